This design comes from an exercise in tuning for small area on the open sky130 flow, not from production work. Where RTL was checked, it was by simulation tests only, not by an equivalence proof against the original. Runs are listed by start time; runs that overlapped did not see each other's results, and the first one shown may already differ from the original design. Some runs may be left out. An edit can pass the tests and still lose a function that they never use. Function not checked in run 6: the RTL went through the layout flow alone. Power figures rest on the tool's default switching activity, not on a simulated workload. The flow treats the clock pin as an ideal source, which a real chip does not have.

### run.sh
#!/bin/bash
# synth_recipe.tcl (not shown) runs the flow's synth.tcl, then flattens the netlist and writes it again
# the make line also repeats each setting of config.mk as NAME=value (left out here)
make -C /OpenROAD-flow-scripts/flow DESIGN_CONFIG=/design/flow/config.mk WORK_HOME=/design/flow/orfs CLKGATE_MAP_FILE= SYNTH_SCRIPT=/design/flow/synth_recipe.tcl finish
### config.mk
export PLATFORM = sky130hd
export DESIGN_NAME = gfe
export DESIGN_NICKNAME = gfe
export VERILOG_FILES = /design/flow/design.v
export SDC_FILE = /design/flow/constraint.sdc
export NUM_CORES = 4
export LEC_CHECK = 0
export CAP_MARGIN = 20
export CORE_MARGIN = 2
export CORE_UTILIZATION = 40
export SLEW_MARGIN = 20
### constraint.sdc
create_clock -name core_clock -period 10.0 [get_ports {clk}]
set_input_delay 2.0000 -clock core_clock [delete_from_list [all_inputs] [get_ports {clk}]]
set_output_delay 2.0000 -clock core_clock [all_outputs]
set_load 0.01 [all_outputs]
### design.v
module gfe #(
    parameter RXMAX = 128
) (
    input  wire        clk,
    input  wire        rst,
    input  wire        cmd_valid,
    output wire        cmd_ready,
    input  wire [23:0] cmd_word,
    output reg         rsp_valid,
    input  wire        rsp_ready,
    output reg  [3:0]  rsp_rc,
    output reg  [15:0] rsp_val,
    output reg  [2:0]  rsp_nout,
    output reg  [39:0] rsp_out
);
    localparam RXDMAX = RXMAX - 6;
    localparam LW     = $clog2(RXMAX + 1);   
    localparam IW     = $clog2(RXMAX);       
    localparam [3:0] RC_OK = 4'd0, RC_ILLEGAL = 4'd1, RC_SEQ = 4'd2,
                     RC_RANGE = 4'd3, RC_OVF = 4'd4, RC_TRAIL = 4'd5;
    localparam [7:0] OP_NOP     = 8'h00, OP_GET     = 8'h01,
                     OP_CRC_CLR = 8'h10, OP_CRC_PUT = 8'h11,
                     OP_ESC_PUT = 8'h20, OP_UNE_CLR = 8'h21,
                     OP_UNE_PUT = 8'h22, OP_UNE_END = 8'h23,
                     OP_TX_START = 8'h30, OP_TX_PUT = 8'h31,
                     OP_TX_END  = 8'h32, OP_TX_CLR  = 8'h33,
                     OP_RX_CLR  = 8'h40, OP_RX_PUT  = 8'h41,
                     OP_RX_END  = 8'h42, OP_RX_LD   = 8'h43;
    localparam [2:0] ST_FILL = 3'd0, ST_FRAME = 3'd1, ST_ACKD = 3'd2,
                     ST_EMPTY = 3'd3, ST_SHORT = 3'd4, ST_TYPE = 3'd5,
                     ST_CSUM = 3'd6, ST_OVFL = 3'd7;
    function [15:0] crc_byte;
        input [15:0] r;
        input [7:0]  d;
        integer k;
        reg   [15:0] t;
        begin
            t = r;
            for (k = 7; k >= 0; k = k - 1) begin
                if (t[15])
                    t = {t[14:0], d[k]} ^ 16'h1021;
                else
                    t = {t[14:0], d[k]};
            end
            crc_byte = t;
        end
    endfunction
    function in_escset;
        input [7:0] b;
        begin
            in_escset = (b == 8'h0D) || (b == 8'h06) || (b == 8'h1B) ||
                        (b == 8'h80) || (b == 8'h40);
        end
    endfunction
    function [15:0] esc_bytes;
        input [7:0] b;
        begin
            if (in_escset(b))
                esc_bytes = {~b, 8'h1B};
            else
                esc_bytes = {8'h00, b};
        end
    endfunction
    function [1:0] esc_len;
        input [7:0] b;
        begin
            esc_len = in_escset(b) ? 2'd2 : 2'd1;
        end
    endfunction
    reg [15:0]   crc;
    reg          unepend;
    reg          txph;
    reg [1:0]    txcnt;
    reg [15:0]   txcrc;
    reg [LW-1:0] rxlen;
    reg          rxovf;
    reg [2:0]    rxstat;
    reg [7:0]    rxtype;
    reg [7:0]    rxaddr;
    reg [7:0]    rxcmd;
    reg [LW-1:0] rxdlen;
    reg [7:0]    rxbuf  [0:RXMAX-1];
    reg [7:0]    rxdata [0:RXDMAX-1];
    reg          busy;
    reg [LW-1:0] dec_idx;     
    reg          dec_pend;    
    reg [LW-1:0] dec_mlen;    
    reg [15:0]   dec_crc;     
    reg [7:0]    dec_a;
    reg [7:0]    dec_c;
    assign cmd_ready = !busy && !rsp_valid;
    wire        accept = cmd_valid && cmd_ready;
    wire [7:0]  opc    = cmd_word[23:16];
    wire [15:0] arg    = cmd_word[15:0];
    wire [7:0]  b      = arg[7:0];
    reg legal;
    always @(*) begin
        case (opc)
            OP_NOP, OP_CRC_CLR, OP_UNE_CLR, OP_UNE_END,
            OP_TX_END, OP_TX_CLR, OP_RX_CLR, OP_RX_END:
                legal = (arg == 16'd0);
            OP_CRC_PUT, OP_ESC_PUT, OP_UNE_PUT, OP_TX_PUT, OP_RX_PUT:
                legal = (arg[15:8] == 8'd0);
            OP_GET:
                legal = (arg <= 16'd10);
            OP_TX_START:
                legal = (arg[15:8] == 8'd0) &&
                        (b == 8'h80 || b == 8'h40 || b == 8'h06);
            OP_RX_LD:
                legal = 1'b1;
            default:
                legal = 1'b0;
        endcase
    end
    reg [15:0] sr_val;
    always @(*) begin
        case (arg[3:0])
            4'd0:    sr_val = crc;
            4'd1:    sr_val = {15'd0, unepend};
            4'd2:    sr_val = {13'd0, txcnt, txph};
            4'd3:    sr_val = txcrc;
            4'd4:    sr_val = {{(16-LW){1'b0}}, rxlen};
            4'd5:    sr_val = {15'd0, rxovf};
            4'd6:    sr_val = {13'd0, rxstat};
            4'd7:    sr_val = {8'd0, rxtype};
            4'd8:    sr_val = {8'd0, rxaddr};
            4'd9:    sr_val = {8'd0, rxcmd};
            4'd10:   sr_val = {{(16-LW){1'b0}}, rxdlen};
            default: sr_val = 16'd0;
        endcase
    end
    wire [15:0] txcrc_end = crc_byte(crc_byte(txcrc, 8'h00), 8'h00);
    wire [15:0] esc_hi    = esc_bytes(txcrc_end[15:8]);
    wire [15:0] esc_lo    = esc_bytes(txcrc_end[7:0]);
    wire [1:0]  len_hi    = esc_len(txcrc_end[15:8]);
    wire [1:0]  len_lo    = esc_len(txcrc_end[7:0]);
    reg  [39:0] txend_out;
    always @(*) begin
        case ({len_hi, len_lo})
            4'b0101: txend_out = {16'd0, 8'h0D, esc_lo[7:0], esc_hi[7:0]};
            4'b0110: txend_out = {8'd0, 8'h0D, esc_lo, esc_hi[7:0]};
            4'b1001: txend_out = {8'd0, 8'h0D, esc_lo[7:0], esc_hi};
            default: txend_out = {8'h0D, esc_lo, esc_hi};
        endcase
    end
    wire [7:0]  dec_raw    = rxbuf[dec_idx[IW-1:0]];
    wire        dec_inner  = (dec_idx + 1'b1) < rxlen;   
    wire        dec_emit   = dec_pend || (dec_raw != 8'h1B);
    wire [7:0]  dec_byte   = dec_pend ? ~dec_raw : dec_raw;
    wire [7:0]  raw_first  = rxbuf[0];
    wire [7:0]  raw_last   = rxbuf[rxlen[IW-1:0] - 1'b1];
    wire [LW-1:0] dec_didx = dec_mlen - 2'd2;               
    always @(posedge clk) begin
        if (rst) begin
            crc       <= 16'd0;
            unepend   <= 1'b0;
            txph      <= 1'b0;
            txcnt     <= 2'd0;
            txcrc     <= 16'd0;
            rxlen     <= {LW{1'b0}};
            rxovf     <= 1'b0;
            rxstat    <= ST_FILL;
            rxtype    <= 8'd0;
            rxaddr    <= 8'd0;
            rxcmd     <= 8'd0;
            rxdlen    <= {LW{1'b0}};
            busy      <= 1'b0;
            dec_idx   <= {LW{1'b0}};
            dec_pend  <= 1'b0;
            dec_mlen  <= {LW{1'b0}};
            dec_crc   <= 16'd0;
            dec_a     <= 8'd0;
            dec_c     <= 8'd0;
            rsp_valid <= 1'b0;
            rsp_rc    <= RC_OK;
            rsp_val   <= 16'd0;
            rsp_nout  <= 3'd0;
            rsp_out   <= 40'd0;
        end else begin
            if (rsp_valid && rsp_ready)
                rsp_valid <= 1'b0;
            if (accept) begin
                rsp_valid <= 1'b1;
                rsp_rc    <= RC_OK;
                rsp_val   <= 16'd0;
                rsp_nout  <= 3'd0;
                rsp_out   <= 40'd0;
                if (!legal) begin
                    rsp_rc <= RC_ILLEGAL;
                end else begin
                    case (opc)
                        OP_NOP: ;
                        OP_GET:
                            rsp_val <= sr_val;
                        OP_CRC_CLR:
                            crc <= 16'd0;
                        OP_CRC_PUT:
                            crc <= crc_byte(crc, b);
                        OP_ESC_PUT: begin
                            rsp_nout <= {1'b0, esc_len(b)};
                            rsp_out  <= {24'd0, esc_bytes(b)};
                        end
                        OP_UNE_CLR:
                            unepend <= 1'b0;
                        OP_UNE_PUT: begin
                            if (unepend) begin
                                unepend  <= 1'b0;
                                rsp_nout <= 3'd1;
                                rsp_out  <= {32'd0, ~b};
                            end else if (b == 8'h1B) begin
                                unepend  <= 1'b1;
                            end else begin
                                rsp_nout <= 3'd1;
                                rsp_out  <= {32'd0, b};
                            end
                        end
                        OP_UNE_END: begin
                            unepend <= 1'b0;
                            if (unepend)
                                rsp_rc <= RC_TRAIL;
                        end
                        OP_TX_START: begin
                            if (txph) begin
                                rsp_rc <= RC_SEQ;
                            end else begin
                                txcnt    <= 2'd0;
                                txcrc    <= 16'd0;
                                txph     <= (b != 8'h06);
                                rsp_nout <= 3'd1;
                                rsp_out  <= {32'd0, b};
                            end
                        end
                        OP_TX_PUT: begin
                            if (!txph) begin
                                rsp_rc <= RC_SEQ;
                            end else begin
                                txcrc    <= crc_byte(txcrc, b);
                                if (txcnt != 2'd2)
                                    txcnt <= txcnt + 2'd1;
                                rsp_nout <= {1'b0, esc_len(b)};
                                rsp_out  <= {24'd0, esc_bytes(b)};
                            end
                        end
                        OP_TX_END: begin
                            if (!txph || txcnt != 2'd2) begin
                                rsp_rc <= RC_SEQ;
                            end else begin
                                txcrc    <= txcrc_end;
                                txph     <= 1'b0;
                                txcnt    <= 2'd0;
                                rsp_nout <= {1'b0, len_hi} + {1'b0, len_lo} + 3'd1;
                                rsp_out  <= txend_out;
                            end
                        end
                        OP_TX_CLR: begin
                            txph  <= 1'b0;
                            txcnt <= 2'd0;
                            txcrc <= 16'd0;
                        end
                        OP_RX_CLR: begin
                            rxlen  <= {LW{1'b0}};
                            rxovf  <= 1'b0;
                            rxstat <= ST_FILL;
                            rxtype <= 8'd0;
                            rxaddr <= 8'd0;
                            rxcmd  <= 8'd0;
                            rxdlen <= {LW{1'b0}};
                        end
                        OP_RX_PUT: begin
                            if (rxstat != ST_FILL) begin
                                rsp_rc <= RC_SEQ;
                            end else if (rxlen == RXMAX) begin
                                rxovf  <= 1'b1;
                                rsp_rc <= RC_OVF;
                            end else begin
                                rxbuf[rxlen[IW-1:0]] <= b;
                                rxlen <= rxlen + 1'b1;
                            end
                        end
                        OP_RX_END: begin
                            if (rxstat != ST_FILL) begin
                                rsp_rc <= RC_SEQ;
                            end else if (rxovf) begin
                                rxtype  <= raw_first;
                                rxstat  <= ST_OVFL;
                                rsp_val <= {13'd0, ST_OVFL};
                            end else if (rxlen == 0) begin
                                rxtype  <= 8'd0;
                                rxstat  <= ST_EMPTY;
                                rsp_val <= {13'd0, ST_EMPTY};
                            end else begin
                                rsp_valid <= 1'b0;
                                busy      <= 1'b1;
                                dec_idx   <= {{(LW-1){1'b0}}, 1'b1};
                                dec_pend  <= 1'b0;
                                dec_mlen  <= {LW{1'b0}};
                                dec_crc   <= 16'd0;
                                dec_a     <= 8'd0;
                                dec_c     <= 8'd0;
                            end
                        end
                        OP_RX_LD: begin
                            if (rxstat != ST_FRAME)
                                rsp_rc <= RC_SEQ;
                            else if (arg >= {{(16-LW){1'b0}}, rxdlen})
                                rsp_rc <= RC_RANGE;
                            else
                                rsp_val <= {8'd0, rxdata[arg[IW-1:0]]};
                        end
                        default: ;
                    endcase
                end
            end
            if (busy) begin
                if (dec_inner) begin
                    dec_idx <= dec_idx + 1'b1;
                    if (dec_emit) begin
                        dec_pend <= 1'b0;
                        dec_crc  <= crc_byte(dec_crc, dec_byte);
                        dec_mlen <= dec_mlen + 1'b1;
                        if (dec_mlen == 0)
                            dec_a <= dec_byte;
                        if (dec_mlen == 1)
                            dec_c <= dec_byte;
                        if (dec_mlen >= 2 && dec_didx < RXDMAX)
                            rxdata[dec_didx[IW-1:0]] <= dec_byte;
                    end else begin
                        dec_pend <= 1'b1;
                    end
                end else begin
                    busy      <= 1'b0;
                    rsp_valid <= 1'b1;
                    rsp_rc    <= RC_OK;
                    rsp_nout  <= 3'd0;
                    rsp_out   <= 40'd0;
                    rxtype    <= raw_first;
                    rxaddr    <= 8'd0;
                    rxcmd     <= 8'd0;
                    rxdlen    <= {LW{1'b0}};
                    if (dec_pend) begin
                        rxstat  <= ST_SHORT;
                        rsp_val <= {13'd0, ST_SHORT};
                    end else if (raw_first == 8'h06) begin
                        rxstat  <= ST_ACKD;
                        rsp_val <= {13'd0, ST_ACKD};
                    end else if (raw_first != 8'h00 && raw_first != 8'h80 &&
                                 raw_first != 8'h40) begin
                        rxstat  <= ST_TYPE;
                        rsp_val <= {13'd0, ST_TYPE};
                    end else if (dec_mlen < 4) begin
                        rxstat  <= ST_SHORT;
                        rsp_val <= {13'd0, ST_SHORT};
                    end else if (dec_crc != 16'd0) begin
                        rxstat  <= ST_CSUM;
                        rsp_val <= {13'd0, ST_CSUM};
                    end else if (raw_last != 8'h0D) begin
                        rxstat  <= ST_SHORT;
                        rsp_val <= {13'd0, ST_SHORT};
                    end else begin
                        rxstat  <= ST_FRAME;
                        rsp_val <= {13'd0, ST_FRAME};
                        rxaddr  <= dec_a;
                        rxcmd   <= dec_c;
                        rxdlen  <= dec_mlen - 3'd4;
                    end
                end
            end
        end
    end
endmodule
==> metrics.md, run 1 <==
| Metric | Value |
|---|---|
| Synthesis warning total | `1` |
| Buf/Inv on CP | `1` |
| Placer Congestion | `0.941` |
| Final min period | `6970 ps` |
| H-tree depth | `4` |
| Critical path peak fanout | `123` |
| Routed len/inst | `31.1 um` |
| Routing usage on met2 | `36.3%` |
| Slowest stage cell, crit path | `nor2_1` |
| Hold-fix buffers, CTS | `0` |
| Port-buffer cells | `92` |
| Reg-to-reg slack, setup | `3030 ps` |
| Worst hold path stage count | `2` |
| TritonCTS sink count | `2,194` |
| Slew Viols, Final | `0` |
| 1st-iter DRT viols | `7,249` |
| Wire length of the first global-routing pass | `395 mm` |
| R2R depth | `11` |
| WS Path Type | `register to register` |
| CP startpoint kind | `register` |
| Endpoints failing setup | `0` |
| Most common cell after layout, fill and taps aside | `edfxtp_1` |
| Grt met1 use | `31.3%` |
| Final Cycle Share | `69.7%` |
| Area of the die | `236,000 sq um` |
| CTS Root Cell | `clkbuf_16` |
| DR pass1 iterations | `5` |
| GRT Overall Usage | `22.9%` |
| Crit end category | `register` |
| Synth Flop Type | `edfxtp_1` |
| Yosys top cell area share | `64.6%` |
| Largest delay contributor family on the critical path | `simple AND/OR/NAND/NOR gates` |
| Vias per cell | `6.19` |
| DP Wirelength | `175 mm` |
| Pwr dens | `179 nW/um^2` |
| Met3 GRT Util | `4.49%` |
| Worst hold path startpoint | `rsp_nout[0]` |
| Worst clock skew | `39.6 ps` |
| Syn-to-layout area delta | `12.3%` |
| IO Count | `93` |
| Setup Fix Bufs, Post-CTS | `0` |
| Setup TNS | `0 ps` |
| Relative slew slack | `21.8%` |
| Drc violations | `0` |
| Commonest cells after routing, fill and taps aside | `edfxtp_1 (2,000), mux4_2 (521), nor2_1 (482)` |
| Nets | `5,665` |
| Peak VDD IR | `0.000160 V` |
| CP Data Required Time | `10,460 ps` |
| Clk buf depth | `3` |
| Initial Util | `40.3%` |
| Post-cts resize count | `0` |
| Outcome | `complete, no violations` |
| Total wire length | `274 mm` |
| Vias in the first global route | `54,500` |
| Largest net degree at the start of global routing | `144` |
| Register area share after synthesis | `68.8%` |
| Core footprint | `231,000 sq um` |
| RR Startpoint | `dec_idx[0]` |
| Max Fclk | `143 MHz` |
| Post-route ant nets | `0` |
| RSZ-0062 raised after global routing | `false` |
| Post-Syn Area | `93,000 sq um` |
| Crit-path cells | `buf_12 -> mux2_2 -> o22ai_1 -> o21ai_0 -> a31oi_1 -> nor4_1 -> o32ai_1 -> nand2b_1 -> o31a_4 -> nand4_2 -> nor2_1` |
| Worst-margin pin slew | `1170 ps` |
| Top Usage Layer GRT | `met2` |
| Hold WC Path Type | `register to register` |
| Synth Area per Inst | `16.8 sq um` |
| Distinct cells, synth | `94` |
| Layout cell share with drive strength beyond 1 | `18.2%` |
| Worst slack, placed | `2710 ps` |
| Cell Rows | `176` |
| Top cells by area, synth | `edfxtp_1 (65%), mux4_2 (13%), dfxtp_1 (4.2%)` |
| Grt ovf | `0` |
| Clock slew at reported path FFs | `60 ps` |
| R2r endpoint | `rxdata[102][4]` |
| Die height | `486 um` |
| Cell count after synthesis | `5,526` |
| LEAKAGE | `0.0315 uW` |
| CTS tree | `built` |
| Crit path DAT | `7440 ps` |
| Post-route setup slack | `3030 ps` |
| Vias | `54,600` |
| Hold Vio Cnt, Final | `0` |
| Max Cap Viol | `0` |
| Worst Hold Path EP | `rsp_nout[0]` |
| Worst path max stage delay | `1170 ps` |
| Yosys reg bits | `2,194` |
| Yosys top cell by area | `edfxtp_1` |
| Final Core Density | `45.3%` |
| Later-pin clock latency in the skew report | `860 ps` |
| Initial antenna violation count | `10` |
| Async SR Flop Fraction | `0%` |
| Num CTS Buffers | `210` |
| Post-synth EDFFs | `2,000` |
| Die W | `486 um` |
## layout make-up
cell class | count | area (sq um)
repair buffers | 203 | 1870
clock inverters | 136 | 1550
inverters | 45 | 176
flip-flops and latches | 2194 | 64000
clock buffers | 262 | 5600
fillers | 19600 | 126000
well taps | 3026 | 3790
multi-input cells | 2952 | 27500
diodes | 5 | 12.5
## Yosys cell counts (all sizes together), types with 14 or more instances
cell    count
mux4      523
a31oi      47
and4b      22
nor4bb     22
nand3      73
nand4      32
ha         31
a32o       16
edfxtp   2000
and3       19
nand2b     27
nor4b      39
inv        41
a211oi     31
dfxtp     194
nor2      486
and2       24
nand3b     21
o22ai      64
xnor2      83
a311oi     18
clkbuf    172
or4        23
buf       163
nand2     242
o221ai     17
nand4b     47
o21ai     108
nor4       78
a22oi      77
a21oi     179
nor3       99
mux2i     192
a22o       18
mux2       32
nor2b      34
a221oi     14
xor2       47
## sequential cells by signal (all words and copies together), names as in the netlist, 3 cells and up
| signal | flops |
|---|---|
| rxlen | 8 |
| dec_a | 8 |
| rxaddr | 8 |
| txcrc | 16 |
| rsp_val | 16 |
| crc | 16 |
| rxtype | 8 |
| dec_crc | 16 |
| rxdata | 976 |
| rxstat | 3 |
| dec_idx | 8 |
| rsp_rc | 4 |
| dec_mlen | 8 |
| dec_c | 8 |
| rxcmd | 8 |
| rxbuf | 1024 |
| rsp_out | 40 |
| rsp_nout | 3 |
| rxdlen | 8 |
## per-stage QoR
stage	power (uW)	instances	hold slack, ps	area (sq um)
6_report	18600	8823	454	104000
5_1_grt	19100	8818	469	104000
4_1_cts	18700	8818	456	104000
3_5_place_dp	10600	8420	441	97200
3_3_place_gp	10600	8418	437	97200
2_1_floorplan	10400	5526	425	93000
## cells by family after synthesis
family                   after synthesis  share of synthesized area (%)
multiplexers                         747                           15.1
XOR/XNOR                             137                           1.40
adder cells (fa/ha/maj)               31                          0.417
buffers and inverters                380                           1.89
AO/OA/AOI/OAI                        709                           5.09
flip-flops                          2194                           68.8
AND/OR/NAND/NOR                     1328                           7.30
## worst min-delay path, cell delays in order, from the launching register on
cell,delay [ps]
dfxtp_1,310
nand2_1,50
a21oi_1,50
## routing by layer
metal / vias to the layer above / part of all wire, %
met5: - / 0.013
met2: 2992 / 47
met1: 28500 / 40
li1: 22600 / -
met3: 541 / 8.7
met4: 6 / 4.0
## where the power goes
group | internal [uW] | total [uW] | switching [uW]
Combinational | 177 | 497 | 321
Sequential | 9920 | 9920 | 0.436
Clock | 4670 | 8220 | 3550
## how the worst max path moves through the flow
stage	cells past startpoint	endpoint	startpoint
after CTS	11	rxdata[62][3]	dec_idx[1]
final	11	rxdata[102][4]	dec_idx[0]
after floorplan	12	rxdata[0][5]	dec_idx[0]
after global routing	11	rxdata[102][4]	dec_idx[1]
after global placement	11	rxbuf[108][4]	cmd_word[22]
after detailed placement	11	rxbuf[12][1]	cmd_word[22]
==> inputs of run 2 (changes only) <==
==> design.v (replaced) <==
module gfe #(
    parameter RXMAX = 128
) (
    input  wire        clk,
    input  wire        rst,
    input  wire        cmd_valid,
    output wire        cmd_ready,
    input  wire [23:0] cmd_word,
    output reg         rsp_valid,
    input  wire        rsp_ready,
    output wire [3:0]  rsp_rc,
    output reg  [15:0] rsp_val,
    output reg  [2:0]  rsp_nout,
    output reg  [39:0] rsp_out
);
    localparam PB = 3;
    localparam NP = 1 << PB;
    localparam SB = 7 - PB;           
    localparam [2:0] RC_OK = 3'd0, RC_ILLEGAL = 3'd1, RC_SEQ = 3'd2,
                     RC_RANGE = 3'd3, RC_OVF = 3'd4, RC_TRAIL = 3'd5;
    localparam [7:0] OP_NOP     = 8'h00, OP_GET     = 8'h01,
                     OP_CRC_CLR = 8'h10, OP_CRC_PUT = 8'h11,
                     OP_ESC_PUT = 8'h20, OP_UNE_CLR = 8'h21,
                     OP_UNE_PUT = 8'h22, OP_UNE_END = 8'h23,
                     OP_TX_START = 8'h30, OP_TX_PUT = 8'h31,
                     OP_TX_END  = 8'h32, OP_TX_CLR  = 8'h33,
                     OP_RX_CLR  = 8'h40, OP_RX_PUT  = 8'h41,
                     OP_RX_END  = 8'h42, OP_RX_LD   = 8'h43;
    localparam [2:0] ST_FILL = 3'd0, ST_FRAME = 3'd1, ST_ACKD = 3'd2,
                     ST_EMPTY = 3'd3, ST_SHORT = 3'd4, ST_TYPE = 3'd5,
                     ST_CSUM = 3'd6, ST_OVFL = 3'd7;
    localparam [3:0] K_NONE  = 4'd0,    
                     K_GET   = 4'd1,    
                     K_ESC   = 4'd2,    
                     K_TXPUT = 4'd3,    
                     K_BYTE  = 4'd4,    
                     K_TXEND = 4'd5,    
                     K_CRC   = 4'd6,    
                     K_PUT   = 4'd7,    
                     K_END   = 4'd8,    
                     K_READ  = 4'd9;    
    function [15:0] crc_bit;
        input [15:0] r;
        input        x;
        begin
            crc_bit = {r[14:0], x} ^ (r[15] ? 16'h1021 : 16'h0000);
        end
    endfunction
    function in_escset;
        input [7:0] b;
        begin
            in_escset = (b == 8'h0D) || (b == 8'h06) || (b == 8'h1B) ||
                        (b == 8'h80) || (b == 8'h40);
        end
    endfunction
    reg [15:0]  crc;
    reg         unepend;
    reg         txph;
    reg [1:0]   txcnt;
    reg [15:0]  txcrc;
    reg [7:0]   rxlen;
    reg         rxovf;
    reg [2:0]   rxstat;
    reg [7:0]   wp;        
    reg         esc2;      
    reg         sec;       
    reg [15:0]  dcrc;      
    reg [1023:0] ring;
    reg [6:0]    ph;
    reg         wpend;     
    reg         rpend;     
    reg         stg;       
    reg [3:0]   sc;        
    reg         srun;      
    reg [3:0]   kind;
    reg [2:0]   rc;
    reg [7:0]   R;         
    wire busy = wpend || rpend || srun;
    assign cmd_ready = !busy && !rsp_valid;
    assign rsp_rc    = {1'b0, rc};
    wire        accept = cmd_valid && cmd_ready;
    wire [7:0]  opc    = cmd_word[23:16];
    wire [15:0] arg    = cmd_word[15:0];
    wire [7:0]  b      = arg[7:0];
    reg legal;
    always @(*) begin
        case (opc)
            OP_NOP, OP_CRC_CLR, OP_UNE_CLR, OP_UNE_END,
            OP_TX_END, OP_TX_CLR, OP_RX_CLR, OP_RX_END:
                legal = (arg == 16'd0);
            OP_CRC_PUT, OP_ESC_PUT, OP_UNE_PUT, OP_TX_PUT, OP_RX_PUT:
                legal = (arg[15:8] == 8'd0);
            OP_GET:
                legal = (arg <= 16'd10);
            OP_TX_START:
                legal = (arg[15:8] == 8'd0) &&
                        (b == 8'h80 || b == 8'h40 || b == 8'h06);
            OP_RX_LD:
                legal = 1'b1;
            default:
                legal = 1'b0;
        endcase
    end
    wire       frame = (rxstat == ST_FRAME);
    wire [6:0] dlen  = wp[6:0] - 7'd6;      
    always @(*) begin
        case (R[3:0])
            4'd0:    rsp_val = crc;
            4'd1:    rsp_val = {15'd0, unepend};
            4'd2:    rsp_val = {13'd0, txcnt, txph};
            4'd3:    rsp_val = txcrc;
            4'd4:    rsp_val = {8'd0, rxlen};
            4'd5:    rsp_val = {15'd0, rxovf};
            4'd6:    rsp_val = {13'd0, rxstat};
            default: rsp_val = {9'd0, frame ? dlen : 7'd0};
        endcase
        if (kind != K_GET)
            rsp_val = (kind == K_END || kind == K_READ) ? {8'd0, R} : 16'd0;
    end
    wire        txe = (kind == K_TXEND);
    wire [7:0]  F   = txe ? txcrc[15:8] : R;
    wire [7:0]  L   = txcrc[7:0];
    wire        eF  = in_escset(F);
    wire        eL  = in_escset(L);
    always @(*) begin
        rsp_out[7:0]   = (kind == K_BYTE) ? R : (eF ? 8'h1B : F);
        rsp_out[15:8]  = eF ? ~F : (eL ? 8'h1B : L);
        rsp_out[23:16] = eF ? (eL ? 8'h1B : L) : (eL ? ~L : 8'h0D);
        rsp_out[31:24] = (eF && eL) ? ~L : 8'h0D;
        rsp_out[39:32] = 8'h0D;
        case (kind)
            K_BYTE:         rsp_nout = 3'd1;
            K_ESC, K_TXPUT: rsp_nout = {1'b0, eF, !eF};
            K_TXEND:        rsp_nout = 3'd3 + eF + eL;
            default:        rsp_nout = 3'd0;
        endcase
    end
    wire          use_wp = (kind == K_PUT) || stg;
    wire [6:0]    tgt    = use_wp ? wp[6:0] : R[6:0];
    wire          at     = (ph[SB-1:0] == tgt[SB-1:0]);
    wire [PB-1:0] port   = ph[6:SB] - tgt[6:SB];
    wire          wr     = wpend && at;
    wire          rd     = rpend && at;
    reg [7:0] rdata;
    integer j;
    always @(*) begin
        rdata = 8'd0;
        for (j = 0; j < NP; j = j + 1)
            if (port == j)
                rdata = ring[8*(j << SB) +: 8];
    end
    genvar g;
    generate
        for (g = 0; g < 128; g = g + 1) begin : slot
            wire [7:0] prev = ring[8*((g + 127) % 128) +: 8];
            if (g % (1 << SB) == 0) begin : wport
                always @(posedge clk)
                    ring[8*g +: 8] <= (wr && port == (g >> SB)) ? R : prev;
            end else begin : plain
                always @(posedge clk)
                    ring[8*g +: 8] <= prev;
            end
        end
    endgenerate
    wire       lastopen = esc2;     
    wire [7:0] mlen     = wp + lastopen;
    reg  [2:0] cls;
    always @(*) begin
        if (sec)
            cls = ST_SHORT;
        else if (R == 8'h06)
            cls = ST_ACKD;
        else if (R != 8'h00 && R != 8'h80 && R != 8'h40)
            cls = ST_TYPE;
        else if (mlen < 8'd6)
            cls = ST_SHORT;
        else if (dcrc != {8'h00, lastopen ? 8'h00 : rdata})
            cls = ST_CSUM;
        else if (lastopen || rdata != 8'h0D)
            cls = ST_SHORT;
        else
            cls = ST_FRAME;
    end
    wire sbit = !txe && R[~sc[2:0]];
    always @(posedge clk) begin
        if (rst) begin
            crc       <= 16'd0;
            unepend   <= 1'b0;
            txph      <= 1'b0;
            txcnt     <= 2'd0;
            txcrc     <= 16'd0;
            rxlen     <= 8'd0;
            rxovf     <= 1'b0;
            rxstat    <= ST_FILL;
            wp        <= 8'd0;
            esc2      <= 1'b0;
            sec       <= 1'b0;
            dcrc      <= 16'd0;
            ph        <= 7'd0;
            wpend     <= 1'b0;
            rpend     <= 1'b0;
            stg       <= 1'b0;
            srun      <= 1'b0;
            sc        <= 4'd0;
            kind      <= K_NONE;
            rc        <= RC_OK;
            rsp_valid <= 1'b0;
        end else begin
            ph <= ph + 1'b1;
            if (rsp_valid && rsp_ready)
                rsp_valid <= 1'b0;
            if (srun) begin
                sc <= sc + 1'b1;
                if (sc == 4'd15) begin
                    srun <= 1'b0;
                    if (txe)
                        rsp_valid <= 1'b1;
                end
                case (kind)
                    K_CRC:   crc   <= crc_bit(crc, sbit);
                    K_PUT:   dcrc  <= crc_bit(dcrc, sbit);
                    default: txcrc <= crc_bit(txcrc, sbit);
                endcase
            end
            if (wr) begin
                wpend <= 1'b0;
                wp    <= wp + 1'b1;
            end
            if (rd) begin
                R <= rdata;
                if (kind == K_END) begin
                    if (!stg) begin
                        stg <= 1'b1;
                    end else begin
                        stg       <= 1'b0;
                        rpend     <= 1'b0;
                        rxstat    <= cls;
                        R         <= {5'd0, cls};
                        rsp_valid <= 1'b1;
                    end
                end else begin
                    rpend     <= 1'b0;
                    rsp_valid <= 1'b1;
                end
            end
            if (accept) begin
                rsp_valid <= 1'b1;
                rc        <= RC_OK;
                kind      <= K_NONE;
                sc        <= 4'd8;
                if (!legal) begin
                    rc <= RC_ILLEGAL;
                end else begin
                    case (opc)
                        OP_GET: begin
                            R <= b;
                            if (b[3:0] == 4'd7 || b[3:0] == 4'd8 || b[3:0] == 4'd9) begin
                                R <= b - 8'd6;
                                if (b[3:0] == 4'd7 ? (rxstat != ST_FILL && rxlen != 8'd0)
                                                   : frame) begin
                                    kind      <= K_READ;
                                    rpend     <= 1'b1;
                                    rsp_valid <= 1'b0;
                                end
                            end else begin
                                kind <= K_GET;
                            end
                        end
                        OP_CRC_CLR:
                            crc <= 16'd0;
                        OP_CRC_PUT: begin
                            R    <= b;
                            kind <= K_CRC;
                            srun <= 1'b1;
                        end
                        OP_ESC_PUT: begin
                            R    <= b;
                            kind <= K_ESC;
                        end
                        OP_UNE_CLR:
                            unepend <= 1'b0;
                        OP_UNE_PUT: begin
                            R <= unepend ? ~b : b;
                            if (unepend) begin
                                unepend <= 1'b0;
                                kind    <= K_BYTE;
                            end else if (b == 8'h1B) begin
                                unepend <= 1'b1;
                            end else begin
                                kind    <= K_BYTE;
                            end
                        end
                        OP_UNE_END: begin
                            unepend <= 1'b0;
                            if (unepend)
                                rc <= RC_TRAIL;
                        end
                        OP_TX_START: begin
                            if (txph) begin
                                rc <= RC_SEQ;
                            end else begin
                                txcnt <= 2'd0;
                                txcrc <= 16'd0;
                                txph  <= (b != 8'h06);
                                R     <= b;
                                kind  <= K_BYTE;
                            end
                        end
                        OP_TX_PUT: begin
                            if (!txph) begin
                                rc <= RC_SEQ;
                            end else begin
                                if (txcnt != 2'd2)
                                    txcnt <= txcnt + 2'd1;
                                R    <= b;
                                kind <= K_TXPUT;
                                srun <= 1'b1;
                            end
                        end
                        OP_TX_END: begin
                            if (!txph || txcnt != 2'd2) begin
                                rc <= RC_SEQ;
                            end else begin
                                txph      <= 1'b0;
                                txcnt     <= 2'd0;
                                kind      <= K_TXEND;
                                sc        <= 4'd0;
                                srun      <= 1'b1;
                                rsp_valid <= 1'b0;
                            end
                        end
                        OP_TX_CLR: begin
                            txph  <= 1'b0;
                            txcnt <= 2'd0;
                            txcrc <= 16'd0;
                        end
                        OP_RX_CLR: begin
                            rxlen  <= 8'd0;
                            rxovf  <= 1'b0;
                            rxstat <= ST_FILL;
                            wp     <= 8'd0;
                            esc2   <= 1'b0;
                            sec    <= 1'b0;
                            dcrc   <= 16'd0;
                        end
                        OP_RX_PUT: begin
                            if (rxstat != ST_FILL) begin
                                rc <= RC_SEQ;
                            end else if (rxlen[7]) begin
                                rxovf <= 1'b1;
                                rc    <= RC_OVF;
                            end else begin
                                rxlen <= rxlen + 1'b1;
                                kind  <= K_PUT;
                                R     <= esc2 ? ~b : b;
                                sec   <= esc2;
                                if (rxlen == 8'd0) begin
                                    wpend <= 1'b1;
                                end else if (!esc2 && b == 8'h1B) begin
                                    esc2 <= 1'b1;
                                end else begin
                                    esc2  <= 1'b0;
                                    wpend <= 1'b1;
                                    srun  <= 1'b1;
                                end
                            end
                        end
                        OP_RX_END: begin
                            kind <= K_END;
                            if (rxstat != ST_FILL) begin
                                rc   <= RC_SEQ;
                                kind <= K_NONE;
                            end else if (rxovf) begin
                                rxstat <= ST_OVFL;
                                R      <= {5'd0, ST_OVFL};
                            end else if (rxlen == 8'd0) begin
                                rxstat <= ST_EMPTY;
                                R      <= {5'd0, ST_EMPTY};
                            end else begin
                                R         <= 8'd1;
                                rpend     <= 1'b1;
                                rsp_valid <= 1'b0;
                            end
                        end
                        OP_RX_LD: begin
                            if (!frame) begin
                                rc <= RC_SEQ;
                            end else if (arg[15:7] != 9'd0 || arg[6:0] >= dlen) begin
                                rc <= RC_RANGE;
                            end else begin
                                R         <= {1'b0, arg[6:0]} + 8'd4;
                                kind      <= K_READ;
                                rpend     <= 1'b1;
                                rsp_valid <= 1'b0;
                            end
                        end
                        default: ;
                    endcase
                end
            end
        end
    end
endmodule
==> metrics.md, run 2 <==
| Metric | Value |
|---|---|
| CTS Root Cell | `clkbuf_16` |
| Area of the die | `76,500 sq um (-68%)` |
| Crit path DAT | `4910 ps (-2530 ps)` |
| Critical path peak fanout | `23 (-81%)` |
| DP Wirelength | `40.5 mm (-77%)` |
| Core footprint | `73,300 sq um (-68%)` |
| Post-synth EDFFs | `8 (-99.6%)` |
| GRT Overall Usage | `15.9% (-7.0 points)` |
| Syn-to-layout area delta | `18.8%` |
| TritonCTS sink count | `1,129 (-49%)` |
| Commonest cells in the netlist | `dfxtp_1 (1,121), nand2_1 (176), nor2_1 (132)` |
| Yosys reg bits | `1,129 (-49%)` |
| Async SR Flop Fraction | `0% (unchanged)` |
| Largest net degree at the start of global routing | `33 (-77%)` |
| Total wire length | `61.5 mm (-78%)` |
| Final Core Density | `48.2% (+2.9 points)` |
| Register area share after synthesis | `76.3% (+7.5 points)` |
| Setup TNS | `0 ps (unchanged)` |
| Num CTS Buffers | `102 (-51%)` |
| Synth Flop Type | `dfxtp_1` |
| LEAKAGE | `0.0136 uW (-57%)` |
| Setup Fix Bufs, Post-CTS | `0 (unchanged)` |
| CP Data Required Time | `8000 ps (-2460 ps)` |
| Slew Viols, Final | `0 (unchanged)` |
| Vias per cell | `4.83 (-22%)` |
| Cell Rows | `99 (-44%)` |
| Slowest stage cell, crit path | `clkdlybuf4s50_1` |
| CP startpoint kind | `register` |
| Post-cts resize count | `0 (unchanged)` |
| H-tree depth | `3 (-1)` |
| Hold WC Path Type | `register to register` |
| Worst-margin pin slew | `1140 ps (-28.4 ps)` |
| Cell count after synthesis | `2,244 (-59%)` |
| Hold-fix buffers, CTS | `0 (unchanged)` |
| Layout cell share with drive strength beyond 1 | `13.1% (-5.2 points)` |
| Placer Congestion | `0.917 (-2.6%)` |
| Worst path max stage delay | `630 ps (-540 ps)` |
| Clk buf depth | `3 (unchanged)` |
| Most common cell after layout, fill and taps aside | `dfxtp_1` |
| Final Cycle Share | `69.1% (-0.66 points)` |
| Post-route ant nets | `0 (unchanged)` |
| Wire length of the first global-routing pass | `95.0 mm (-76%)` |
| Synthesis warning total | `1 (unchanged)` |
| Outcome | `complete, no violations` |
| Yosys top cell by area | `dfxtp_1` |
| Initial antenna violation count | `0 (-10)` |
| Nets | `2,426 (-57%)` |
| Max reg flops | `1,024 (unchanged)` |
| Vias | `16,500 (-70%)` |
| WS Path Type | `register to output pin` |
| Clock slew at reported path FFs | `70 ps (about the same)` |
| Top cells by area, synth | `dfxtp_1 (75%), mux2_2 (2.7%), nand2_1 (2.2%)` |
| Top-count cell post-synth | `dfxtp_1` |
| Relative slew slack | `23.4% (+1.6 points)` |
| Post-Syn Area | `29,700 sq um (-68%)` |
| Crit end category | `output pin` |
| Hold Vio Cnt, Final | `0 (unchanged)` |
| Port-buffer cells | `83 (-9.8%)` |
| Max Fclk | `145 MHz (+0.96%)` |
| Commonest cells after routing, fill and taps aside | `dfxtp_1 (1,121), nand2_1 (176), nor2_1 (132)` |
| Synth Area per Inst | `13.2 sq um (-21%)` |
| IO Count | `93 (unchanged)` |
| Later-pin clock latency in the skew report | `660 ps (-200 ps)` |
| DR pass1 iterations | `5 (unchanged)` |
| Crit-path cells | `and4bb_2 -> mux2i_1 -> nand2_1 -> or3_1 -> o21ai_2 -> inv_1 -> o41ai_1 -> clkdlybuf4s50_1` |
| Worst clock skew | `26.6 ps (-13.0 ps)` |
| Drc violations | `0 (unchanged)` |
| Max Cap Viol | `0 (unchanged)` |
| Die height | `277 um (-43%)` |
| CTS tree | `built` |
| 1st-iter DRT viols | `1,146 (-84%)` |
| Pwr dens | `248 nW/um^2 (+39%)` |
| Initial Util | `40.5% (+0.21 points)` |
| Distinct cells, synth | `82 (-13%)` |
| Final min period | `6910 ps (-66.4 ps)` |
| Peak VDD IR | `0.000146 V (-9.2%)` |
| Endpoints failing setup | `0 (unchanged)` |
| Grt ovf | `0 (unchanged)` |
| RSZ-0062 raised after global routing | `false` |
| Die W | `277 um (-43%)` |
| Vias in the first global route | `16,200 (-70%)` |
| Yosys top cell area share | `75.5% (+11 points)` |
| Routed len/inst | `18.0 um (-42%)` |
-- run 2: changes by cell type after synthesis, sizes merged, moves of 60 or more --
cell / delta
mux4: -507
nor3: -70
nand2: -66
nor2: -354
edfxtp: -1992
a21oi: -86
buf: -142
dfxtp: +927
a22oi: -60
clkbuf: -103
mux2i: -160
-- run 2: layout make-up --
class,count,area (sq um)
multi-input combinational,1001,6600
tap,959,1200
timing repair buffer,109,1030
clock buffer,137,2920
fill,6349,38000
sequential,1129,22700
inverter,31,116
antenna,1,2.50
clock inverter,56,772
-- run 2: power by group --
part           switching (uW)  leakage [uW]  internal (uW)
Sequential               4.38       0.00910           4510
Combinational            84.3       0.00268           45.5
Clock                    1660       0.00182           2460
-- run 2: layer usage --
metal / global-route usage [%] / up-vias / part of all wire, %
li1: - / 7904 / -
met2: 26.2 / 484 / 47
met3: 2.82 / 135 / 4.8
met4: 6.88 / 0 / 3.2
met1: 20.6 / 7994 / 45
met5: 0 / - / 0
-- run 2: critical path: cells and delay by family, from the launching register on --
kind            cells  cell delay (ps)
mux                 1              590
buf+inv             2             1050
compound gates      2              880
simple gates        3             1110
flops               1              600
-- run 2: cells by family (layout without fill, tap and decap cells) --
logic type                 Yosys count  count (layout)  synth area share (%)
DFF                               1129            1129                  76.3
adders and majority gates           24              24                  1.04
xor gates and xnor gates            39              39                  1.15
AOI/OAI and AO/OA                  308             308                  6.75
other                                2              10                0.0253
muxes                              119             119                  4.98
buffers and inverters              121             333                  1.70
and+or+nand+nor                    502             502                  8.07
-- run 2: worst paths after layout --
path,from,to,cells past startpoint,slack [ps]
max reg2reg,kind[0],R[2],14,4640
min reg2reg,ring[240],ring[248],0,310
min,ring[240],ring[248],0,310
max,kind[0],rsp_nout[1],8,3090
-- run 2: through the flow --
| stage | setup slack, ps | std cells | total power [uW] | cell area, sq um | hold slack, ps |
|---|---|---|---|---|---|
| floorplan | 5020 | 2251 | 4680 | 29800 | 310 |
| global placement | 4070 | 3229 | 4740 | 31600 | 310 |
| detailed placement | 3900 | 3229 | 4740 | 31600 | 312 |
| CTS | 3170 | 3422 | 8870 | 35300 | 309 |
| global route | 2920 | 3422 | 9060 | 35300 | 312 |
| finish | 3090 | 3423 | 8760 | 35300 | 312 |
==> inputs of run 3 (changes only) <==
==> design.v (replaced) <==
module gfe #(
    parameter RXMAX = 128
) (
    input  wire        clk,
    input  wire        rst,
    input  wire        cmd_valid,
    output wire        cmd_ready,
    input  wire [23:0] cmd_word,
    output reg         rsp_valid,
    input  wire        rsp_ready,
    output reg  [3:0]  rsp_rc,
    output reg  [15:0] rsp_val,
    output reg  [2:0]  rsp_nout,
    output reg  [39:0] rsp_out
);
    localparam PB = 3;
    localparam NP = 1 << PB;
    localparam SB = 7 - PB;           
    localparam [7:0] OP_NOP     = 8'h00, OP_GET     = 8'h01,
                     OP_CRC_CLR = 8'h10, OP_CRC_PUT = 8'h11,
                     OP_ESC_PUT = 8'h20, OP_UNE_CLR = 8'h21,
                     OP_UNE_PUT = 8'h22, OP_UNE_END = 8'h23,
                     OP_TX_START = 8'h30, OP_TX_PUT = 8'h31,
                     OP_TX_END  = 8'h32, OP_TX_CLR  = 8'h33,
                     OP_RX_CLR  = 8'h40, OP_RX_PUT  = 8'h41,
                     OP_RX_END  = 8'h42, OP_RX_LD   = 8'h43;
    localparam [2:0] ST_FILL = 3'd0, ST_FRAME = 3'd1, ST_ACKD = 3'd2,
                     ST_EMPTY = 3'd3, ST_SHORT = 3'd4, ST_TYPE = 3'd5,
                     ST_CSUM = 3'd6, ST_OVFL = 3'd7;
    localparam [3:0] K_NONE  = 4'd0,    
                     K_GET   = 4'd1,    
                     K_ESC   = 4'd2,    
                     K_TXPUT = 4'd3,    
                     K_BYTE  = 4'd4,    
                     K_TXEND = 4'd5,    
                     K_CRC   = 4'd6,    
                     K_PUT   = 4'd7,    
                     K_READ  = 4'd9,    
                     K_ILL   = 4'd11,   
                     K_SEQ   = 4'd12,   
                     K_RANGE = 4'd13,   
                     K_OVF   = 4'd14,   
                     K_TRAIL = 4'd15;   
    function [15:0] crc_bit;
        input [15:0] r;
        input        x;
        begin
            crc_bit = {r[14:0], x} ^ (r[15] ? 16'h1021 : 16'h0000);
        end
    endfunction
    function in_escset;
        input [7:0] b;
        begin
            in_escset = (b == 8'h0D) || (b == 8'h06) || (b == 8'h1B) ||
                        (b == 8'h80) || (b == 8'h40);
        end
    endfunction
    reg [15:0]  crc;
    reg         unepend;
    reg         txph;
    reg [1:0]   txcnt;
    reg [15:0]  txcrc;
    reg [7:0]   rxlen;
    reg         rxovf;
    reg [2:0]   rxstat;
    reg [7:0]   wp;        
    reg         esc2;      
    reg         sec;       
    reg         cz;        
    reg         l0d;       
    reg         t06;       
    reg         tok;       
    reg [15:0]  dcrc;      
    reg [1023:0] ring;
    reg [6:0]    ph;
    reg         wpend;     
    reg         rpend;     
    reg [3:0]   sc;        
    reg         srun;      
    reg [3:0]   kind;
    reg [7:0]   R;         
    wire busy = wpend || rpend || srun;
    assign cmd_ready = !busy && !rsp_valid;
    wire        accept = cmd_valid && cmd_ready;
    wire [7:0]  opc    = cmd_word[23:16];
    wire [15:0] arg    = cmd_word[15:0];
    wire [7:0]  b      = arg[7:0];
    reg legal;
    always @(*) begin
        case (opc)
            OP_NOP, OP_CRC_CLR, OP_UNE_CLR, OP_UNE_END,
            OP_TX_END, OP_TX_CLR, OP_RX_CLR, OP_RX_END:
                legal = (arg == 16'd0);
            OP_CRC_PUT, OP_ESC_PUT, OP_UNE_PUT, OP_TX_PUT, OP_RX_PUT:
                legal = (arg[15:8] == 8'd0);
            OP_GET:
                legal = (arg <= 16'd10);
            OP_TX_START:
                legal = (arg[15:8] == 8'd0) &&
                        (b == 8'h80 || b == 8'h40 || b == 8'h06);
            OP_RX_LD:
                legal = 1'b1;
            default:
                legal = 1'b0;
        endcase
    end
    wire       frame = (rxstat == ST_FRAME);
    wire [6:0] dlen  = wp[6:0] - 7'd6;      
    always @(*) begin
        case (kind)
            K_ILL:   rsp_rc = 4'd1;
            K_SEQ:   rsp_rc = 4'd2;
            K_RANGE: rsp_rc = 4'd3;
            K_OVF:   rsp_rc = 4'd4;
            K_TRAIL: rsp_rc = 4'd5;
            default: rsp_rc = 4'd0;
        endcase
        case (R[3:0])
            4'd0:    rsp_val = crc;
            4'd1:    rsp_val = {15'd0, unepend};
            4'd2:    rsp_val = {13'd0, txcnt, txph};
            4'd3:    rsp_val = txcrc;
            4'd4:    rsp_val = {8'd0, rxlen};
            4'd5:    rsp_val = {15'd0, rxovf};
            4'd6:    rsp_val = {13'd0, rxstat};
            default: rsp_val = {9'd0, frame ? dlen : 7'd0};
        endcase
        if (kind != K_GET)
            rsp_val = (kind == K_READ) ? {8'd0, R} : 16'd0;
    end
    wire        txe = (kind == K_TXEND);
    wire [7:0]  F   = txe ? txcrc[15:8] : R;
    wire [7:0]  L   = txcrc[7:0];
    wire        eF  = in_escset(F);
    wire        eL  = in_escset(L);
    always @(*) begin
        rsp_out[7:0]   = (kind == K_BYTE) ? R : (eF ? 8'h1B : F);
        rsp_out[15:8]  = eF ? ~F : (eL ? 8'h1B : L);
        rsp_out[23:16] = eF ? (eL ? 8'h1B : L) : (eL ? ~L : 8'h0D);
        rsp_out[31:24] = (eF && eL) ? ~L : 8'h0D;
        rsp_out[39:32] = 8'h0D;
        case (kind)
            K_BYTE:         rsp_nout = 3'd1;
            K_ESC, K_TXPUT: rsp_nout = {1'b0, eF, !eF};
            K_TXEND:        rsp_nout = 3'd3 + eF + eL;
            default:        rsp_nout = 3'd0;
        endcase
    end
    wire [6:0]    tgt  = (kind == K_PUT) ? wp[6:0] : R[6:0];
    wire          at   = (ph[SB-1:0] == tgt[SB-1:0]);
    wire [PB-1:0] port = ph[6:SB] - tgt[6:SB];
    wire          wr   = wpend && at;
    wire          rd   = rpend && at;
    reg [7:0] rdata;
    integer j;
    always @(*) begin
        rdata = 8'd0;
        for (j = 0; j < NP; j = j + 1)
            if (port == j)
                rdata = ring[8*(j << SB) +: 8];
    end
    genvar g;
    generate
        for (g = 0; g < 128; g = g + 1) begin : slot
            wire [7:0] prev = ring[8*((g + 127) % 128) +: 8];
            if (g % (1 << SB) == 0) begin : wport
                always @(posedge clk)
                    ring[8*g +: 8] <= (wr && port == (g >> SB)) ? R : prev;
            end else begin : plain
                always @(posedge clk)
                    ring[8*g +: 8] <= prev;
            end
        end
    endgenerate
    reg [2:0] cls;
    always @(*) begin
        if (sec)
            cls = ST_SHORT;
        else if (t06)
            cls = ST_ACKD;
        else if (!tok)
            cls = ST_TYPE;
        else if (wp + esc2 < 8'd6)
            cls = ST_SHORT;
        else if (!cz)
            cls = ST_CSUM;
        else if (!l0d)
            cls = ST_SHORT;
        else
            cls = ST_FRAME;
    end
    wire sbit = !txe && R[~sc[2:0]];
    always @(posedge clk) begin
        if (srun) begin
            sc <= sc + 1'b1;
            case (kind)
                K_CRC:   crc   <= crc_bit(crc, sbit);
                K_PUT:   dcrc  <= crc_bit(dcrc, sbit);
                default: txcrc <= crc_bit(txcrc, sbit);
            endcase
        end
        if (wr)
            wp <= wp + 1'b1;
        if (rd)
            R <= rdata;
        if (accept) begin
            kind <= K_NONE;
            sc   <= 4'd8;
            R    <= b;
            if (!legal) begin
                kind <= K_ILL;
            end else begin
                case (opc)
                    OP_GET: begin
                        kind <= K_GET;
                        if (b[3:0] == 4'd7 || b[3:0] == 4'd8 || b[3:0] == 4'd9) begin
                            R    <= {6'd0, b[3], b[0]};
                            kind <= (b[3:0] == 4'd7 ? (rxstat != ST_FILL && rxlen != 8'd0)
                                                    : frame) ? K_READ : K_NONE;
                        end
                    end
                    OP_CRC_CLR:
                        crc <= 16'd0;
                    OP_CRC_PUT:
                        kind <= K_CRC;
                    OP_ESC_PUT:
                        kind <= K_ESC;
                    OP_UNE_CLR:
                        unepend <= 1'b0;
                    OP_UNE_PUT: begin
                        R <= unepend ? ~b : b;
                        if (unepend) begin
                            unepend <= 1'b0;
                            kind    <= K_BYTE;
                        end else if (b == 8'h1B) begin
                            unepend <= 1'b1;
                        end else begin
                            kind    <= K_BYTE;
                        end
                    end
                    OP_UNE_END: begin
                        unepend <= 1'b0;
                        if (unepend)
                            kind <= K_TRAIL;
                    end
                    OP_TX_START: begin
                        if (txph) begin
                            kind <= K_SEQ;
                        end else begin
                            txcnt <= 2'd0;
                            txcrc <= 16'd0;
                            txph  <= (b != 8'h06);
                            kind  <= K_BYTE;
                        end
                    end
                    OP_TX_PUT: begin
                        if (!txph) begin
                            kind <= K_SEQ;
                        end else begin
                            if (txcnt != 2'd2)
                                txcnt <= txcnt + 2'd1;
                            kind <= K_TXPUT;
                        end
                    end
                    OP_TX_END: begin
                        if (!txph || txcnt != 2'd2) begin
                            kind <= K_SEQ;
                        end else begin
                            txph  <= 1'b0;
                            txcnt <= 2'd0;
                            kind  <= K_TXEND;
                            sc    <= 4'd0;
                        end
                    end
                    OP_TX_CLR: begin
                        txph  <= 1'b0;
                        txcnt <= 2'd0;
                        txcrc <= 16'd0;
                    end
                    OP_RX_CLR: begin
                        rxlen  <= 8'd0;
                        rxovf  <= 1'b0;
                        rxstat <= ST_FILL;
                        wp     <= 8'd0;
                        esc2   <= 1'b0;
                        sec    <= 1'b0;
                        dcrc   <= 16'd0;
                    end
                    OP_RX_PUT: begin
                        if (rxstat != ST_FILL) begin
                            kind <= K_SEQ;
                        end else if (rxlen[7]) begin
                            rxovf <= 1'b1;
                            kind  <= K_OVF;
                        end else begin
                            rxlen <= rxlen + 1'b1;
                            kind  <= K_PUT;
                            R     <= esc2 ? ~b : b;
                            sec   <= esc2;
                            cz    <= (dcrc == 16'd0);
                            l0d   <= (b == 8'h0D);
                            if (rxlen == 8'd0) begin
                                t06 <= (b == 8'h06);
                                tok <= (b == 8'h00 || b == 8'h80 || b == 8'h40);
                            end else begin
                                esc2 <= !esc2 && (b == 8'h1B);
                            end
                        end
                    end
                    OP_RX_END: begin
                        kind <= K_GET;
                        R    <= 8'd6;
                        if (rxstat != ST_FILL)
                            kind   <= K_SEQ;
                        else if (rxovf)
                            rxstat <= ST_OVFL;
                        else if (rxlen == 8'd0)
                            rxstat <= ST_EMPTY;
                        else
                            rxstat <= cls;
                    end
                    OP_RX_LD: begin
                        if (!frame) begin
                            kind <= K_SEQ;
                        end else if (arg[15:7] != 9'd0 || arg[6:0] >= dlen) begin
                            kind <= K_RANGE;
                        end else begin
                            R    <= {1'b0, arg[6:0]} + 8'd4;
                            kind <= K_READ;
                        end
                    end
                    default: ;
                endcase
            end
        end
        if (rst) begin
            ph        <= 7'd0;
            wpend     <= 1'b0;
            rpend     <= 1'b0;
            srun      <= 1'b0;
            rsp_valid <= 1'b0;
        end else begin
            ph <= ph + 1'b1;
            if (rsp_valid && rsp_ready)
                rsp_valid <= 1'b0;
            if (srun && sc == 4'd15) begin
                srun <= 1'b0;
                if (txe)
                    rsp_valid <= 1'b1;
            end
            if (wr)
                wpend <= 1'b0;
            if (rd) begin
                rpend     <= 1'b0;
                rsp_valid <= 1'b1;
            end
            if (accept) begin
                rsp_valid <= 1'b1;
                if (legal) begin
                    case (opc)
                        OP_CRC_PUT:
                            srun <= 1'b1;
                        OP_TX_PUT:
                            srun <= txph;
                        OP_TX_END: begin
                            srun      <= txph && txcnt == 2'd2;
                            rsp_valid <= !(txph && txcnt == 2'd2);
                        end
                        OP_RX_PUT:
                            if (rxstat == ST_FILL && !rxlen[7]) begin
                                wpend <= (rxlen == 8'd0) || esc2 || (b != 8'h1B);
                                srun  <= (rxlen != 8'd0) && (esc2 || (b != 8'h1B));
                            end
                        OP_GET, OP_RX_LD:
                            if (opc == OP_RX_LD ? (frame && arg[15:7] == 9'd0 && arg[6:0] < dlen)
                                : (b[3:0] == 4'd7 ? (rxstat != ST_FILL && rxlen != 8'd0)
                                   : (b[3:0] == 4'd8 || b[3:0] == 4'd9) && frame)) begin
                                rpend     <= 1'b1;
                                rsp_valid <= 1'b0;
                            end
                        default: ;
                    endcase
                end
            end
        end
        if (rst) begin
            crc     <= 16'd0;
            unepend <= 1'b0;
            txph    <= 1'b0;
            txcnt   <= 2'd0;
            txcrc   <= 16'd0;
            rxlen   <= 8'd0;
            rxovf   <= 1'b0;
            rxstat  <= ST_FILL;
            wp      <= 8'd0;
            esc2    <= 1'b0;
            sec     <= 1'b0;
            dcrc    <= 16'd0;
        end
    end
endmodule
--- a/config.mk
+++ b/config.mk
@@ -8,4 +8,7 @@
 export CAP_MARGIN = 20
 export CORE_MARGIN = 2
-export CORE_UTILIZATION = 40
+export CORE_UTILIZATION = 70
+export CTS_CLUSTER_DIAMETER = 100
+export CTS_CLUSTER_SIZE = 30
+export PLACE_DENSITY = 0.75
 export SLEW_MARGIN = 20
==> metrics.md, run 3 <==
| Metric | Value |
|---|---|
| Outcome | `complete, no violations` |
| Cell count after synthesis | `2,123 (-5.4%)` |
| Port-buffer cells | `83 (unchanged)` |
| Final Core Density | `76.4% (+28 points)` |
| Syn-to-layout area delta | `8.28%` |
| Post-cts resize count | `0 (unchanged)` |
| CP Data Required Time | `8000 ps (about the same)` |
| Vias | `15,700 (-5.0%)` |
| Die height | `209 um (-24%)` |
| Nets | `2,232 (-8.0%)` |
| Final min period | `6860 ps (-47.4 ps)` |
| Setup TNS | `0 ps (unchanged)` |
| Setup Fix Bufs, Post-CTS | `0 (unchanged)` |
| Worst-margin pin slew | `1130 ps (-12.3 ps)` |
| Area of the die | `43,700 sq um (-43%)` |
| WS Path Type | `register to output pin` |
| Num CTS Buffers | `43 (-58%)` |
| Placed cells | `2,675 (-17%)` |
| Hold WC Path Type | `register to register` |
| DR pass1 iterations | `6 (+1)` |
| Die W | `209 um (-24%)` |
| Most common cell after layout, fill and taps aside | `dfxtp_1` |
| Area post-placement | `30,700 sq um (-3.0%)` |
| Vias per cell | `5.75 (+19%)` |
| Yosys reg bits | `1,129 (unchanged)` |
| Yosys top cell area share | `75.5% (about the same)` |
| CTS tree | `built` |
| Commonest cells in the netlist | `dfxtp_1 (1,109), nand2_1 (137), nor2_1 (108)` |
| Max Fclk | `146 MHz (+0.69%)` |
| Synth Area per Inst | `13.9 sq um (+4.6%)` |
| Total wire length | `63.3 mm (+2.9%)` |
| Post-Syn Area | `29,400 sq um (-1.1%)` |
| Final Cycle Share | `68.6% (-0.47 points)` |
| Endpoints failing setup | `0 (unchanged)` |
| Peak VDD IR | `0.000250 V (+72%)` |
| RSZ-0062 raised after global routing | `false` |
| LEAKAGE | `0.0124 uW (-9.0%)` |
| Wire length of the first global-routing pass | `96.8 mm (+2.0%)` |
| Layout cell share with drive strength beyond 1 | `8.36% (-4.7 points)` |
| TritonCTS sink count | `1,129 (unchanged)` |
| Vias in the first global route | `15,900 (-2.3%)` |
| CTS Root Cell | `clkbuf_16` |
| Final std cells w/o fill | `2,731 (-20%)` |
| Distinct cells, synth | `88 (+7.3%)` |
| Post-synth EDFFs | `20 (+12)` |
| Clk buf depth | `3 (unchanged)` |
| 1st-iter DRT viols | `1,386 (+21%)` |
| CP startpoint kind | `register` |
| Placer Congestion | `0.926 (+1.0%)` |
| Post-route ant nets | `0 (unchanged)` |
| Pwr dens | `215 nW/um^2 (-13%)` |
| Clock slew at reported path FFs | `120 ps (+50 ps)` |
| Core footprint | `41,700 sq um (-43%)` |
| DP Wirelength | `38.6 mm (-4.9%)` |
| Hold Vio Cnt, Final | `0 (unchanged)` |
| Slew Viols, Final | `0 (unchanged)` |
| Commonest cells after routing, fill and taps aside | `dfxtp_1 (1,109), nand2_1 (137), nor2_1 (108)` |
| GRT Overall Usage | `29.4% (+14 points)` |
| H-tree depth | `2 (-1)` |
| Initial Util | `70.6% (+30 points)` |
| Later-pin clock latency in the skew report | `620 ps (-40 ps)` |
| Top-count cell post-synth | `dfxtp_1` |
| Routed len/inst | `23.2 um (+29%)` |
| Drc violations | `0 (unchanged)` |
| Relative slew slack | `24.8% (+1.4 points)` |
| Cell Rows | `75 (-24%)` |
| Crit end category | `output pin` |
| Hold-fix buffers, CTS | `0 (unchanged)` |
| Critical path peak fanout | `19 (-17%)` |
| Synth Flop Type | `dfxtp_1` |
| Max Cap Viol | `0 (unchanged)` |
| Worst clock skew | `25.6 ps (-0.960 ps)` |
| Crit path DAT | `4860 ps (-50 ps)` |
| Grt ovf | `0 (unchanged)` |
| Yosys top cell by area | `dfxtp_1` |
| Largest net degree at the start of global routing | `32 (-3.0%)` |
| Max reg flops | `1,024 (unchanged)` |
| Cell area after layout | `31,800 sq um (-9.8%)` |
| Register area share after synthesis | `77.5% (+1.2 points)` |
| Top cells by area, synth | `dfxtp_1 (75%), mux2_2 (2.9%), edfxtp_1 (2.0%)` |
| Synthesis warning total | `1 (unchanged)` |
| Async SR Flop Fraction | `0% (unchanged)` |
| IO Count | `93 (unchanged)` |
| Initial antenna violation count | `0 (unchanged)` |
run 3: cell count changes after synthesis, sizes merged, moves of 13 or more:
cell	before	now
a21oi	93	69
clkbuf	69	56
nor2	132	110
o21ai	59	39
nand2	176	140
buf	21	38
run 3: per-stage QoR:
step | setup WS [ps] | hold WS (ps) | total power [uW]
after CTS | 3140 | 327 | 6870
after global placement | 3860 | 310 | 4830
final | 3140 | 322 | 6860
after detailed placement | 3830 | 312 | 4840
after global routing | 2860 | 329 | 7010
after floorplan | 4730 | 310 | 4750
run 3: path summary, 6_finish.rpt:
path / startpoint / endpoint / slack [ps] / cells after the start
worst max-delay path: kind[1] / rsp_nout[0] / 3140 / 10
worst min-delay path: ring[990] / ring[998] / 320 / 0
worst max register to register: kind[1] / ring[643] / 5640 / 9
worst min register to register: ring[990] / ring[998] / 320 / 0
run 3: cell type report:
cell class,count,area [sq um]
multi-input combinational,881,6140
tap,539,674
clock inverter,2,41.3
timing repair buffer,100,958
sequential,1129,22800
inverter,26,97.6
fill,2359,9820
antenna,4,10.0
clock buffer,50,1120
run 3: critical path, stage by stage, from the launching register on:
cell             delay [ps]
edfxtp_1                630
nor4bb_4                350
buf_4                   310
mux2_2                  450
or4_1                   560
a31o_2                  290
nand2_2                 240
ha_1                    280
a2111oi_0               430
a21o_1                  160
clkdlybuf4s50_1         540
run 3: cells by family after synthesis:
kind of cell / share of synthesized area, %
compound gates: 5.40
xor+xnor: 1.10
fa+ha+maj: 1.00
buf+inv: 1.85
flops: 77.5
mux: 5.26
other cells: 0.0255
simple gates: 7.82
run 3: per-layer routing:
metal / part of all wire [%] / wire length, um / vias up / track usage (%)
met2: 48 / 30600 / 616 / 49.4
met4: 4.2 / 2680 / 0 / 11.7
met1: 42 / 26500 / 7670 / 38.8
met3: 5.6 / 3550 / 185 / 4.49
met5: 0 / 0 / - / 0
li1: - / - / 7228 / -
run 3: power by group:
group,internal (uW),leakage (uW),switching [uW]
Sequential,4510,0.00911,15.6
Clock,815,0.000567,1300
Combinational,73.9,0.00270,141
Total,5400,0.0124,1450
==> inputs of run 4 (changes only) <==
--- a/config.mk
+++ b/config.mk
@@ -8,7 +8,7 @@
 export CAP_MARGIN = 20
 export CORE_MARGIN = 2
-export CORE_UTILIZATION = 70
+export CORE_UTILIZATION = 60
 export CTS_CLUSTER_DIAMETER = 100
 export CTS_CLUSTER_SIZE = 30
-export PLACE_DENSITY = 0.75
+export PLACE_DENSITY = 0.65
 export SLEW_MARGIN = 20
==> metrics.md, run 4 <==
| Metric | Value |
|---|---|
| Outcome | `complete, no violations` |
| CP Data Required Time | `8000 ps (about the same)` |
| Pwr dens | `214 nW/um^2 (-0.73%)` |
| DP Wirelength | `35.3 mm (-8.4%)` |
| Most common cell after layout, fill and taps aside | `dfxtp_1` |
| Synth Flop Type | `dfxtp_1` |
| Final std cells w/o fill | `2,817 (+3.1%)` |
| Reg-to-reg slack, setup | `5890 ps (+250 ps)` |
| Met3 GRT Util | `3.06% (-1.4 points)` |
| Worst Hold Path EP | `ring[460]` |
| LEAKAGE | `0.0124 uW (+0.40%)` |
| Max Cap Viol | `0 (unchanged)` |
| Clock slew at reported path FFs | `120 ps (about the same)` |
| Drc violations | `0 (unchanged)` |
| Nets | `2,236 (+0.18%)` |
| RSZ-0062 raised after global routing | `false` |
| Post-cts resize count | `0 (unchanged)` |
| Final Cycle Share | `69.3% (+0.68 points)` |
| Hold Vio Cnt, Final | `0 (unchanged)` |
| Routing usage on met2 | `34.7% (-15 points)` |
| Peak VDD IR | `0.000171 V (-31%)` |
| Num CTS Buffers | `44 (+2.3%)` |
| Vias | `15,000 (-4.4%)` |
| R2R depth | `9 (unchanged)` |
| Post-synth EDFFs | `20 (unchanged)` |
| CTS Root Cell | `clkbuf_16` |
| Post-Syn Area | `29,400 sq um (unchanged)` |
| Critical path peak fanout | `19 (unchanged)` |
| Die W | `225 um (+7.9%)` |
| Cell Rows | `81 (+8.0%)` |
| Largest net degree at the start of global routing | `32 (unchanged)` |
| Clk buf depth | `3 (unchanged)` |
| Commonest cells after routing, fill and taps aside | `dfxtp_1 (1,109), nand2_1 (137), nor2_1 (108)` |
| Initial Util | `60.5% (-10 points)` |
| Endpoints failing setup | `0 (unchanged)` |
| Synthesis warning total | `1 (unchanged)` |
| Async SR Flop Fraction | `0% (unchanged)` |
| Total wire length | `55.4 mm (-12%)` |
| Setup TNS | `0 ps (unchanged)` |
| Routed len/inst | `19.7 um (-15%)` |
| Vias in the first global route | `14,500 (-8.5%)` |
| Later-pin clock latency in the skew report | `620 ps (about the same)` |
| Top-count cell post-synth | `dfxtp_1` |
| Syn-to-layout area delta | `8.90%` |
| DR pass1 iterations | `7 (+1)` |
| Commonest cells in the netlist | `dfxtp_1 (1,109), nand2_1 (137), nor2_1 (108)` |
| Yosys top cell by area | `dfxtp_1` |
| Max Fclk | `144 MHz (-0.98%)` |
| CTS tree | `built` |
| Setup Fix Bufs, Post-CTS | `0 (unchanged)` |
| Crit-path cells | `nor4bb_4 -> buf_4 -> mux2_2 -> or4_1 -> a31o_2 -> nand2_2 -> ha_1 -> a2111oi_0 -> a21o_1 -> clkdlybuf4s50_1` |
| Die height | `225 um (+7.9%)` |
| WS Path Type | `register to output pin` |
| Worst-margin pin slew | `1050 ps (-79.7 ps)` |
| Fill cells | `3,464 (+47%)` |
| Hold-fix buffers, CTS | `0 (unchanged)` |
| Crit path DAT | `4930 ps (+70 ps)` |
| Worst path max stage delay | `620 ps (about the same)` |
| Worst clock skew | `22.4 ps (-3.19 ps)` |
| TritonCTS sink count | `1,129 (unchanged)` |
| Top Usage Layer GRT | `met2` |
| Synth Area per Inst | `13.9 sq um (unchanged)` |
| Cell count after synthesis | `2,123 (unchanged)` |
| R2r endpoint | `ring[647]` |
| Register area share after synthesis | `77.5% (unchanged)` |
| Wire length of the first global-routing pass | `84.8 mm (-12%)` |
| Layout cell share with drive strength beyond 1 | `8.71% (+0.34 points)` |
| Worst hold path stage count | `0 (unchanged)` |
| Worst Setup SP | `kind[1]` |
| Hold WC Path Type | `register to register` |
| Max reg flops | `1,024 (unchanged)` |
| Relative slew slack | `30.1% (+5.3 points)` |
| Post-route ant nets | `0 (unchanged)` |
| Yosys reg bits | `1,129 (unchanged)` |
| Area of the die | `50,800 sq um (+16%)` |
| H-tree depth | `2 (unchanged)` |
| Final min period | `6930 ps (+67.6 ps)` |
| Initial antenna violation count | `4 (+4)` |
| Core footprint | `48,600 sq um (+17%)` |
| Grt met1 use | `31.5% (-7.3 points)` |
| RR Startpoint | `kind[1]` |
| Worst hold path startpoint | `ring[452]` |
| 1st-iter DRT viols | `1,104 (-20%)` |
| Slowest stage cell, crit path | `edfxtp_1` |
| Grt ovf | `0 (unchanged)` |
| Multi-input logic area | `6130 sq um (-0.16%)` |
| Top cells by area, synth | `dfxtp_1 (75%), mux2_2 (2.9%), edfxtp_1 (2.0%)` |
| GRT Overall Usage | `21.9% (-7.6 points)` |
| Port-buffer cells | `83 (unchanged)` |
| CP startpoint kind | `register` |
| Seq. cell area | `22,800 sq um (unchanged)` |
| Placed cells | `2,760 (+3.2%)` |
| Buf/Inv on CP | `2 (unchanged)` |
| IO Count | `93 (unchanged)` |
| Placer Congestion | `0.906 (-2.2%)` |
| Distinct cells, synth | `88 (unchanged)` |
| Crit end category | `output pin` |
| Vias per cell | `5.33 (-7.3%)` |
| Yosys top cell area share | `75.5% (unchanged)` |
| Largest delay contributor family on the critical path | `simple AND/OR/NAND/NOR gates` |
| Slew Viols, Final | `0 (unchanged)` |
-- run 4: cell counts after synthesis --
Identical to the previous run, type by type.
-- run 4: cells by family (layout without fill, tap and decap cells) --
kind of cell             count (synthesis)  after routing  synth area share [%]
XOR/XNOR                                37             37                  1.10
adder cells (fa/ha/maj)                 23             23                  1.00
multiplexers                           129            129                  5.26
other                                    2             10                0.0255
AO/OA/AOI/OAI                          235            235                  5.40
flip-flops                            1129           1129                  77.5
AND/OR/NAND/NOR                        448            448                  7.82
buffers and inverters                  120            184                  1.85
-- run 4: area by class of cell --
cell class | instances | share of cell area (%)
diodes | 1 | 0.00781
clock buffers | 48 | 3.48
clock inverters | 7 | 0.363
inverters | 26 | 0.305
multi-input cells | 881 | 19.1
flip-flops and latches | 1129 | 71.2
well taps | 622 | 2.43
repair buffers | 103 | 3.09
-- run 4: stage by stage --
stage	instance area [sq um]	util [%]	power (uW)	hold WS [ps]	worst slack, ps
2_1_floorplan	29400	-	4750	310	4730
3_3_place_gp	30800	63.3	4840	310	3720
3_5_place_dp	30800	63.3	4840	312	3760
4_1_cts	32000	65.8	6900	328	3060
5_1_grt	32000	65.8	7060	336	2750
6_report	32000	65.8	6840	325	3070
-- run 4: how the worst max path moves through the flow --
stage | endpoint | slack, ps | cells past startpoint
floorplan | rsp_nout[0] | 4730 | 10
global placement | rsp_nout[0] | 3720 | 10
detailed placement | rsp_nout[0] | 3760 | 10
CTS | rsp_nout[0] | 3060 | 10
global route | rsp_nout[0] | 2750 | 10
finish | rsp_nout[0] | 3070 | 10
-- run 4: worst reg2reg max path: stages, from the launching register on --
cell      delay [ps]
edfxtp_1         670
nand4b_4         310
nand2_1          160
nand2_1           80
ha_1             190
fa_1             470
buf_4            450
nor2b_1          630
nand3_2          580
mux2_2           450
-- run 4: power by group --
group	internal [uW]	leakage (uW)	switching (uW)
clock network	828	0.000600	1280
registers	4510	0.00911	16.6
logic	74.3	0.00272	133
-- run 4: layer usage --
layer | up-vias | wire length, um
li1 | 7240 | -
met1 | 7274 | 26200
met2 | 400 | 25200
met3 | 91 | 2600
met4 | 6 | 1400
met5 | - | 43
==> inputs of run 5 (changes only) <==
==> flow/run.sh (new file) <==
#!/bin/bash
set -euo pipefail
export BUFFER_PORTS_ARGS="-buffer_cell sky130_fd_sc_hd__buf_1"
export CTS_ARGS="-sink_clustering_enable -repair_clock_nets -dont_use_dummy_load -sink_clustering_size 30 -sink_clustering_max_diameter 100"
bash standard.sh > standard.log 2>&1
==> standard.sh (new file) <==
#!/bin/bash
# synth_recipe.tcl (not shown) runs the flow's synth.tcl, then flattens the netlist and writes it again
# the make line also repeats each setting of config.mk as NAME=value (left out here)
make -C /OpenROAD-flow-scripts/flow DESIGN_CONFIG=/design/flow/config.mk WORK_HOME=/design/flow/orfs CLKGATE_MAP_FILE= SYNTH_SCRIPT=/design/flow/synth_recipe.tcl "${@:-finish}"
--- a/config.mk
+++ b/config.mk
@@ -8,7 +8,5 @@
 export CAP_MARGIN = 20
 export CORE_MARGIN = 2
-export CORE_UTILIZATION = 60
-export CTS_CLUSTER_DIAMETER = 100
-export CTS_CLUSTER_SIZE = 30
-export PLACE_DENSITY = 0.65
+export CORE_UTILIZATION = 70
+export PLACE_DENSITY = 0.75
 export SLEW_MARGIN = 20
removed: run.sh
==> metrics.md, run 5 <==
| Metric | Value |
|---|---|
| Total wire length | `63.3 mm (+14%)` |
| Yosys top cell by area | `dfxtp_1` |
| Routed len/inst | `23.3 um (+18%)` |
| Die W | `209 um (-7.3%)` |
| Cell count after synthesis | `2,123 (unchanged)` |
| Worst path max stage delay | `630 ps (about the same)` |
| Final min period | `6430 ps (-497 ps)` |
| Slowest stage cell, crit path | `edfxtp_1` |
| R2R depth | `9 (unchanged)` |
| Hold WC Path Type | `register to register` |
| Max reg flops | `1,024 (unchanged)` |
| N_diodes | `0 (-1)` |
| Slew Viols, Final | `0 (unchanged)` |
| Port-buffer cells | `83 (unchanged)` |
| Layout cell share with drive strength beyond 1 | `8.30% (-0.40 points)` |
| IO Count | `93 (unchanged)` |
| Worst Hold Path EP | `ring[660]` |
| Core footprint | `41,700 sq um (-14%)` |
| Seq. cell area | `22,800 sq um (unchanged)` |
| DP Wirelength | `37.8 mm (+7.0%)` |
| Max Cap Viol | `0 (unchanged)` |
| Worst hold path stage count | `0 (unchanged)` |
| Min Hold Slack | `291 ps (-34.4 ps)` |
| Peak VDD IR | `0.000211 V (+23%)` |
| Num CTS Buffers | `43 (-2.3%)` |
| TritonCTS sink count | `1,129 (unchanged)` |
| R2r endpoint | `ring[645]` |
| Synthesis warning total | `1 (unchanged)` |
| Largest net degree at the start of global routing | `31 (-3.1%)` |
| Critical path peak fanout | `19 (unchanged)` |
| Grt ovf | `0 (unchanged)` |
| Yosys top cell area share | `75.5% (unchanged)` |
| Fill cells | `2,334 (-33%)` |
| Outcome | `complete, no violations` |
| Post-cts resize count | `0 (unchanged)` |
| Max Fclk | `155 MHz (+7.7%)` |
| Vias | `15,600 (+3.7%)` |
| Clk buf depth | `3 (unchanged)` |
| Register area share after synthesis | `77.5% (unchanged)` |
| Crit path DAT | `4430 ps (-500 ps)` |
| DR pass1 iterations | `8 (+1)` |
| WS Path Type | `register to output pin` |
| Post-route ant nets | `0 (unchanged)` |
| CP startpoint kind | `register` |
| Clock slew at reported path FFs | `120 ps (about the same)` |
| Hold-fix buffers, CTS | `0 (unchanged)` |
| Later-pin clock latency in the skew report | `610 ps (about the same)` |
| Post-Syn Area | `29,400 sq um (unchanged)` |
| CTS Root Cell | `clkbuf_16` |
| Final Cycle Share | `64.3% (-5.0 points)` |
| Commonest cells after routing, fill and taps aside | `dfxtp_1 (1,109), nand2_1 (137), nor2_1 (108)` |
| Multi-input logic area | `6140 sq um (+0.29%)` |
| Reg-to-reg slack, setup | `5660 ps (-230 ps)` |
| 1st-iter DRT viols | `1,468 (+33%)` |
| Worst clock skew | `70.3 ps (+47.9 ps)` |
| Placer Congestion | `0.926 (+2.2%)` |
| Area of the die | `43,700 sq um (-14%)` |
| Vias in the first global route | `15,600 (+7.8%)` |
| Nets | `2,233 (-0.13%)` |
| Drc violations | `0 (unchanged)` |
| Top cells by area, synth | `dfxtp_1 (75%), mux2_2 (2.9%), edfxtp_1 (2.0%)` |
| Die height | `209 um (-7.3%)` |
| GRT Overall Usage | `29.2% (+7.3 points)` |
| Hold Vio Cnt, Final | `0 (unchanged)` |
| Pwr dens | `217 nW/um^2 (+1.5%)` |
| Setup Fix Bufs, Post-CTS | `0 (unchanged)` |
| RSZ-0062 raised after global routing | `false` |
| LEAKAGE | `0.0121 uW (-2.3%)` |
| Vias per cell | `5.73 (+7.5%)` |
| Yosys reg bits | `1,129 (unchanged)` |
| Initial antenna violation count | `1 (-3)` |
| Crit-path cells | `nor4bb_4 -> buf_4 -> mux2_2 -> or4_1 -> a31o_2 -> nand2_2 -> ha_1 -> a2111oi_0 -> a21o_1 -> buf_1` |
| Synth Flop Type | `dfxtp_1` |
| Relative slew slack | `43.2% (+13 points)` |
| Most common cell after layout, fill and taps aside | `dfxtp_1` |
| H-tree depth | `2 (unchanged)` |
| Synth Area per Inst | `13.9 sq um (unchanged)` |
| Wire length of the first global-routing pass | `95.6 mm (+13%)` |
| Worst hold path startpoint | `ring[652]` |
| Top-count cell post-synth | `dfxtp_1` |
| Endpoints failing setup | `0 (unchanged)` |
| CTS tree | `built` |
| RR Startpoint | `kind[1]` |
| Crit end category | `output pin` |
| Cell Rows | `75 (-7.4%)` |
| Syn-to-layout area delta | `6.24%` |
| CP Data Required Time | `8000 ps (about the same)` |
| Async SR Flop Fraction | `0% (unchanged)` |
| Worst-margin pin slew | `850 ps (-198 ps)` |
| Setup TNS | `0 ps (unchanged)` |
| Distinct cells, synth | `88 (unchanged)` |
| Initial Util | `70.6% (+10 points)` |
| Commonest cells in the netlist | `dfxtp_1 (1,109), nand2_1 (137), nor2_1 (108)` |
| Post-synth EDFFs | `20 (unchanged)` |
run 5: cell counts after synthesis:
Identical to the previous run, type by type.
run 5: logic make-up (layout without fill, tap and decap cells):
logic type               count (synthesis)  after routing  synth area share (%)
adder cells (fa/ha/maj)                 23             23                  1.00
multiplexers                           129            129                  5.26
flip-flops                            1129           1129                  77.5
AO/OA/AOI/OAI                          235            235                  5.40
XOR/XNOR                                37             37                  1.10
other                                    2              9                0.0255
AND/OR/NAND/NOR                        448            448                  7.82
buffers and inverters                  120            170                  1.85
run 5: metal layers:
metal / GRT usage (%) / part of all wire, % / vias up
li1: - / - / 7221
met1: 38.5 / 42 / 7522
met2: 48.6 / 48 / 638
met3: 4.03 / 5.4 / 188
met4: 13.2 / 4.6 / 2
met5: 0 / 0.014 / -
run 5: how the worst max path moves through the flow:
stage / start / end / slack [ps] / cells after the start
6_report: kind[1] / rsp_nout[0] / 3570 / 10
5_1_grt: kind[1] / rsp_nout[0] / 3290 / 10
4_1_cts: kind[1] / rsp_nout[0] / 3570 / 10
3_5_place_dp: kind[1] / rsp_nout[0] / 4190 / 10
3_3_place_gp: kind[1] / rsp_nout[0] / 4240 / 10
2_1_floorplan: kind[1] / rsp_nout[0] / 4730 / 10
run 5: worst max-delay path, delay by kind of cell (launching register included):
family                   cells  cell delay (ps)
adder cells (fa/ha/maj)      1              290
flip-flops                   1              630
AO/OA/AOI/OAI                3              880
AND/OR/NAND/NOR              3             1150
buffers and inverters        2              460
multiplexers                 1              440
run 5: metrics by stage:
stage / utilization (%) / std cells / cell area, sq um / setup slack, ps / total power, uW
CTS: 74.9 / 2718 / 31200 / 3570 / 6790
global placement: 72.3 / 2675 / 30100 / 4240 / 4820
finish: 75.0 / 2719 / 31200 / 3570 / 6780
global route: 75.0 / 2719 / 31200 / 3290 / 6940
floorplan: - / 2130 / 29400 / 4730 / 4750
detailed placement: 72.3 / 2675 / 30100 / 4190 / 4820
run 5: cell type report:
| type | count | share of cell area, % |
|---|---|---|
| Clock buffer | 43 | 3.44 |
| Inverter | 26 | 0.312 |
| Multi-Input combinational cell | 881 | 19.7 |
| Sequential cell | 1129 | 73.0 |
| Tap cell | 539 | 2.16 |
| Timing Repair Buffer | 101 | 1.44 |
run 5: power breakdown:
| group | internal (uW) | switching [uW] | total (uW) |
|---|---|---|---|
| Clock | 780 | 1260 | 2050 |
| Sequential | 4510 | 16.2 | 4530 |
| Combinational | 59.9 | 140 | 200 |
==> inputs of run 6 (changes only) <==
--- a/design.v
+++ b/design.v
@@ -14,7 +14,4 @@
     output reg  [39:0] rsp_out
 );
-    localparam PB = 3;
-    localparam NP = 1 << PB;
-    localparam SB = 7 - PB;           
     localparam [7:0] OP_NOP     = 8'h00, OP_GET     = 8'h01,
                      OP_CRC_CLR = 8'h10, OP_CRC_PUT = 8'h11,
@@ -72,5 +69,4 @@
     reg         tok;       
     reg [15:0]  dcrc;      
-    reg [1023:0] ring;
     reg [6:0]    ph;
     reg         wpend;     
@@ -81,4 +77,6 @@
     reg [7:0]   R;         
     wire busy = wpend || rpend || srun;
+    wire wfull = wp[7] || (wp[6:2] == 5'b11111 && wp[1:0] != 2'b00);
+    wire wskip;
     assign cmd_ready = !busy && !rsp_valid;
     wire        accept = cmd_valid && cmd_ready;
@@ -147,24 +145,28 @@
         endcase
     end
-    wire [6:0]    tgt  = (kind == K_PUT) ? wp[6:0] : R[6:0];
-    wire          at   = (ph[SB-1:0] == tgt[SB-1:0]);
-    wire [PB-1:0] port = ph[6:SB] - tgt[6:SB];
-    wire          wr   = wpend && at;
-    wire          rd   = rpend && at;
+    localparam NS = 125;
+    wire [6:0] tgt  = (kind == K_PUT) ? wp[6:0] : R[6:0];
+    wire [7:0] d0   = {1'b0, ph} - {1'b0, tgt};
+    wire [6:0] pdist = d0[7] ? d0[6:0] + 7'd125 : d0[6:0];    
+    wire       at   = (pdist[3:0] == 4'd0);
+    wire [2:0] port = pdist[6:4];
+    wire       wr   = wpend && at;
+    wire       rd   = rpend && at;
+    reg [8*NS-1:0] ring;
     reg [7:0] rdata;
     integer j;
     always @(*) begin
         rdata = 8'd0;
-        for (j = 0; j < NP; j = j + 1)
+        for (j = 0; j < 8; j = j + 1)
             if (port == j)
-                rdata = ring[8*(j << SB) +: 8];
+                rdata = ring[8*(16*j) +: 8];
     end
     genvar g;
     generate
-        for (g = 0; g < 128; g = g + 1) begin : slot
-            wire [7:0] prev = ring[8*((g + 127) % 128) +: 8];
-            if (g % (1 << SB) == 0) begin : wport
+        for (g = 0; g < NS; g = g + 1) begin : slot
+            wire [7:0] prev = ring[8*((g + NS - 1) % NS) +: 8];
+            if (g % 16 == 0) begin : wport
                 always @(posedge clk)
-                    ring[8*g +: 8] <= (wr && port == (g >> SB)) ? R : prev;
+                    ring[8*g +: 8] <= (wr && port == (g / 16)) ? R : prev;
             end else begin : plain
                 always @(posedge clk)
@@ -173,4 +175,6 @@
         end
     endgenerate
+    assign wskip = accept && legal && opc == OP_RX_PUT && rxstat == ST_FILL &&
+                   !rxlen[7] && rxlen != 8'd0 && (esc2 || b != 8'h1B) && wfull;
     reg [2:0] cls;
     always @(*) begin
@@ -200,5 +204,5 @@
             endcase
         end
-        if (wr)
+        if (wr || wskip)
             wp <= wp + 1'b1;
         if (rd)
@@ -341,5 +345,5 @@
             rsp_valid <= 1'b0;
         end else begin
-            ph <= ph + 1'b1;
+            ph <= (ph == 7'd124) ? 7'd0 : ph + 1'b1;
             if (rsp_valid && rsp_ready)
                 rsp_valid <= 1'b0;
@@ -369,5 +373,5 @@
                         OP_RX_PUT:
                             if (rxstat == ST_FILL && !rxlen[7]) begin
-                                wpend <= (rxlen == 8'd0) || esc2 || (b != 8'h1B);
+                                wpend <= ((rxlen == 8'd0) || esc2 || (b != 8'h1B)) && !wfull;
                                 srun  <= (rxlen != 8'd0) && (esc2 || (b != 8'h1B));
                             end
==> flow/run.sh (replaced) <==
#!/bin/bash
set -euo pipefail
export BUFFER_PORTS_ARGS="-buffer_cell sky130_fd_sc_hd__buf_1"
export CTS_ARGS="-sink_clustering_enable -repair_clock_nets -dont_use_dummy_load -sink_clustering_size 28 -sink_clustering_max_diameter 50"
bash standard.sh > standard.log 2>&1
==> metrics.md, run 6 <==
| Metric | Value |
|---|---|
| Grt met1 use | `40.5% (+2.0 points)` |
| GRT Overall Usage | `30.7% (+1.5 points)` |
| Syn-to-layout area delta | `7.25%` |
| Yosys top cell area share | `74.1% (-1.4 points)` |
| Initial antenna violation count | `7 (+6)` |
| Nets | `2,305 (+3.2%)` |
| Met3 GRT Util | `4.87% (+0.84 points)` |
| CTS tree | `built` |
| Commonest cells in the netlist | `dfxtp_1 (1,085), nand2_1 (162), a21oi_1 (102)` |
| Post-synth EDFFs | `20 (unchanged)` |
| Post-route setup slack | `3630 ps (+56.9 ps)` |
| Slew Viols, Final | `0 (unchanged)` |
| Max reg flops | `1,000 (-2.3%)` |
| Worst path max stage delay | `710 ps (+80 ps)` |
| WS Path Type | `register to output pin` |
| Vias | `16,400 (+5.6%)` |
| Worst-margin pin slew | `1180 ps (+335 ps)` |
| Worst hold path startpoint | `ring[23]` |
| Pwr dens | `223 nW/um^2 (+3.0%)` |
| Hold-fix buffers, CTS | `0 (unchanged)` |
| Largest delay contributor family on the critical path | `simple AND/OR/NAND/NOR gates` |
| Largest net degree at the start of global routing | `29 (-6.5%)` |
| TritonCTS sink count | `1,105 (-2.1%)` |
| Wire length of the first global-routing pass | `101 mm (+5.5%)` |
| Later-pin clock latency in the skew report | `690 ps (+80 ps)` |
| Port-buffer cells | `83 (unchanged)` |
| Vias in the first global route | `16,400 (+5.1%)` |
| Layout cell share with drive strength beyond 1 | `8.69% (+0.39 points)` |
| Post-cts resize count | `0 (unchanged)` |
| DR pass1 iterations | `8 (unchanged)` |
| Outcome | `complete, no violations` |
| Peak VDD IR | `0.000231 V (+9.1%)` |
| Total wire length | `66.8 mm (+5.6%)` |
| Min Hold Slack | `248 ps (-42.6 ps)` |
| DP Wirelength | `39.6 mm (+4.9%)` |
| Fill cells | `2,285 (-2.1%)` |
| 1st-iter DRT viols | `1,766 (+20%)` |
| Post-Syn Area | `29,300 sq um (-0.26%)` |
| Max Cap Viol | `0 (unchanged)` |
| RR Startpoint | `kind[3]` |
| Worst clock skew | `149 ps (+78.4 ps)` |
| Final min period | `6370 ps (-56.9 ps)` |
| Endpoints failing setup | `0 (unchanged)` |
| Hold Vio Cnt, Final | `0 (unchanged)` |
| Num CTS Buffers | `55 (+28%)` |
| Crit end category | `output pin` |
| Setup Fix Bufs, Post-CTS | `0 (unchanged)` |
| Die height | `209 um (-0.13%)` |
| Distinct cells, synth | `93 (+5.7%)` |
| Routing usage on met2 | `49.7% (+1.1 points)` |
| H-tree depth | `2 (unchanged)` |
| Area of the die | `43,600 sq um (-0.26%)` |
| CP Data Required Time | `8000 ps (about the same)` |
| Clock slew at reported path FFs | `120 ps (about the same)` |
| Final Cycle Share | `63.7% (-0.57 points)` |
| Routed len/inst | `24.0 um (+3.2%)` |
| Top cells by area, synth | `dfxtp_1 (74%), mux2_2 (2.7%), nand2_1 (2.1%)` |
| Final Core Density | `76.5% (+1.5 points)` |
| CP startpoint kind | `register` |
| Commonest cells after routing, fill and taps aside | `dfxtp_1 (1,085), nand2_1 (162), a21oi_1 (102)` |
| Critical path peak fanout | `21 (+2)` |
| Max Fclk | `157 MHz (+0.89%)` |
| Die W | `209 um (-0.13%)` |
| Crit path DAT | `4370 ps (-60 ps)` |
| IO Count | `93 (unchanged)` |
| CTS Root Cell | `clkbuf_16` |
| Initial Util | `71.4% (+0.77 points)` |
| Slowest stage cell, crit path | `and4bb_1` |
| Worst slack, placed | `4200 ps (+2.15 ps)` |
| Grt ovf | `0 (unchanged)` |
| Register area share after synthesis | `76.1% (-1.4 points)` |
| Post-route ant nets | `0 (unchanged)` |
| Cell count after synthesis | `2,179 (+2.6%)` |
| Most common cell after layout, fill and taps aside | `dfxtp_1` |
| Core footprint | `41,100 sq um (-1.3%)` |
| Placer Congestion | `0.915 (-1.2%)` |
| Drc violations | `0 (unchanged)` |
| Top Usage Layer GRT | `met2` |
| LEAKAGE | `0.0119 uW (-1.6%)` |
| Seq. cell area | `22,300 sq um (-2.1%)` |
| Synth Area per Inst | `13.5 sq um (-2.8%)` |
| Clk buf depth | `3 (unchanged)` |
| Async SR Flop Fraction | `0% (unchanged)` |
| Cell Rows | `74 (-1.3%)` |
| Top-count cell post-synth | `dfxtp_1` |
| Yosys reg bits | `1,105 (-2.1%)` |
| Multi-input logic area | `6510 sq um (+5.9%)` |
| Synthesis warning total | `1 (unchanged)` |
| Yosys top cell by area | `dfxtp_1` |
| Buf/Inv on CP | `2 (unchanged)` |
| Relative slew slack | `20.4% (-23 points)` |
| Setup TNS | `0 ps (unchanged)` |
| Hold WC Path Type | `register to register` |
| Synth Flop Type | `dfxtp_1` |
| RSZ-0062 raised after global routing | `false` |
| Vias per cell | `5.91 (+3.2%)` |
| Crit-path cells | `and4bb_1 -> mux2i_1 -> or3_1 -> a211oi_1 -> o2111ai_1 -> o21ai_2 -> inv_2 -> ha_1 -> nand3_1 -> a21oi_1 -> buf_1` |
| Worst Setup SP | `kind[1]` |
## run 6: kinds of logic (layout without fill, tap and decap cells)
kind of cell	after synthesis	count (layout)	synth area share [%]
AOI/OAI and AO/OA	307	307	6.90
other	2	16	0.0256
DFF	1105	1105	76.1
muxes	112	112	4.81
adders and majority gates	32	32	1.39
buffers and inverters	134	191	1.93
xor gates and xnor gates	31	31	0.951
and+or+nand+nor	456	456	7.90
## run 6: final cells by class
class,count,area share [%]
flip-flops and latches,1105,71.0
multi-input cells,947,20.7
well taps,532,2.12
repair buffers,97,1.34
inverters,39,0.465
diodes,7,0.0557
clock buffers,55,4.38
## run 6: report_power, final
| part | switching, uW | total, uW | leakage [uW] | internal, uW |
|---|---|---|---|---|
| clock | 1310 | 2290 | 0.000678 | 978 |
| sequential | 18.3 | 4440 | 0.00892 | 4420 |
| combinational | 213 | 305 | 0.00235 | 92.3 |
| total | 1540 | 7030 | 0.0119 | 5490 |
## run 6: routing by layer
layer	up-vias	wire, um
met5	-	0
met4	0	3170
met3	195	4320
met2	826	31500
met1	7943	27800
li1	7478	-
## run 6: per-stage QoR
| step | instances | total power [uW] | cell area, sq um |
|---|---|---|---|
| 4_1_cts | 2775 | 7030 | 31400 |
| 2_1_floorplan | 2186 | 4740 | 29400 |
| 3_5_place_dp | 2720 | 4830 | 30100 |
| 3_3_place_gp | 2718 | 4820 | 30000 |
| 5_1_grt | 2781 | 7200 | 31500 |
| 6_report | 2782 | 7030 | 31500 |
## run 6: path summary, 6_finish.rpt
| path | endpoint | slack, ps | depth (start not counted) |
|---|---|---|---|
| max | rsp_nout[1] | 3630 | 11 |
| min | ring[31] | 250 | 0 |
| max reg2reg | ring[903] | 4620 | 14 |
| min reg2reg | ring[31] | 250 | 0 |
==> inputs of run 7 (changes only) <==
--- a/design.v
+++ b/design.v
@@ -69,5 +69,7 @@
     reg         tok;       
     reg [15:0]  dcrc;      
-    reg [6:0]    ph;
+    localparam NS = 125;
+    reg [8*NS-1:0] ring;
+    reg [6:0]      ph;
     reg         wpend;     
     reg         rpend;     
@@ -77,6 +79,4 @@
     reg [7:0]   R;         
     wire busy = wpend || rpend || srun;
-    wire wfull = wp[7] || (wp[6:2] == 5'b11111 && wp[1:0] != 2'b00);
-    wire wskip;
     assign cmd_ready = !busy && !rsp_valid;
     wire        accept = cmd_valid && cmd_ready;
@@ -145,36 +145,14 @@
         endcase
     end
-    localparam NS = 125;
-    wire [6:0] tgt  = (kind == K_PUT) ? wp[6:0] : R[6:0];
-    wire [7:0] d0   = {1'b0, ph} - {1'b0, tgt};
-    wire [6:0] pdist = d0[7] ? d0[6:0] + 7'd125 : d0[6:0];    
-    wire       at   = (pdist[3:0] == 4'd0);
-    wire [2:0] port = pdist[6:4];
-    wire       wr   = wpend && at;
-    wire       rd   = rpend && at;
-    reg [8*NS-1:0] ring;
-    reg [7:0] rdata;
-    integer j;
-    always @(*) begin
-        rdata = 8'd0;
-        for (j = 0; j < 8; j = j + 1)
-            if (port == j)
-                rdata = ring[8*(16*j) +: 8];
-    end
-    genvar g;
-    generate
-        for (g = 0; g < NS; g = g + 1) begin : slot
-            wire [7:0] prev = ring[8*((g + NS - 1) % NS) +: 8];
-            if (g % 16 == 0) begin : wport
-                always @(posedge clk)
-                    ring[8*g +: 8] <= (wr && port == (g / 16)) ? R : prev;
-            end else begin : plain
-                always @(posedge clk)
-                    ring[8*g +: 8] <= prev;
-            end
-        end
-    endgenerate
-    assign wskip = accept && legal && opc == OP_RX_PUT && rxstat == ST_FILL &&
-                   !rxlen[7] && rxlen != 8'd0 && (esc2 || b != 8'h1B) && wfull;
+    wire [6:0] tgt   = (kind == K_PUT) ? wp[6:0] : R[6:0];
+    wire       at    = (ph == tgt);
+    wire       wr    = wpend && at;
+    wire       rd    = rpend && at;
+    wire [7:0] rdata = ring[8*NS-1 -: 8];
+    always @(posedge clk)
+        ring <= {ring[8*NS-9:0], wr ? R : rdata};
+    wire wfull = wp[7] || (wp[6:2] == 5'b11111 && wp[1:0] != 2'b00);
+    wire wskip = accept && legal && opc == OP_RX_PUT && rxstat == ST_FILL &&
+                 !rxlen[7] && rxlen != 8'd0 && (esc2 || b != 8'h1B) && wfull;
     reg [2:0] cls;
     always @(*) begin
@@ -219,5 +197,5 @@
                         kind <= K_GET;
                         if (b[3:0] == 4'd7 || b[3:0] == 4'd8 || b[3:0] == 4'd9) begin
-                            R    <= {6'd0, b[3], b[0]};
+                            R    <= {6'd0, b[3], b[0]} - 8'd1;    
                             kind <= (b[3:0] == 4'd7 ? (rxstat != ST_FILL && rxlen != 8'd0)
                                                     : frame) ? K_READ : K_NONE;
@@ -330,5 +308,5 @@
                             kind <= K_RANGE;
                         end else begin
-                            R    <= {1'b0, arg[6:0]} + 8'd4;
+                            R    <= {1'b0, arg[6:0]} + 8'd3;
                             kind <= K_READ;
                         end
@@ -345,5 +323,5 @@
             rsp_valid <= 1'b0;
         end else begin
-            ph <= (ph == 7'd124) ? 7'd0 : ph + 1'b1;
+            ph <= (ph >= 7'd111) ? ph - 7'd111 : ph + 7'd14;
             if (rsp_valid && rsp_ready)
                 rsp_valid <= 1'b0;
==> flow/run.sh (replaced) <==
#!/bin/bash
set -euo pipefail
export BUFFER_PORTS_ARGS="-buffer_cell sky130_fd_sc_hd__buf_1"
export CTS_ARGS="-sink_clustering_enable -repair_clock_nets -dont_use_dummy_load -sink_clustering_size 28 -sink_clustering_max_diameter 60"
bash standard.sh > standard.log 2>&1
==> metrics.md, run 7 <==
| Metric | Value |
|---|---|
| Distinct cells, synth | `92 (-1.1%)` |
| Hold Vio Cnt, Final | `0 (unchanged)` |
| DP Wirelength | `34.9 mm (-12%)` |
| Grt ovf | `0 (unchanged)` |
| Max Cap Viol | `0 (unchanged)` |
| Crit end category | `output pin` |
| Largest net degree at the start of global routing | `29 (unchanged)` |
| Compound-Gate Fraction of Synth Area | `6.56% (-0.34 points)` |
| Clk buf depth | `3 (unchanged)` |
| Async SR Flop Fraction | `0% (unchanged)` |
| Post-synthesis simple-gate area fraction | `7.47% (-0.42 points)` |
| Pwr dens | `226 nW/um^2 (+1.1%)` |
| Relative slew slack | `26.6% (+6.2 points)` |
| Core footprint | `39,600 sq um (-3.6%)` |
| Final Core Density | `75.7% (-0.84 points)` |
| Syn-to-layout area delta | `7.13%` |
| Endpoints failing setup | `0 (unchanged)` |
| Vias in the first global route | `15,500 (-5.9%)` |
| Die height | `204 um (-2.2%)` |
| Max reg flops | `1,000 (unchanged)` |
| CTS Root Cell | `clkbuf_16` |
| Routed len/inst | `22.9 um (-4.6%)` |
| Yosys top cell by area | `dfxtp_1` |
| Worst clock skew | `88.0 ps (-60.8 ps)` |
| Initial antenna violation count | `4 (-3)` |
| Layout cell share with drive strength beyond 1 | `5.61% (-3.1 points)` |
| CP startpoint kind | `register` |
| Cell Rows | `73 (-1.4%)` |
| Largest delay contributor family on the critical path | `compound AO/OA/AOI/OAI gates` |
| Vias | `15,100 (-8.2%)` |
| CTS tree | `built` |
| Post-route ant nets | `0 (unchanged)` |
| Synth Area per Inst | `13.9 sq um (+3.2%)` |
| Clock slew at reported path FFs | `110 ps (about the same)` |
| WS Path Type | `register to output pin` |
| RSZ-0062 raised after global routing | `false` |
| Hold-fix buffers, CTS | `0 (unchanged)` |
| Yosys top cell area share | `77.6% (+3.5 points)` |
| Initial Util | `70.6% (-0.70 points)` |
| Peak VDD IR | `0.000232 V (+0.42%)` |
| Fill cells | `2,252 (-1.4%)` |
| Crit-path cells | `nor4bb_4 -> buf_4 -> mux2i_1 -> nand2_1 -> a2bb2oi_1 -> a211oi_1 -> or2_1 -> inv_2 -> o41ai_1 -> buf_1` |
| Setup TNS | `0 ps (unchanged)` |
| Crit path DAT | `4800 ps (+430 ps)` |
| Area of the die | `41,600 sq um (-4.4%)` |
| Final Cycle Share | `68.0% (+4.3 points)` |
| Main combinational cell family by area after synthesis | `simple AND/OR/NAND/NOR gates` |
| Vias per cell | `5.78 (-2.3%)` |
| Wire length of the first global-routing pass | `92.5 mm (-8.3%)` |
| Hold WC Path Type | `register to register` |
| Nets | `2,141 (-7.1%)` |
| Multiplexer area fraction after synthesis | `2.14% (-2.7 points)` |
| Total wire length | `59.8 mm (-10%)` |
| TritonCTS sink count | `1,105 (unchanged)` |
| Total power | `6780 uW (-3.6%)` |
| Critical path peak fanout | `12 (-43%)` |
| Outcome | `complete, no violations` |
| GRT Overall Usage | `29.4% (-1.3 points)` |
| Commonest cells in the netlist | `dfxtp_1 (1,085), nand2_1 (115), nor2_1 (115)` |
| Num CTS Buffers | `51 (-7.3%)` |
| Final min period | `6800 ps (+426 ps)` |
| Slew Viols, Final | `0 (unchanged)` |
| Max Fclk | `147 MHz (-6.3%)` |
| Buf/Inv on CP | `3 (+1)` |
| Worst-margin pin slew | `1100 ps (-89.2 ps)` |
| IO Count | `93 (unchanged)` |
| DR pass1 iterations | `6 (-2)` |
| Most common cell after layout, fill and taps aside | `dfxtp_1` |
| Later-pin clock latency in the skew report | `630 ps (-60 ps)` |
| Die W | `204 um (-2.2%)` |
| Post-synth EDFFs | `20 (unchanged)` |
| Worst path max stage delay | `740 ps (+30 ps)` |
| Register area share after synthesis | `79.7% (+3.6 points)` |
| Yosys reg bits | `1,105 (unchanged)` |
| Post-cts resize count | `0 (unchanged)` |
| Adder-cell area share of the yosys netlist | `1.15% (-0.24 points)` |
| CP Data Required Time | `8000 ps (about the same)` |
| Post-Syn Area | `28,000 sq um (-4.5%)` |
| Synth Flop Type | `dfxtp_1` |
| Top-count cell post-synth | `dfxtp_1` |
| Drc violations | `0 (unchanged)` |
| LEAKAGE | `0.0116 uW (-2.8%)` |
| Port-buffer cells | `83 (unchanged)` |
| Commonest cells after routing, fill and taps aside | `dfxtp_1 (1,085), nand2_1 (115), nor2_1 (114)` |
| Post-synthesis xor/xnor area fraction | `1.06% (+0.11 points)` |
| Top cells by area, synth | `dfxtp_1 (78%), edfxtp_1 (2.1%), nand2_1 (1.5%)` |
| Synthesis warning total | `1 (unchanged)` |
| Setup Fix Bufs, Post-CTS | `0 (unchanged)` |
| Slowest stage cell, crit path | `a211oi_1` |
| H-tree depth | `2 (unchanged)` |
| Cell count after synthesis | `2,016 (-7.5%)` |
| 1st-iter DRT viols | `1,476 (-16%)` |
| Placer Congestion | `0.907 (-0.80%)` |
## run 7: power by group
| group | internal, uW | switching (uW) | leakage [uW] |
|---|---|---|---|
| sequential | 4420 | 19.1 | 0.00891 |
| combinational | 46.5 | 91.8 | 0.00207 |
| clock | 913 | 1290 | 0.000628 |
## run 7: logic make-up after synthesis
family / after synthesis
other cells: 2
flops: 1105
simple gates: 409
buf+inv: 112
mux: 55
fa+ha+maj: 26
xor+xnor: 34
compound gates: 273
## run 7: layout make-up
type / instances / area (sq um) / area share [%]
sequential: 1105 / 22300 / 74.4
multi-input combinational: 806 / 5230 / 17.4
clock buffer: 51 / 1280 / 4.25
tap: 525 / 657 / 2.19
timing repair buffer: 95 / 405 / 1.35
inverter: 29 / 109 / 0.363
antenna: 1 / 2.50 / 0.00834
## run 7: metrics by stage
step                      hold slack (ps)  instance area [sq um]  setup WS (ps)  cells
after floorplan                       310                  28000           5440   2023
after global placement                311                  28700           3940   2559
after detailed placement              312                  28700           3860   2559
after CTS                             256                  30000           3230   2610
after global routing                  261                  30000           2810   2611
final                                 270                  30000           3200   2612
## run 7: final timing paths
| path | endpoint | depth (start not counted) | slack, ps | from |
|---|---|---|---|---|
| max reg2reg | R[7] | 12 | 5730 | wp[3] |
| min | ring[19] | 0 | 270 | ring[11] |
| max | rsp_nout[1] | 10 | 3200 | kind[1] |
| min reg2reg | ring[19] | 0 | 270 | ring[11] |
## run 7: routing by layer
layer  vias up  share of wire [%]  global-route usage (%)
met1      7341                 40                    37.7
met3       199                7.1                    6.30
li1       6857                  -                       -
met4         4                4.1                    10.9
met5         -              0.048                       0
met2       688                 49                    49.3
==> inputs of run 8 (changes only) <==
==> flow/run.sh (replaced) <==
#!/bin/bash
set -euo pipefail
export BUFFER_PORTS_ARGS="-buffer_cell sky130_fd_sc_hd__buf_1"
export CTS_ARGS="-sink_clustering_enable -repair_clock_nets -dont_use_dummy_load -sink_clustering_size 30 -sink_clustering_max_diameter 100"
bash standard.sh > standard.log 2>&1
==> metrics.md, run 8 <==
| Metric | Value |
|---|---|
| Placer Congestion | `0.907 (unchanged)` |
| Critical path peak fanout | `12 (unchanged)` |
| Initial Util | `70.6% (unchanged)` |
| Reg-to-reg slack, setup | `5950 ps (+220 ps)` |
| Yosys top cell by area | `dfxtp_1` |
| Port-buffer cells | `83 (unchanged)` |
| Distinct cells, synth | `92 (unchanged)` |
| Yosys reg bits | `1,105 (unchanged)` |
| Layout cell share with drive strength beyond 1 | `5.15% (-0.45 points)` |
| Nets | `2,131 (-0.47%)` |
| Top-count cell post-synth | `dfxtp_1` |
| CTS tree | `built` |
| Drc violations | `0 (unchanged)` |
| TritonCTS sink count | `1,105 (unchanged)` |
| Routed len/inst | `22.2 um (-3.1%)` |
| Relative slew slack | `26.8% (+0.17 points)` |
| Sw frac | `20.4% (-0.20 points)` |
| Setup Fix Bufs, Post-CTS | `0 (unchanged)` |
| Worst hold path startpoint | `ring[31]` |
| Outcome | `complete, no violations` |
| DR pass1 iterations | `7 (+1)` |
| Async SR Flop Fraction | `0% (unchanged)` |
| Seq. cell area | `22,300 sq um (unchanged)` |
| Fill cells | `2,299 (+2.1%)` |
| R2R depth | `12 (unchanged)` |
| Crit path DAT | `4800 ps (about the same)` |
| RSZ-0062 raised after global routing | `false` |
| Cell area after layout | `29,800 sq um (-0.80%)` |
| Vias per cell | `5.60 (-3.1%)` |
| Commonest cells in the netlist | `dfxtp_1 (1,085), nand2_1 (115), nor2_1 (115)` |
| Area of the die | `41,600 sq um (unchanged)` |
| R2r endpoint | `R[7]` |
| Wire length of the first global-routing pass | `89.2 mm (-3.6%)` |
| Syn-to-layout area delta | `6.27%` |
| Worst-margin pin slew | `1100 ps (+2.40 ps)` |
| Post-cts resize count | `0 (unchanged)` |
| H-tree depth | `2 (unchanged)` |
| Multi-input logic area | `5230 sq um (unchanged)` |
| DP Wirelength | `34.9 mm (unchanged)` |
| Clock power frac | `30.4% (-2.1 points)` |
| Internal power | `5230 uW (-2.8%)` |
| Grt ovf | `0 (unchanged)` |
| Vias in the first global route | `15,000 (-3.2%)` |
| Worst hold path stage count | `0 (unchanged)` |
| Clock slew at reported path FFs | `110 ps (about the same)` |
| Top cells by area, synth | `dfxtp_1 (78%), edfxtp_1 (2.1%), nand2_1 (1.5%)` |
| CP Data Required Time | `8000 ps (about the same)` |
| Hold-fix buffers, CTS | `0 (unchanged)` |
| Final Core Density | `75.1% (-0.60 points)` |
| Combinational share of power | `2.1% (about the same)` |
| Max reg flops | `1,000 (unchanged)` |
| Later-pin clock latency in the skew report | `610 ps (-20 ps)` |
| Post-route ant nets | `0 (unchanged)` |
| Die W | `204 um (unchanged)` |
| Max Fclk | `147 MHz (about the same)` |
| Endpoints failing setup | `0 (unchanged)` |
| Most common cell after layout, fill and taps aside | `dfxtp_1` |
| Vias | `14,600 (-3.5%)` |
| Peak VDD IR | `0.000210 V (-9.3%)` |
| Commonest cells after routing, fill and taps aside | `dfxtp_1 (1,085), nand2_1 (115), nor2_1 (114)` |
| Setup TNS | `0 ps (unchanged)` |
| Slew Viols, Final | `0 (unchanged)` |
| Clk buf depth | `3 (unchanged)` |
| Switch Pwr | `1340 uW (-4.0%)` |
| CTS Root Cell | `clkbuf_16` |
| Total wire length | `57.7 mm (-3.5%)` |
| N_diodes | `0 (-1)` |
| Worst clock skew | `71.4 ps (-16.6 ps)` |
| Crit end category | `output pin` |
| Initial antenna violation count | `2 (-2)` |
| WS Path Type | `register to output pin` |
| Hold Vio Cnt, Final | `0 (unchanged)` |
| Num CTS Buffers | `42 (-18%)` |
| Post-synth EDFFs | `20 (unchanged)` |
| 1st-iter DRT viols | `1,319 (-11%)` |
| Pwr dens | `221 nW/um^2 (-2.3%)` |
| Cell count after synthesis | `2,016 (unchanged)` |
| Area post-placement | `28,700 sq um (unchanged)` |
| Post-Syn Area | `28,000 sq um (unchanged)` |
| Synthesis warning total | `1 (unchanged)` |
| Seq pwr share | `67.6% (+2.1 points)` |
| Yosys top cell area share | `77.6% (unchanged)` |
| Cell Rows | `73 (unchanged)` |
| CP startpoint kind | `register` |
| Final Cycle Share | `68.0% (about the same)` |
| RR Startpoint | `wp[3]` |
| Core footprint | `39,600 sq um (unchanged)` |
| Die height | `204 um (unchanged)` |
| Hold WC Path Type | `register to register` |
| Synth Area per Inst | `13.9 sq um (unchanged)` |
| IO Count | `93 (unchanged)` |
| Final min period | `6800 ps (-4.11 ps)` |
| Max Cap Viol | `0 (unchanged)` |
| Worst Hold Path EP | `ring[39]` |
| Register area share after synthesis | `79.7% (unchanged)` |
| Largest net degree at the start of global routing | `31 (+6.9%)` |
| Synth Flop Type | `dfxtp_1` |
| GRT Overall Usage | `28.3% (-1.1 points)` |
| LEAKAGE | `0.0115 uW (-1.0%)` |
[run 8: cell counts after synthesis]
No cell type changed its count.
[run 8: metrics by stage]
stage	setup slack (ps)	power (uW)	hold slack, ps	cells
final	3200	6570	289	2601
after global routing	2790	6740	275	2601
after CTS	3210	6590	281	2601
after detailed placement	3860	4670	312	2559
after global placement	3940	4660	311	2559
after floorplan	5440	4630	310	2023
[run 8: layout make-up]
class / count / share of cell area (%)
Tap cell: 525 / 2.21
Clock buffer: 42 / 3.53
Inverter: 29 / 0.366
Sequential cell: 1105 / 75.0
Timing Repair Buffer: 94 / 1.32
Multi-Input combinational cell: 806 / 17.6
[run 8: cells by family (layout without fill, tap and decap cells)]
group	after synthesis	count (layout)	share of synthesized area, %
buffers and inverters	112	165	1.87
adder cells (fa/ha/maj)	26	26	1.15
multiplexers	55	55	2.14
other	2	9	0.0268
XOR/XNOR	34	34	1.06
AND/OR/NAND/NOR	409	409	7.47
AO/OA/AOI/OAI	273	273	6.56
flip-flops	1105	1105	79.7
[run 8: how the worst max path moves through the flow]
stage	from	to	slack [ps]	depth (start not counted)
after floorplan	kind[0]	rsp_nout[2]	5440	13
after global placement	kind[1]	rsp_nout[2]	3940	11
after detailed placement	kind[1]	rsp_nout[2]	3860	11
after CTS	kind[1]	rsp_nout[2]	3210	11
after global routing	kind[1]	rsp_nout[1]	2790	10
final	kind[1]	rsp_nout[2]	3200	11
[run 8: power by group through the flow]
| stage | Combinational (uW) | Clock, uW | Sequential [uW] |
|---|---|---|---|
| after detailed placement | 130 | 0 | 4540 |
| after global routing | 147 | 2150 | 4440 |
| final | 136 | 2000 | 4440 |
| after global placement | 124 | 0 | 4540 |
| after floorplan | 99.2 | 0 | 4530 |
| after CTS | 133 | 2020 | 4440 |
[run 8: routing by layer]
layer	wire length, um	track usage (%)	vias to the layer above
met5	11	0	-
met4	1740	8.02	2
met3	3800	5.34	130
met2	28500	48.6	573
met1	23600	36.8	7037
li1	-	-	6824
[run 8: worst max-delay path, cell delays in order, from the launching register on]
cell	delay, ps
edfxtp_1	570
nor4bb_4	690
buf_4	290
mux2i_1	500
nand2_1	100
a2bb2oi_1	140
a211oi_1	730
or2_1	420
inv_2	210
ha_1	250
nor2b_1	150
buf_1	170
==> inputs of run 9 (changes only) <==
--- a/design.v
+++ b/design.v
@@ -114,15 +114,14 @@
             default: rsp_rc = 4'd0;
         endcase
-        case (R[3:0])
-            4'd0:    rsp_val = crc;
-            4'd1:    rsp_val = {15'd0, unepend};
-            4'd2:    rsp_val = {13'd0, txcnt, txph};
-            4'd3:    rsp_val = txcrc;
-            4'd4:    rsp_val = {8'd0, rxlen};
-            4'd5:    rsp_val = {15'd0, rxovf};
-            4'd6:    rsp_val = {13'd0, rxstat};
-            default: rsp_val = {9'd0, frame ? dlen : 7'd0};
-        endcase
-        if (kind != K_GET)
+        if (kind == K_GET)
+            rsp_val = ({16{R[0]}} & crc) |
+                      ({16{R[1]}} & txcrc) |
+                      ({16{R[2]}} & {8'd0, rxlen}) |
+                      ({16{R[3] & frame}} & {9'd0, dlen}) |
+                      ({16{R[4]}} & {15'd0, unepend}) |
+                      ({16{R[5]}} & {13'd0, txcnt, txph}) |
+                      ({16{R[6]}} & {15'd0, rxovf}) |
+                      ({16{R[7]}} & {13'd0, rxstat});
+        else
             rsp_val = (kind == K_READ) ? {8'd0, R} : 16'd0;
     end
@@ -196,4 +195,14 @@
                     OP_GET: begin
                         kind <= K_GET;
+                        case (b[3:0])
+                            4'd0:    R <= 8'h01;
+                            4'd1:    R <= 8'h10;
+                            4'd2:    R <= 8'h20;
+                            4'd3:    R <= 8'h02;
+                            4'd4:    R <= 8'h04;
+                            4'd5:    R <= 8'h40;
+                            4'd6:    R <= 8'h80;
+                            default: R <= 8'h08;
+                        endcase
                         if (b[3:0] == 4'd7 || b[3:0] == 4'd8 || b[3:0] == 4'd9) begin
                             R    <= {6'd0, b[3], b[0]} - 8'd1;    
@@ -292,5 +301,5 @@
                     OP_RX_END: begin
                         kind <= K_GET;
-                        R    <= 8'd6;
+                        R    <= 8'h80;
                         if (rxstat != ST_FILL)
                             kind   <= K_SEQ;
==> metrics.md, run 9 <==
| Metric | Value |
|---|---|
| Die height | `203 um (-0.29%)` |
| Crit end category | `output pin` |
| Crit path DAT | `4660 ps (-140 ps)` |
| Async SR Flop Fraction | `0% (unchanged)` |
| Syn-to-layout area delta | `6.36% (about the same)` |
| WS Path Type | `register to output pin` |
| Final min period | `6660 ps (-134 ps)` |
| Cell count after synthesis | `2,017 (+0.050%)` |
| Synthesis warning total | `1 (unchanged)` |
| Yosys top cell area share | `78.0% (+0.46 points)` |
| IO Count | `93 (unchanged)` |
| Pwr dens | `223 nW/um^2 (+0.76%)` |
| Critical path peak fanout | `18 (+6)` |
| 1st-iter DRT viols | `1,379 (+4.5%)` |
| DR pass1 iterations | `10 (+3)` |
| Drc violations | `0 (unchanged)` |
| Clk buf depth | `3 (unchanged)` |
| Final std cells w/o fill | `2,599 (-0.077%)` |
| Routed len/inst | `21.9 um (-1.5%)` |
| Die W | `203 um (-0.29%)` |
| DP Wirelength | `32.7 mm (-6.4%)` |
| Max Cap Viol | `0 (unchanged)` |
| Peak VDD IR | `0.000216 V (+2.6%)` |
| Max reg flops | `1,000 (unchanged)` |
| Initial antenna violation count | `4 (+2)` |
| Wire length of the first global-routing pass | `88.4 mm (-0.87%)` |
| H-tree depth | `2 (unchanged)` |
| Final Cycle Share | `66.6% (-1.3 points)` |
| Placer Congestion | `0.913 (+0.62%)` |
| CP startpoint kind | `register` |
| Hold-fix buffers, CTS | `0 (unchanged)` |
| Area of the die | `41,400 sq um (-0.58%)` |
| Port-buffer cells | `83 (unchanged)` |
| Reg-to-reg slack, setup | `6180 ps (+230 ps)` |
| CP Data Required Time | `8000 ps (about the same)` |
| TritonCTS sink count | `1,105 (unchanged)` |
| Vias | `14,600 (+0.51%)` |
| LEAKAGE | `0.0114 uW (-1.0%)` |
| Min Hold Slack | `289 ps (+0.411 ps)` |
| Commonest cells in the netlist | `dfxtp_1 (1,085), nand2_1 (137), nor2_1 (101)` |
| CTS tree | `built` |
| Largest net degree at the start of global routing | `31 (unchanged)` |
| Top-count cell post-synth | `dfxtp_1` |
| Most common cell after layout, fill and taps aside | `dfxtp_1` |
| Worst-margin pin slew | `1130 ps (+35.7 ps)` |
| Cell Rows | `73 (unchanged)` |
| Later-pin clock latency in the skew report | `620 ps (about the same)` |
| Top cells by area, synth | `dfxtp_1 (78%), edfxtp_1 (2.2%), nand2_1 (1.8%)` |
| Placed cells | `2,555 (-0.16%)` |
| Setup TNS | `0 ps (unchanged)` |
| Relative slew slack | `23.8% (-3.0 points)` |
| Synth Area per Inst | `13.8 sq um (-0.64%)` |
| Hold WC Path Type | `register to register` |
| Distinct cells, synth | `95 (+3.3%)` |
| Setup Fix Bufs, Post-CTS | `0 (unchanged)` |
| GRT Overall Usage | `28.0% (-0.25 points)` |
| Synth Flop Type | `dfxtp_1` |
| Layout cell share with drive strength beyond 1 | `4.49% (-0.67 points)` |
| Endpoints failing setup | `0 (unchanged)` |
| Post-synth EDFFs | `20 (unchanged)` |
| Outcome | `complete, no violations` |
| Post-route ant nets | `0 (unchanged)` |
| Core footprint | `39,500 sq um (-0.46%)` |
| Clock slew at reported path FFs | `110 ps (about the same)` |
| Grt ovf | `0 (unchanged)` |
| RSZ-0062 raised after global routing | `false` |
| Commonest cells after routing, fill and taps aside | `dfxtp_1 (1,085), nand2_1 (137), nor2_1 (101)` |
| Num CTS Buffers | `43 (+2.4%)` |
| Max Fclk | `150 MHz (+2.0%)` |
| Initial Util | `70.6% (-0.095 points)` |
| Post-Syn Area | `27,800 sq um (-0.59%)` |
| Vias in the first global route | `14,900 (-0.72%)` |
| Vias per cell | `5.63 (+0.59%)` |
| Hold Vio Cnt, Final | `0 (unchanged)` |
| Yosys top cell by area | `dfxtp_1` |
| Post-cts resize count | `0 (unchanged)` |
| Nets | `2,129 (-0.094%)` |
| CTS Root Cell | `clkbuf_16` |
| Yosys reg bits | `1,105 (unchanged)` |
| Slew Viols, Final | `0 (unchanged)` |
| Final Core Density | `75.0% (about the same)` |
| Total wire length | `56.8 mm (-1.6%)` |
| Worst clock skew | `78.1 ps (+6.70 ps)` |
| Register area share after synthesis | `80.2% (+0.48 points)` |
[run 9: cell types whose count changed in the layout (fill, tap and decap cells not counted), moves of 8 or more]
cell     delta
nand2_1    +22
nor2_1     -13
nand3_1     +9
o22ai_1     +9
and3_1      -8
o21ai_0     -8
xor2_1      -8
[run 9: cell type report]
cell class                 instances  area, sq um
multi-input combinational        802         5060
fill                            2195         9850
sequential                      1105        22300
timing repair buffer              90          364
inverter                          33          126
tap                              525          657
antenna                            1         2.50
clock buffer                      43         1080
[run 9: power by group]
part / leakage [uW] / switching (uW) / internal, uW
Combinational: 0.00192 / 86.3 / 45.7
Clock: 0.000530 / 1230 / 779
Sequential: 0.00893 / 22.1 / 4420
Total: 0.0114 / 1340 / 5250
[run 9: path summary, 6_finish.rpt]
check	start	end	depth (start not counted)
max	kind[1]	rsp_nout[0]	10
min	ring[490]	ring[498]	0
max reg2reg	wp[1]	R[6]	12
min reg2reg	ring[490]	ring[498]	0
[run 9: cell families (layout without fill, tap and decap cells)]
kind of cell,count (synthesis),count (layout),share of synthesized area (%)
mux,44,44,1.73
buf+inv,117,166,1.82
compound gates,267,267,6.33
simple gates,425,425,7.76
flops,1105,1105,80.2
xor+xnor,30,30,0.944
fa+ha+maj,27,27,1.20
other cells,2,10,0.0270
[run 9: worst max-delay path, stage by stage (launching register included)]
cell,delay [ps]
edfxtp_1,600
nor4bb_4,990
mux2i_1,600
and3_1,230
o21ai_1,110
o211ai_2,660
ha_1,380
nand2_1,80
nand2_1,60
a21oi_1,200
buf_1,180
[run 9: metal layers]
layer | vias up | wire (um) | track usage [%]
li1 | 6812 | - | -
met5 | - | 14 | 0
met1 | 6995 | 23000 | 36.4
met3 | 174 | 3870 | 4.79
met2 | 657 | 27800 | 47.3
met4 | 2 | 2120 | 10.8
[run 9: metrics by stage]
step | cell area [sq um] | total power [uW] | setup WS, ps
5_1_grt | 29600 | 6750 | 3050
2_1_floorplan | 27900 | 4630 | 5080
3_3_place_gp | 28500 | 4660 | 4000
4_1_cts | 29600 | 6610 | 3360
6_report | 29600 | 6590 | 3340
3_5_place_dp | 28500 | 4670 | 4020

-- afterwards: timing with drivers on the ports --
The results above use ideal ports. As a check the final layouts listed here were re-extracted and re-timed, cells and wires unchanged. Step 1 sets driving cells, clkbuf_16 on the clock port and buf_2 on the other inputs (assumed; they add their load-dependent delay and slew). Step 2 adds t to the input delays and takes it off the output delays; t is the mean of the earliest and latest rising clock arrival at the registers after step 1. Input paths then give back, and output paths get back, about the clock's delay inside the block. a / b / c = ideal ports / drivers / drivers and shift; a / b = the first two.
run | t, ns | setup WS [ns] | latest minus earliest clock arrival (ns)
run 1 | 0.931 | 3.025 / 3.025 / 2.609 | 0.042 / 0.041
run 2 | 0.706 | 3.092 / 3.032 / 3.738 | 0.028 / 0.028
run 3 | 0.670 | 3.139 / 3.080 / 3.742 | 0.028 / 0.028
run 4 | 0.665 | 3.072 / 3.012 / 3.678 | 0.029 / 0.029
run 5 | 0.637 | 3.569 / 3.509 / 4.146 | 0.074 / 0.074
run 6 | 0.674 | 3.625 / 3.567 / 3.812 | 0.151 / 0.150
run 7 | 0.643 | 3.200 / 3.143 / 3.787 | 0.093 / 0.093
run 8 | 0.640 | 3.204 / 3.145 / 3.785 | 0.080 / 0.080
run 9 | 0.639 | 3.338 / 3.280 / 3.918 | 0.079 / 0.079
After both steps every run listed still meets setup and hold. For run 1, which loses most, drivers alone change the setup slack by 0.000 ns; drivers and shift together by -0.416 ns.
